What follows belongs to an exercise in optimizing a design on an open flow for a short achievable clock period and few clock cycles; a production flow would make more cautious choices.
Only simulation tests tie the RTL to the original design; equivalence was not proved.
Runs are listed by start time; runs that overlapped did not see each other's results, and the first one shown may already differ from the original design.
Some runs may be left out. An edit can pass the tests and still lose a function that they never use.
Power is estimated from default activity; no workload was simulated.

--- config.mk ---
export PLATFORM = sky130hd
export DESIGN_NAME = cs4200_core
export DESIGN_NICKNAME = cs4200_core
export VERILOG_FILES = /design/flow/design.v
export SDC_FILE = /design/flow/constraint.sdc
export NUM_CORES = 4
export LEC_CHECK = 0
export CAP_MARGIN = 20
export CORE_MARGIN = 6
export CORE_UTILIZATION = 40
export SLEW_MARGIN = 20
--- constraint.sdc ---
create_clock -name core_clock -period 8.5 [get_ports {clk}]
set_input_delay 1.7000 -clock core_clock [delete_from_list [all_inputs] [get_ports {clk}]]
set_output_delay 1.7000 -clock core_clock [all_outputs]
set_load 0.01 [all_outputs]
--- design.v ---
module cs4200_core (
    input  wire        clk,
    input  wire        rst,           
    input  wire [29:0] prog_words,    
    output wire [31:0] imem_addr,
    input  wire [31:0] imem_rdata,
    output wire [31:0] dmem_addr,
    input  wire [31:0] dmem_rdata,
    output wire        dmem_we,
    output wire [3:0]  dmem_wstrb,
    output wire [31:0] dmem_wdata,
    output wire        halted,
    output wire        faulted,
    output wire [2:0]  fault_code,
    output wire [31:0] fault_pc,
    output wire [31:0] fault_info,
    input  wire [4:0]  dbg_addr,
    output wire [31:0] dbg_data
);
    localparam [31:0] DMEM_SIZE = 32'd4096;
    localparam [2:0] F_MISALIGNED_DATA   = 3'd1;
    localparam [2:0] F_DMEM_RANGE        = 3'd2;
    localparam [2:0] F_MISALIGNED_TARGET = 3'd3;
    localparam [2:0] F_TARGET_RANGE      = 3'd4;
    localparam [6:0] OP_R      = 7'b0110011;
    localparam [6:0] OP_I      = 7'b0010011;
    localparam [6:0] OP_LOAD   = 7'b0000011;
    localparam [6:0] OP_STORE  = 7'b0100011;
    localparam [6:0] OP_BRANCH = 7'b1100011;
    localparam [6:0] OP_LUI    = 7'b0110111;
    localparam [6:0] OP_AUIPC  = 7'b0010111;
    reg [31:0] pc;
    reg        ifid_valid;
    reg [31:0] ifid_pc;
    reg [31:0] ifid_word;
    reg        idex_valid;
    reg [31:0] idex_pc;
    reg [31:0] idex_imm;
    reg [4:0]  idex_rd, idex_rs1, idex_rs2;
    reg        idex_uses1, idex_uses2;
    reg        idex_regwrite, idex_alusrc, idex_memread, idex_memwrite, idex_branch;
    reg        idex_lui, idex_auipc;
    reg [2:0]  idex_funct3;
    reg        idex_alt;      
    reg        exmem_valid;
    reg [31:0] exmem_pc;
    reg [31:0] exmem_alu;
    reg [31:0] exmem_sdata;
    reg [4:0]  exmem_rd;
    reg        exmem_regwrite, exmem_memread, exmem_memwrite;
    reg [2:0]  exmem_funct3;
    reg        memwb_valid;
    reg [4:0]  memwb_rd;
    reg        memwb_regwrite;
    reg [31:0] memwb_val;
    reg [31:0] regs [1:31];
    reg        fault_q;
    reg [2:0]  fault_code_q;
    reg [31:0] fault_pc_q;
    reg [31:0] fault_info_q;
    wire [31:0] prog_bytes = {prog_words, 2'b00};
    wire [31:0] w      = ifid_word;
    wire [6:0]  opcode = w[6:0];
    wire [2:0]  funct3 = w[14:12];
    wire [6:0]  funct7 = w[31:25];
    wire [31:0] imm_i = {{20{w[31]}}, w[31:20]};
    wire [31:0] imm_s = {{20{w[31]}}, w[31:25], w[11:7]};
    wire [31:0] imm_b = {{19{w[31]}}, w[31], w[7], w[30:25], w[11:8], 1'b0};
    wire [31:0] imm_u = {w[31:12], 12'b0};
    reg        d_ok;
    reg        d_uses1, d_uses2;
    reg        d_regwrite, d_alusrc, d_memread, d_memwrite, d_branch;
    reg        d_lui, d_auipc, d_alt;
    reg [31:0] d_imm;
    always @(*) begin
        d_ok       = 1'b0;
        d_uses1    = 1'b0;
        d_uses2    = 1'b0;
        d_regwrite = 1'b0;
        d_alusrc   = 1'b0;
        d_memread  = 1'b0;
        d_memwrite = 1'b0;
        d_branch   = 1'b0;
        d_lui      = 1'b0;
        d_auipc    = 1'b0;
        d_alt      = 1'b0;
        d_imm      = 32'd0;
        case (opcode)
            OP_R: begin
                d_ok       = (funct7 == 7'b0000000) ||
                             (funct7 == 7'b0100000 && (funct3 == 3'b000 || funct3 == 3'b101));
                d_uses1    = 1'b1;
                d_uses2    = 1'b1;
                d_regwrite = 1'b1;
                d_alt      = funct7[5];
            end
            OP_I: begin
                case (funct3)
                    3'b001:  d_ok = (funct7 == 7'b0000000);
                    3'b101:  d_ok = (funct7 == 7'b0000000) || (funct7 == 7'b0100000);
                    default: d_ok = 1'b1;
                endcase
                d_uses1    = 1'b1;
                d_regwrite = 1'b1;
                d_alusrc   = 1'b1;
                d_alt      = (funct3 == 3'b101) && funct7[5];
                d_imm      = imm_i;
            end
            OP_LOAD: begin
                d_ok       = (funct3 == 3'b000) || (funct3 == 3'b001) || (funct3 == 3'b010) ||
                             (funct3 == 3'b100) || (funct3 == 3'b101);
                d_uses1    = 1'b1;
                d_regwrite = 1'b1;
                d_alusrc   = 1'b1;
                d_memread  = 1'b1;
                d_imm      = imm_i;
            end
            OP_STORE: begin
                d_ok       = (funct3 == 3'b000) || (funct3 == 3'b001) || (funct3 == 3'b010);
                d_uses1    = 1'b1;
                d_uses2    = 1'b1;
                d_alusrc   = 1'b1;
                d_memwrite = 1'b1;
                d_imm      = imm_s;
            end
            OP_BRANCH: begin
                d_ok       = (funct3 != 3'b010) && (funct3 != 3'b011);
                d_uses1    = 1'b1;
                d_uses2    = 1'b1;
                d_branch   = 1'b1;
                d_imm      = imm_b;
            end
            OP_LUI: begin
                d_ok       = 1'b1;
                d_regwrite = 1'b1;
                d_alusrc   = 1'b1;
                d_lui      = 1'b1;
                d_imm      = imm_u;
            end
            OP_AUIPC: begin
                d_ok       = 1'b1;
                d_regwrite = 1'b1;
                d_alusrc   = 1'b1;
                d_auipc    = 1'b1;
                d_imm      = imm_u;
            end
            default: d_ok = 1'b0;
        endcase
    end
    wire cand_valid = ifid_valid && d_ok;
    wire [4:0] d_rd  = w[11:7];
    wire [4:0] d_rs1 = w[19:15];
    wire [4:0] d_rs2 = w[24:20];
    wire load_use = idex_valid && idex_memread && (idex_rd != 5'd0) && cand_valid &&
                    ((d_uses1 && d_rs1 == idex_rd) || (d_uses2 && d_rs2 == idex_rd));
    wire ex_fwd1 = exmem_valid && exmem_regwrite && (exmem_rd != 5'd0) && (exmem_rd == idex_rs1);
    wire ex_fwd2 = exmem_valid && exmem_regwrite && (exmem_rd != 5'd0) && (exmem_rd == idex_rs2);
    wire wb_fwd1 = memwb_valid && memwb_regwrite && (memwb_rd != 5'd0) && (memwb_rd == idex_rs1);
    wire wb_fwd2 = memwb_valid && memwb_regwrite && (memwb_rd != 5'd0) && (memwb_rd == idex_rs2);
    wire [31:0] rf1 = (idex_rs1 == 5'd0) ? 32'd0 : regs[idex_rs1];
    wire [31:0] rf2 = (idex_rs2 == 5'd0) ? 32'd0 : regs[idex_rs2];
    wire [31:0] opnd1 = !idex_uses1 ? 32'd0 :
                        ex_fwd1     ? exmem_alu :
                        wb_fwd1     ? memwb_val : rf1;
    wire [31:0] opnd2 = !idex_uses2 ? 32'd0 :
                        ex_fwd2     ? exmem_alu :
                        wb_fwd2     ? memwb_val : rf2;
    wire [31:0] alu_b = idex_alusrc ? idex_imm : opnd2;
    wire [31:0] sra_out = $signed(opnd1) >>> alu_b[4:0];
    reg [31:0] alu_out;
    always @(*) begin
        case (idex_funct3)
            3'b000:  alu_out = idex_alt ? (opnd1 - alu_b) : (opnd1 + alu_b);
            3'b001:  alu_out = opnd1 << alu_b[4:0];
            3'b010:  alu_out = {31'd0, $signed(opnd1) < $signed(alu_b)};
            3'b011:  alu_out = {31'd0, opnd1 < alu_b};
            3'b100:  alu_out = opnd1 ^ alu_b;
            3'b101:  alu_out = idex_alt ? sra_out : (opnd1 >> alu_b[4:0]);
            3'b110:  alu_out = opnd1 | alu_b;
            default: alu_out = opnd1 & alu_b;
        endcase
    end
    wire [31:0] ex_result = idex_lui                        ? idex_imm :
                            idex_auipc                      ? idex_pc + idex_imm :
                            (idex_memread || idex_memwrite) ? opnd1 + idex_imm :
                            idex_branch                     ? 32'd0 : alu_out;
    reg br_cond;
    always @(*) begin
        case (idex_funct3)
            3'b000:  br_cond = (opnd1 == opnd2);
            3'b001:  br_cond = (opnd1 != opnd2);
            3'b100:  br_cond = $signed(opnd1) <  $signed(opnd2);
            3'b101:  br_cond = $signed(opnd1) >= $signed(opnd2);
            3'b110:  br_cond = opnd1 <  opnd2;
            default: br_cond = opnd1 >= opnd2;
        endcase
    end
    wire        br_taken  = idex_valid && idex_branch && br_cond;
    wire [31:0] br_target = idex_pc + idex_imm;
    wire        ex_fault_misaligned = br_taken && (br_target[1:0] != 2'b00);
    wire        ex_fault_range      = br_taken && (br_target > prog_bytes);
    wire        ex_fault            = ex_fault_misaligned || ex_fault_range;
    wire        mem_access = exmem_valid && (exmem_memread || exmem_memwrite);
    wire [31:0] maddr      = exmem_alu;
    wire        mem_misaligned = (exmem_funct3[1:0] == 2'b01 && maddr[0]) ||
                                 (exmem_funct3[1:0] == 2'b10 && maddr[1:0] != 2'b00);
    wire        mem_out_of_range = (maddr >= DMEM_SIZE);
    wire        mem_fault = mem_access && (mem_misaligned || mem_out_of_range);
    wire [31:0] rshift = dmem_rdata >> {maddr[1:0], 3'b000};
    reg  [31:0] load_val;
    always @(*) begin
        case (exmem_funct3)
            3'b000:  load_val = {{24{rshift[7]}}, rshift[7:0]};
            3'b001:  load_val = {{16{rshift[15]}}, rshift[15:0]};
            3'b100:  load_val = {24'd0, rshift[7:0]};
            3'b101:  load_val = {16'd0, rshift[15:0]};
            default: load_val = rshift;
        endcase
    end
    reg [3:0] st_mask;
    always @(*) begin
        case (exmem_funct3[1:0])
            2'b00:   st_mask = 4'b0001;
            2'b01:   st_mask = 4'b0011;
            default: st_mask = 4'b1111;
        endcase
    end
    assign dmem_addr  = maddr;
    assign dmem_we    = exmem_valid && exmem_memwrite && !mem_fault;
    assign dmem_wstrb = st_mask << maddr[1:0];
    assign dmem_wdata = exmem_sdata << {maddr[1:0], 3'b000};
    wire new_fault = !fault_q && (mem_fault || ex_fault);
    wire front_stop = fault_q || new_fault;       
    wire flush  = br_taken && !ex_fault;
    wire stall  = load_use;
    wire fetch_ok = (pc < prog_bytes);
    assign imem_addr = pc;
    integer i;
    always @(posedge clk) begin
        if (rst) begin
            pc             <= 32'd0;
            ifid_valid     <= 1'b0;
            idex_valid     <= 1'b0;
            exmem_valid    <= 1'b0;
            memwb_valid    <= 1'b0;
            exmem_alu      <= 32'd0;     
            fault_q        <= 1'b0;
            fault_code_q   <= 3'd0;
            fault_pc_q     <= 32'd0;
            fault_info_q   <= 32'd0;
            for (i = 1; i < 32; i = i + 1)
                regs[i] <= 32'd0;
        end else begin
            if (memwb_valid && memwb_regwrite && memwb_rd != 5'd0)
                regs[memwb_rd] <= memwb_val;
            memwb_valid    <= exmem_valid && !mem_fault;
            memwb_rd       <= exmem_rd;
            memwb_regwrite <= exmem_regwrite;
            memwb_val      <= exmem_memread ? load_val : exmem_alu;
            exmem_valid    <= idex_valid && !front_stop;
            if (idex_valid) begin
                exmem_pc       <= idex_pc;
                exmem_alu      <= ex_result;
                exmem_sdata    <= opnd2;
                exmem_rd       <= idex_rd;
                exmem_regwrite <= idex_regwrite;
                exmem_memread  <= idex_memread;
                exmem_memwrite <= idex_memwrite;
                exmem_funct3   <= idex_funct3;
            end
            idex_valid <= cand_valid && !stall && !flush && !front_stop;
            if (!stall) begin
                idex_pc       <= ifid_pc;
                idex_imm      <= d_imm;
                idex_rd       <= d_rd;
                idex_rs1      <= d_rs1;
                idex_rs2      <= d_rs2;
                idex_uses1    <= d_uses1;
                idex_uses2    <= d_uses2;
                idex_regwrite <= d_regwrite;
                idex_alusrc   <= d_alusrc;
                idex_memread  <= d_memread;
                idex_memwrite <= d_memwrite;
                idex_branch   <= d_branch;
                idex_lui      <= d_lui;
                idex_auipc    <= d_auipc;
                idex_funct3   <= funct3;
                idex_alt      <= d_alt;
            end
            if (front_stop) begin
                ifid_valid <= 1'b0;
            end else if (flush) begin
                ifid_valid <= 1'b0;
                pc         <= br_target;
            end else if (!stall) begin
                if (fetch_ok) begin
                    ifid_valid <= (imem_rdata != 32'd0);
                    ifid_pc    <= pc;
                    ifid_word  <= imem_rdata;
                    pc         <= pc + 32'd4;
                end else begin
                    ifid_valid <= 1'b0;
                end
            end
            if (new_fault) begin
                fault_q <= 1'b1;
                if (mem_fault) begin
                    fault_code_q <= mem_misaligned ? F_MISALIGNED_DATA : F_DMEM_RANGE;
                    fault_pc_q   <= exmem_pc;
                    fault_info_q <= maddr;
                end else begin
                    fault_code_q <= ex_fault_misaligned ? F_MISALIGNED_TARGET : F_TARGET_RANGE;
                    fault_pc_q   <= idex_pc;
                    fault_info_q <= br_target;
                end
            end
        end
    end
    wire pipe_empty = !ifid_valid && !idex_valid && !exmem_valid && !memwb_valid;
    assign halted     = !fault_q && pipe_empty && !fetch_ok;
    assign faulted    = fault_q && !exmem_valid && !memwb_valid;
    assign fault_code = fault_code_q;
    assign fault_pc   = fault_pc_q;
    assign fault_info = fault_info_q;
    assign dbg_data = (dbg_addr == 5'd0) ? 32'd0 : regs[dbg_addr];
endmodule
--- run.sh ---
#!/bin/bash
# synth_recipe.tcl (not shown) runs the flow's synth.tcl, then flattens the netlist and writes it again
# the make line also repeats each setting of config.mk as NAME=value (left out here)
make -C /OpenROAD-flow-scripts/flow DESIGN_CONFIG=/design/flow/config.mk WORK_HOME=/design/flow/orfs CLKGATE_MAP_FILE= SYNTH_SCRIPT=/design/flow/synth_recipe.tcl finish
==> results.json, run 1 <==
{
  "min_period_ns": 8.01,
  "tns_ns": 0,
  "synthArstFlopShare_pct": 0,
  "slew_headroom_pct": 18.8,
  "htreeDepth": 4,
  "final-seq-area_mm2": 0.0418,
  "share_seq_of_total_power_pct": 42.0,
  "top_register": "regs",
  "cts_root_buf": "clkbuf_16",
  "end_kind": "flip-flop",
  "die_h_um": 501,
  "max_freq_ghz": 0.125,
  "io_pins": 303,
  "criticalPathCategory": "flip-flop to flip-flop",
  "max_stage_delay_ns": 0.72,
  "synth_cell_types": 100,
  "synth_edf_count": 1293,
  "yosys.area.top_type": "edfxtp_1",
  "maxSlewViolCount": 0,
  "ys_ff_latch": 1439,
  "via_per_inst": 6.79,
  "initial_core_util_pct": 40.2,
  "drive_gt1_share_pct": 21.6,
  "syn_area_mm2": 0.0957,
  "avgSynthCellArea_um2": 12.2,
  "hp-class": "flip-flop to flip-flop",
  "post_cts_buffers": 0,
  "finalNetCount": 8394,
  "holdBufCountCts": 0,
  "cts_buffers": 164,
  "setup_slack_ns": 0.487,
  "core_region_area_mm2": 0.238,
  "status": "no timing/DRC/antenna violations",
  "grt_usage_pct": 33.4,
  "dp_hpwl_um": 303000,
  "yosysMostFrequentCell": "edfxtp_1",
  "fill_cells": 21500,
  "tightest_slew_ns": 1.21,
  "fin_skew_ns": 0.0565,
  "gp_congestion": 1.01,
  "p_comb_share_pct": 21.2,
  "wl_um": 434000,
  "antenna_found_initial": 33,
  "vdd_drop_max_uv": 181,
  "maxCapViolCount": 0,
  "grt_pass1_wl_um": 594000,
  "required_ns": 9.19,
  "p_switching_w": 0.00608,
  "die_x_um": 501,
  "fp.dieArea_mm2": 0.251,
  "detail-route-antenna-nets": 0,
  "drt_pass1_iterations": 7,
  "swShare_pct": 31.0,
  "slowest_stage": "or3_1",
  "worstPathArrival_ns": 8.70,
  "crit_chain": "or3_1 > o311a_1 > and2_1 > buf_4 > nand2_1 > o211ai_1 > o211ai_1 > o21ai_0 > inv_1 > ha_1 > nor3_1 > o21ai_0 > nand3_1 > o2111ai_1 > a41oi_1 > buf_4 > a21oi_1 > o41ai_1 > buf_4 > nor2_1 > nor4b_1 > xor2_1 > a211oi_1 > o21ai_0",
  "clk_pin_slew_ns": 0.07,
  "grt-ovfl-total": 0,
  "largest_reg_flops": 1024,
  "row_count": 179,
  "syn-instance-count": 7857,
  "drc": 0,
  "port_buffers": 302,
  "synth-seq-area-share_pct": 43.6,
  "ctsResizeCount": 0,
  "ys.flop_type": "edfxtp_1",
  "cts.sinks": 1439,
  "place_ws_ns": 0.956,
  "ys_top_cells_by_count": "edfxtp_1 (1293), and2_1 (989), mux4_2 (881), clkbuf_1 (511), nand2_1 (477)",
  "hold_viol_final": 0,
  "dp.cells": 11000,
  "path_max_fanout": 15,
  "start_kind": "flip-flop",
  "drt-initial-drc-count": 12100,
  "grt_max_degree": 99,
  "post_dp_cell_area_mm2": 0.104,
  "netlist.area_leader.share_pct": 40.6,
  "total_power_w": 0.0196,
  "area_growth_pct": 14.4,
  "p_clk_share_pct": 36.8,
  "clk_path_buf_depth": 3,
  "setup_viol": 0,
  "cp.buffers_inverters": 4,
  "synthTopCellsByArea": "edfxtp_1 (41%), mux4_2 (21%), and2_1 (6.5%)",
  "internal-power_w": 0.0135,
  "clock_latency_ns": 0.86,
  "min_period_over_period_pct": 94.3,
  "grt_pass1_vias": 74200,
  "path_delay_family": "compound AO/OA/AOI/OAI gates",
  "yosysWarnings": 1,
  "fin_area_mm2": 0.110,
  "cellPowerDensity_mw_per_mm2": 179,
  "instances_no_fill": 11400,
  "multiInputGateArea_mm2": 0.0511,
  "rsz0062_at_grt": "false",
  "cts_tree": "done",
  "p_leak_nw": 39.5,
  "wl_per_cell_um": 38.2,
  "vias": 77100
}
-- metal layers --
layer	wire length (um)	up-vias	global-route usage, %
met5	106	-	0
li1	-	30800	-
met3	52700	1336	9.34
met2	195000	5876	51.8
met4	31600	16	19.8
met1	155000	39100	41.9
-- cell type report --
| cell class | count | area share, % |
|---|---|---|
| Multi-Input combinational cell | 5526 | 46.6 |
| Sequential cell | 1439 | 38.2 |
| Timing Repair Buffer | 701 | 5.98 |
| Clock buffer | 195 | 3.91 |
| Tap cell | 3167 | 3.62 |
| Clock inverter | 108 | 0.961 |
| Inverter | 206 | 0.712 |
| Antenna cell | 18 | 0.0411 |
-- layout by cell type, fill, tap and decap left out, drive strengths merged, types with 32 or more instances in the layout --
cell and n:
dfxtp 146, edfxtp 1293, mux4 881, xnor2 61, o21ai 326, clkinv 85
o21a 45, nor3 113, a21o 92, ha 251, o211ai 131, nand4 33
nor4 35, and3 41, clkbuf 195, inv 210, nor2 430, and2 990
nor2b 41, a22oi 49, nand2b 33, a311oi 70, xor2 42, clkdlybuf4s50 296
a221oi 40, conb 32, mux2 81, a211oi 79, buf 405, mux2i 275
nand3 73, o22ai 54, nand2 477, a31oi 46, a21oi 368
-- cells by family (layout without fill, tap and decap cells) --
kind of cell / after synthesis / count (layout) / share of synthesized area [%]
AOI/OAI and AO/OA: 1530 / 1530 / 10.6
DFF: 1439 / 1439 / 43.6
and+or+nand+nor: 2369 / 2369 / 13.0
other: 1 / 50 / 0.00392
xor gates and xnor gates: 103 / 103 / 0.943
muxes: 1237 / 1237 / 24.6
buffers and inverters: 923 / 1210 / 3.87
adders and majority gates: 255 / 255 / 3.37
-- per-stage QoR --
stage	hold WS [ns]	utilization, %
2_1_floorplan	0.400	-
3_3_place_gp	0.401	43.7
3_5_place_dp	0.405	43.7
4_1_cts	0.418	46.0
5_1_grt	0.418	46.0
6_report	0.417	46.0
-- power by group through the flow --
| stage | Clock [W] | Combinational [W] | Sequential [W] |
|---|---|---|---|
| 5_1_grt | 0.00753 | 0.00426 | 0.00823 |
| 4_1_cts | 0.00724 | 0.00401 | 0.00822 |
| 6_report | 0.00722 | 0.00415 | 0.00822 |
| 2_1_floorplan | 0 | 0.00240 | 0.00820 |
| 3_3_place_gp | 0 | 0.00398 | 0.00835 |
| 3_5_place_dp | 0 | 0.00399 | 0.00836 |
-- final timing paths --
kind	startpoint	to	slack [ns]	cells after the start
max	memwb_rd[3]$_DFFE_PN_	exmem_alu[30]$_SDFFE_PP0P_	0.49	24
min	ifid_pc[16]$_DFFE_PP_	idex_pc[16]$_DFFE_PP_	0.42	0
max reg2reg	memwb_rd[3]$_DFFE_PN_	exmem_alu[30]$_SDFFE_PP0P_	0.49	24
min reg2reg	ifid_pc[16]$_DFFE_PP_	idex_pc[16]$_DFFE_PP_	0.42	0
Testbench counts, summed over its fixed seeds: cycles 106,563.
==> inputs of run 2 (changes only) <==
==> design.v (replaced) <==
module cs4200_core (
    input  wire        clk,
    input  wire        rst,           
    input  wire [29:0] prog_words,    
    output wire [31:0] imem_addr,
    input  wire [31:0] imem_rdata,
    output wire [31:0] dmem_addr,
    input  wire [31:0] dmem_rdata,
    output wire        dmem_we,
    output wire [3:0]  dmem_wstrb,
    output wire [31:0] dmem_wdata,
    output wire        halted,
    output wire        faulted,
    output wire [2:0]  fault_code,
    output wire [31:0] fault_pc,
    output wire [31:0] fault_info,
    input  wire [4:0]  dbg_addr,
    output wire [31:0] dbg_data
);
    localparam [2:0] F_MISALIGNED_DATA   = 3'd1;
    localparam [2:0] F_DMEM_RANGE        = 3'd2;
    localparam [2:0] F_MISALIGNED_TARGET = 3'd3;
    localparam [2:0] F_TARGET_RANGE      = 3'd4;
    localparam [6:0] OP_R      = 7'b0110011;
    localparam [6:0] OP_I      = 7'b0010011;
    localparam [6:0] OP_LOAD   = 7'b0000011;
    localparam [6:0] OP_STORE  = 7'b0100011;
    localparam [6:0] OP_BRANCH = 7'b1100011;
    localparam [6:0] OP_LUI    = 7'b0110111;
    localparam [6:0] OP_AUIPC  = 7'b0010111;
    reg [31:0] pc;                  
    reg        x_valid;
    reg [31:0] x_pc;
    reg [31:0] x_a, x_b;            
    reg [31:0] x_sd;                
    reg [4:0]  x_rd;
    reg        x_wr;                
    reg        x_load, x_store, x_branch;
    reg [2:0]  x_f3;
    reg        x_alt;               
    reg        x_pred;              
    reg        x_tseq;              
    reg [31:0] x_tgt;               
    reg [31:0] x_alt_pc;            
    reg [31:0] regs [1:31];
    reg        halt_q;
    reg        fault_q;
    reg [2:0]  fault_code_q;
    reg [31:0] fault_pc_q;
    reg [31:0] fault_info_q;
    wire [31:0] prog_bytes = {prog_words, 2'b00};
    wire [31:0] sum  = x_a + x_b;
    wire [31:0] diff = x_a - x_b;
    wire        lt_s = $signed(x_a) < $signed(x_b);
    wire        lt_u = x_a < x_b;
    wire        eq   = (x_a == x_b);
    wire [31:0] sra_out = $signed(x_a) >>> x_b[4:0];
    reg [31:0] alu_out;
    always @(*) begin
        case (x_f3)
            3'b000:  alu_out = x_alt ? diff : sum;
            3'b001:  alu_out = x_a << x_b[4:0];
            3'b010:  alu_out = {31'd0, lt_s};
            3'b011:  alu_out = {31'd0, lt_u};
            3'b100:  alu_out = x_a ^ x_b;
            3'b101:  alu_out = x_alt ? sra_out : (x_a >> x_b[4:0]);
            3'b110:  alu_out = x_a | x_b;
            default: alu_out = x_a & x_b;
        endcase
    end
    wire [31:0] maddr = sum;
    wire        mem_access = x_valid && (x_load || x_store);
    wire        mem_misaligned = (x_f3[1:0] == 2'b01 && maddr[0]) ||
                                 (x_f3[1:0] == 2'b10 && maddr[1:0] != 2'b00);
    wire        mem_out_of_range = (maddr[31:12] != 20'd0);
    wire        mem_fault = mem_access && (mem_misaligned || mem_out_of_range);
    wire [31:0] rshift = dmem_rdata >> {maddr[1:0], 3'b000};
    reg  [31:0] load_val;
    always @(*) begin
        case (x_f3)
            3'b000:  load_val = {{24{rshift[7]}}, rshift[7:0]};
            3'b001:  load_val = {{16{rshift[15]}}, rshift[15:0]};
            3'b100:  load_val = {24'd0, rshift[7:0]};
            3'b101:  load_val = {16'd0, rshift[15:0]};
            default: load_val = rshift;
        endcase
    end
    reg [3:0] st_mask;
    always @(*) begin
        case (x_f3[1:0])
            2'b00:   st_mask = 4'b0001;
            2'b01:   st_mask = 4'b0011;
            default: st_mask = 4'b1111;
        endcase
    end
    assign dmem_addr  = maddr;
    assign dmem_we    = x_valid && x_store && !mem_fault;
    assign dmem_wstrb = st_mask << maddr[1:0];
    assign dmem_wdata = x_sd << {maddr[1:0], 3'b000};
    wire [31:0] x_result = x_load ? load_val : alu_out;
    reg br_cond;
    always @(*) begin
        case (x_f3)
            3'b000:  br_cond = eq;
            3'b001:  br_cond = !eq;
            3'b100:  br_cond = lt_s;
            3'b101:  br_cond = !lt_s;
            3'b110:  br_cond = lt_u;
            default: br_cond = !lt_u;
        endcase
    end
    wire br_taken = x_branch && br_cond;
    wire br_fault_misaligned = br_taken && (x_tgt[1:0] != 2'b00);
    wire br_fault_range      = br_taken && (x_tgt > prog_bytes);
    wire br_fault = x_valid && (br_fault_misaligned || br_fault_range);
    wire new_fault = mem_fault || br_fault;
    wire redirect  = x_valid && (x_pred != br_taken) && !(br_taken && x_tseq);
    wire rf_we = x_valid && x_wr && !mem_fault;
    wire [31:0] w      = imem_rdata;
    wire [6:0]  opcode = w[6:0];
    wire [2:0]  funct3 = w[14:12];
    wire [6:0]  funct7 = w[31:25];
    wire [4:0]  d_rd   = w[11:7];
    wire [4:0]  d_rs1  = w[19:15];
    wire [4:0]  d_rs2  = w[24:20];
    wire [31:0] imm_i = {{20{w[31]}}, w[31:20]};
    wire [31:0] imm_s = {{20{w[31]}}, w[31:25], w[11:7]};
    wire [31:0] imm_b = {{19{w[31]}}, w[31], w[7], w[30:25], w[11:8], 1'b0};
    wire [31:0] imm_u = {w[31:12], 12'b0};
    wire is_r   = (opcode == OP_R);
    wire is_i   = (opcode == OP_I);
    wire is_ld  = (opcode == OP_LOAD);
    wire is_st  = (opcode == OP_STORE);
    wire is_br  = (opcode == OP_BRANCH);
    wire is_lui = (opcode == OP_LUI);
    wire is_aui = (opcode == OP_AUIPC);
    wire ok_r  = (funct7 == 7'b0000000) ||
                 (funct7 == 7'b0100000 && (funct3 == 3'b000 || funct3 == 3'b101));
    wire ok_i  = (funct3 == 3'b001) ? (funct7 == 7'b0000000) :
                 (funct3 == 3'b101) ? (funct7 == 7'b0000000 || funct7 == 7'b0100000) : 1'b1;
    wire ok_ld = (funct3 == 3'b000) || (funct3 == 3'b001) || (funct3 == 3'b010) ||
                 (funct3 == 3'b100) || (funct3 == 3'b101);
    wire ok_st = (funct3 == 3'b000) || (funct3 == 3'b001) || (funct3 == 3'b010);
    wire ok_br = (funct3 != 3'b010) && (funct3 != 3'b011);
    wire d_r   = is_r  && ok_r;
    wire d_i   = is_i  && ok_i;
    wire d_ld  = is_ld && ok_ld;
    wire d_st  = is_st && ok_st;
    wire d_br  = is_br && ok_br;
    wire d_wr  = (d_r || d_i || d_ld || is_lui || is_aui) && (d_rd != 5'd0);
    wire byp1 = rf_we && (x_rd == d_rs1);
    wire byp2 = rf_we && (x_rd == d_rs2);
    wire [31:0] rf1 = (d_rs1 == 5'd0) ? 32'd0 : regs[d_rs1];
    wire [31:0] rf2 = (d_rs2 == 5'd0) ? 32'd0 : regs[d_rs2];
    wire [31:0] v1  = byp1 ? x_result : rf1;
    wire [31:0] v2  = byp2 ? x_result : rf2;
    wire [31:0] d_a = is_aui ? pc : is_lui ? 32'd0 : v1;
    wire [31:0] d_b = d_r ? v2 : d_br ? v2 : d_st ? imm_s : (is_lui || is_aui) ? imm_u : imm_i;
    wire [2:0]  d_f3  = (d_r || d_i || d_br || d_ld || d_st) ? funct3 : 3'b000;
    wire        d_alt = (d_r && funct7[5]) || (d_i && funct3 == 3'b101 && funct7[5]);
    wire [31:0] pc4    = pc + 32'd4;
    wire [31:0] tgt    = pc + imm_b;
    wire        d_pred = d_br && w[31];
    wire        fetch_ok = (pc < prog_bytes);
    integer i;
    always @(posedge clk) begin
        if (rst) begin
            pc           <= 32'd0;
            x_valid      <= 1'b0;
            x_load       <= 1'b0;
            x_store      <= 1'b0;
            x_branch     <= 1'b0;
            x_wr         <= 1'b0;
            x_pred       <= 1'b0;
            halt_q       <= 1'b0;
            fault_q      <= 1'b0;
            fault_code_q <= 3'd0;
            fault_pc_q   <= 32'd0;
            fault_info_q <= 32'd0;
            for (i = 1; i < 32; i = i + 1)
                regs[i] <= 32'd0;
        end else begin
            if (rf_we)
                regs[x_rd] <= x_result;
            x_valid  <= fetch_ok && !redirect && !new_fault && !fault_q && !halt_q;
            x_pc     <= pc;
            x_a      <= d_a;
            x_b      <= d_b;
            x_sd     <= v2;
            x_rd     <= d_rd;
            x_wr     <= d_wr;
            x_load   <= d_ld;
            x_store  <= d_st;
            x_branch <= d_br;
            x_f3     <= d_f3;
            x_alt    <= d_alt;
            x_pred   <= d_pred;
            x_tseq   <= (imm_b == 32'd4);
            x_tgt    <= tgt;
            x_alt_pc <= d_pred ? pc4 : tgt;
            if (redirect)
                pc <= x_alt_pc;
            else if (fetch_ok)
                pc <= d_pred ? tgt : pc4;
            if (!fault_q && !halt_q) begin
                if (new_fault) begin
                    fault_q <= 1'b1;
                    fault_pc_q <= x_pc;
                    if (mem_fault) begin
                        fault_code_q <= mem_misaligned ? F_MISALIGNED_DATA : F_DMEM_RANGE;
                        fault_info_q <= maddr;
                    end else begin
                        fault_code_q <= br_fault_misaligned ? F_MISALIGNED_TARGET : F_TARGET_RANGE;
                        fault_info_q <= x_tgt;
                    end
                end else if (!fetch_ok && !redirect) begin
                    halt_q <= 1'b1;
                end
            end
        end
    end
    assign imem_addr  = pc;
    assign halted     = halt_q;
    assign faulted    = fault_q;
    assign fault_code = fault_code_q;
    assign fault_pc   = fault_pc_q;
    assign fault_info = fault_info_q;
    assign dbg_data = (dbg_addr == 5'd0) ? 32'd0 : regs[dbg_addr];
endmodule
==> run 2 against run 1 <==
  * Still clean
  * First-iteration DRC count shrank 3.8%
  * Sequential cell count shrank 108
  * Wire length shrank 12%
  * Non-clock buffer count shrank 159
  * Sequential share of layout area grew 1.3 points
  * Critical endpoint is now dmem_we
==> results.json, run 2 <==
{
  "finalNetCount": 7240,
  "grt_pass1_vias": 66100,
  "cp-endpoint": "dmem_we",
  "tightest_slew_ns": 1.12,
  "hold_viol_final": 0,
  "grt_max_degree": 134,
  "largest_reg_flops": 1024,
  "die_h_um": 478,
  "grt_usage_pct": 32.3,
  "grt_pass1_wl_um": 525000,
  "holdWs_ns": 0.470,
  "reg2regPathDepth": 16,
  "end_kind": "primary output",
  "wl_per_cell_um": 38.4,
  "top_register": "regs",
  "required_ns": 6.80,
  "post_cts_buffers": 0,
  "synth_edf_count": 1224,
  "r2r_start": "x_b[1]$_DFFE_PN_",
  "tns_ns": 0,
  "fin_area_mm2": 0.0987,
  "status": "no timing/DRC/antenna violations",
  "ys_ff_latch": 1331,
  "syn_area_mm2": 0.0869,
  "cp.buffers_inverters": 3,
  "fin_skew_ns": 0.0542,
  "initial_core_util_pct": 40.4,
  "synth-seq-area-share_pct": 44.8,
  "drt_pass1_iterations": 6,
  "synthTopCellsByArea": "edfxtp_1 (42%), mux4_2 (26%), nor2_1 (6.0%)",
  "maxSlewViolCount": 0,
  "drt-initial-drc-count": 11600,
  "ys.flop_type": "edfxtp_1",
  "hp-class": "flip-flop to flip-flop",
  "area_growth_pct": 13.5,
  "vias": 68800,
  "yosysMostFrequentCell": "nor2_1",
  "p_leak_nw": 35.3,
  "clk_path_buf_depth": 3,
  "die_x_um": 478,
  "htreeDepth": 4,
  "final_cell_mix": "nor2_1 (1375), edfxtp_1 (1224), mux4_2 (1011)",
  "avgSynthCellArea_um2": 12.6,
  "port_buffers": 302,
  "cp.depth": 13,
  "critical_path.startpoint": "x_b[1]$_DFFE_PN_",
  "min_period_over_period_pct": 95.1,
  "holdBufCountCts": 0,
  "start_kind": "flip-flop",
  "ctsResizeCount": 0,
  "slowest_stage": "a2111oi_2",
  "drive_gt1_share_pct": 24.4,
  "fin_util_pct": 45.8,
  "clock_latency_ns": 0.84,
  "path_max_fanout": 19,
  "criticalPathCategory": "flip-flop to primary output",
  "wl_um": 381000,
  "dp_hpwl_um": 251000,
  "netlist.area_leader.share_pct": 42.3,
  "clk_pin_slew_ns": 0.06,
  "max_freq_ghz": 0.124,
  "cts_tree": "done",
  "post_dp_cell_area_mm2": 0.0935,
  "max_stage_delay_ns": 0.78,
  "core_region_area_mm2": 0.215,
  "drc": 0,
  "detail-route-antenna-nets": 0,
  "row_count": 170,
  "via_per_inst": 6.93,
  "setup_viol": 0,
  "cts_buffers": 153,
  "io_pins": 303,
  "worstPathArrival_ns": 6.38,
  "cts.sinks": 1331,
  "timing.rr.end": "regs[9][25]$_SDFFCE_PN0P_",
  "maxCapViolCount": 0,
  "vdd_drop_max_uv": 203,
  "ys_top_cells_by_count": "nor2_1 (1380), edfxtp_1 (1224), mux4_2 (1011), clkbuf_1 (461), nand2_1 (361)",
  "path_delay_family": "simple AND/OR/NAND/NOR gates",
  "syn-instance-count": 6924,
  "cts_root_buf": "clkbuf_16",
  "yosysWarnings": 1,
  "fp.dieArea_mm2": 0.229,
  "cellPowerDensity_mw_per_mm2": 191,
  "synth_cell_types": 100,
  "r2r_setup_slack_ns": 1.05,
  "slew_headroom_pct": 25.5,
  "layout_commonest_cell": "nor2_1",
  "synthArstFlopShare_pct": 0,
  "gp_congestion": 0.955,
  "min_period_ns": 8.08,
  "grt-ovfl-total": 0,
  "antenna_found_initial": 22,
  "yosys.area.top_type": "edfxtp_1",
  "crit_chain": "buf_4 > inv_1 > fa_1 > nor2b_1 > o31a_1 > o21ai_0 > a2111oi_2 > nor2_1 > xnor2_1 > nor3_1 > and4_1 > and3_1 > clkdlybuf4s50_1",
  "rsz0062_at_grt": "false"
}
[run 2: how the worst min path moves through the flow]
| stage | cells after the start | end | slack (ns) | startpoint |
|---|---|---|---|---|
| after detailed placement | 2 | fault_code_q[2]$_SDFFE_PP0P_ | 0.46 | fault_code_q[2]$_SDFFE_PP0P_ |
| after global placement | 2 | fault_code_q[2]$_SDFFE_PP0P_ | 0.46 | fault_code_q[2]$_SDFFE_PP0P_ |
| after floorplan | 2 | fault_pc_q[10]$_SDFFE_PP0P_ | 0.45 | x_pc[10]$_DFFE_PN_ |
| after global routing | 2 | fault_pc_q[7]$_SDFFE_PP0P_ | 0.49 | x_pc[7]$_DFFE_PN_ |
| final | 2 | fault_code_q[2]$_SDFFE_PP0P_ | 0.47 | fault_code_q[2]$_SDFFE_PP0P_ |
| after CTS | 2 | fault_pc_q[7]$_SDFFE_PP0P_ | 0.47 | x_pc[7]$_DFFE_PN_ |
[run 2: cell families after synthesis]
family,share of synthesized area (%)
simple gates,10.6
flops,44.8
mux,29.2
compound gates,7.54
buf+inv,3.98
fa+ha+maj,2.76
xor+xnor,1.19
[run 2: final cells by class]
cell class / count / area (um2)
diodes: 9 / 22.5
clock buffers: 183 / 4070
clock inverters: 97 / 1080
fillers: 19100 / 117000
inverters: 190 / 721
multi-input cells: 4731 / 45100
flip-flops and latches: 1331 / 38900
well taps: 2838 / 3550
repair buffers: 542 / 5270
[run 2: worst register-to-register path, cell delays in order, from the launching register on]
cell	delay (ns)
edfxtp_1	0.32
buf_4	0.25
inv_1	0.43
fa_1	0.62
nor2b_1	0.19
o31a_1	0.39
o21ai_0	0.29
a2111oi_2	0.79
nor2_1	0.15
xnor2_1	0.35
nor3_1	0.54
nand4_1	0.56
a21oi_4	0.83
buf_4	0.36
nand3_2	0.12
nand2_2	0.56
buf_12	0.36
[run 2: power breakdown]
| part | switching (W) | internal (W) | total, W |
|---|---|---|---|
| clock network | 0.00297 | 0.00391 | 0.00688 |
| registers | 0.000276 | 0.00741 | 0.00769 |
| logic | 0.00273 | 0.00160 | 0.00432 |
| total | 0.00597 | 0.0129 | 0.0189 |
[run 2: through the flow]
step                      setup WS [ns]  power [W]  std cells
final                             0.418     0.0189       9921
after global routing              0.268     0.0193       9913
after CTS                         0.527     0.0188       9912
after detailed placement           1.39     0.0120       9632
after global placement             1.48     0.0120       9631
after floorplan                    1.72     0.0101       6924
[run 2: metal layers]
layer,wire [um],GRT usage [%]
met4,27000,18.4
met1,135000,41.2
met2,168000,49.0
met5,64,0
met3,51500,9.80
Testbench counts for the RTL of run 2, summed over its fixed seeds: cycles 87,009.
==> inputs of run 3 (changes only) <==
--- a/design.v
+++ b/design.v
@@ -42,6 +42,8 @@
     reg        x_tseq;              
     reg [31:0] x_tgt;               
     reg [31:0] x_alt_pc;            
+    reg [63:0] bh_valid;
+    reg [63:0] bh_taken;
     reg [31:0] regs [1:31];
     reg        halt_q;
     reg        fault_q;
@@ -160,7 +162,9 @@
     wire        d_alt = (d_r && funct7[5]) || (d_i && funct3 == 3'b101 && funct7[5]);
     wire [31:0] pc4    = pc + 32'd4;
     wire [31:0] tgt    = pc + imm_b;
-    wire        d_pred = d_br && w[31];
+    wire        st_pred = w[31] || ((d_rs1 == d_rs2) ? (funct3 == 3'b000 || funct3 == 3'b101 || funct3 == 3'b111)
+                                                     : (funct3 == 3'b001 || funct3 == 3'b101 || funct3 == 3'b111));
+    wire        d_pred = d_br && (bh_valid[pc[7:2]] ? bh_taken[pc[7:2]] : st_pred);
     wire        fetch_ok = (pc < prog_bytes);
     integer i;
     always @(posedge clk) begin
@@ -172,6 +176,7 @@
             x_branch     <= 1'b0;
             x_wr         <= 1'b0;
             x_pred       <= 1'b0;
+            bh_valid     <= 64'd0;
             halt_q       <= 1'b0;
             fault_q      <= 1'b0;
             fault_code_q <= 3'd0;
@@ -182,6 +187,10 @@
         end else begin
             if (rf_we)
                 regs[x_rd] <= x_result;
+            if (x_valid && x_branch) begin
+                bh_valid[x_pc[7:2]] <= 1'b1;
+                bh_taken[x_pc[7:2]] <= br_taken;
+            end
             x_valid  <= fetch_ok && !redirect && !new_fault && !fault_q && !halt_q;
             x_pc     <= pc;
             x_a      <= d_a;
--- a/config.mk
+++ b/config.mk
@@ -5,7 +5,9 @@
 export SDC_FILE = /design/flow/constraint.sdc
 export NUM_CORES = 4
 export LEC_CHECK = 0
+export ABC_CLOCK_PERIOD_IN_PS = 4500
 export CAP_MARGIN = 20
 export CORE_MARGIN = 6
 export CORE_UTILIZATION = 40
+export SETUP_SLACK_MARGIN = 3.5
 export SLEW_MARGIN = 20
==> run 3 against run 2 <==
  * Now fails the layout checks on slew limit
  * Synthesized cell count grew 12%
  * Cell area rose by 19%
  * Final cell count increased by 16%
  * Sequential power is 8.1% higher
  * Maximum frequency up 29%
  * Critical path type unchanged
  * Critical endpoint unchanged
==> results.json, run 3 <==
{
  "row_count": 177,
  "min_period_over_period_pct": 74.0,
  "fin_skew_ns": 0.0730,
  "crit_chain": "ha_2 > inv_2 > fa_2 > nor2b_4 > o31ai_4 > buf_6 > a221o_4 > buf_6 > a211oi_4 > nor2_2 > xnor2_2 > nor4b_2 > nand4_1 > nor2_2 > and3_4 > buf_6",
  "grt-ovfl-total": 0,
  "gp_congestion": 0.990,
  "antenna_found_initial": 39,
  "yosysMostFrequentCell": "nor2_1",
  "final_cell_mix": "edfxtp_1 (1288), nor2_1 (1222), mux4_2 (955)",
  "synthTopCellsByArea": "edfxtp_1 (41%), mux4_2 (23%), nor2_1 (5.5%)",
  "cpMostUsedCell": "buf_6",
  "vdd_drop_max_uv": 229,
  "p_leak_nw": 42.4,
  "worstPathArrival_ns": 4.59,
  "wl_um": 462000,
  "p_switching_w": 0.00702,
  "ys.flop_type": "edfxtp_1",
  "rsz0062_at_grt": "true",
  "setup_viol": 0,
  "fill_cells": 19500,
  "area_growth_pct": 25.6,
  "ys_ff_latch": 1459,
  "htreeDepth": 4,
  "grt_pass1_vias": 74400,
  "drt_pass1_iterations": 10,
  "grt_pass1_wl_um": 589000,
  "clk_path_buf_depth": 3,
  "status": "failed layout checks",
  "synth_cell_types": 99,
  "core_region_area_mm2": 0.233,
  "clock_latency_ns": 0.88,
  "grt_usage_pct": 33.8,
  "internal-power_w": 0.0146,
  "tns_ns": 0,
  "swShare_pct": 32.5,
  "grt_max_degree": 94,
  "max_freq_ghz": 0.159,
  "hp-class": "flip-flop to flip-flop",
  "multiInputGateArea_mm2": 0.0518,
  "cts_buffers": 168,
  "yosys.area.top_type": "edfxtp_1",
  "max_stage_delay_ns": 0.50,
  "p_clk_share_pct": 35.5,
  "wl_per_cell_um": 40.2,
  "final-seq-area_mm2": 0.0421,
  "cts.sinks": 1459,
  "drive_gt1_share_pct": 32.7,
  "slowest_stage": "edfxtp_1",
  "cts_tree": "done",
  "maxSlewViolCount": 29,
  "tightest_slew_ns": 1.54,
  "hold_viol_final": 0,
  "port_buffers": 302,
  "total_power_w": 0.0216,
  "synth_edf_count": 1288,
  "finalNetCount": 8569,
  "required_ns": 6.80,
  "layout_commonest_cell": "edfxtp_1",
  "via_per_inst": 7.11,
  "failed_checks": "slew limit",
  "fp.dieArea_mm2": 0.246,
  "largest_reg_flops": 1024,
  "cellPowerDensity_mw_per_mm2": 184,
  "start_kind": "flip-flop",
  "die_h_um": 496,
  "avgSynthCellArea_um2": 12.0,
  "min_period_ns": 6.29,
  "top_register": "regs",
  "drc": 0,
  "dp_hpwl_um": 266000,
  "maxCapViolCount": 0,
  "path_max_fanout": 6,
  "io_pins": 303,
  "drt-initial-drc-count": 15500,
  "dp.cells": 10600,
  "synthArstFlopShare_pct": 0,
  "ys_top_cells_by_count": "nor2_1 (1375), edfxtp_1 (1288), mux4_2 (955), clkbuf_1 (561), nand2_1 (388)",
  "p_comb_share_pct": 26.1,
  "synth-seq-area-share_pct": 45.0,
  "share_seq_of_total_power_pct": 38.4,
  "die_x_um": 496,
  "syn-instance-count": 7786,
  "criticalPathCategory": "flip-flop to primary output",
  "holdBufCountCts": 0,
  "slew_headroom_pct": -2.59,
  "netlist.area_leader.share_pct": 41.3,
  "cts_root_buf": "clkbuf_16",
  "instances_no_fill": 11500,
  "clk_pin_slew_ns": 0.06,
  "initial_core_util_pct": 40.3,
  "end_kind": "primary output",
  "vias": 81600,
  "yosysWarnings": 1,
  "detail-route-antenna-nets": 0,
  "syn_area_mm2": 0.0936
}
==> run 3: cell count changes in the layout (fill, tap and decap cells not counted), moves of 65 or more <==
cell             previous run  this run
clkdlybuf4s50_1           286       189
buf_4                     211       334
buf_12                     33       135
a21oi_1                   270       350
o21ai_0                   185       302
nor2_4                      1       114
buf_16                      1        66
clkbuf_16                 157       222
buf_6                       3       142
nor2_1                   1375      1222
nor2_2                      4       128
==> run 3: metrics by stage <==
step                      setup slack (ns)  hold WS [ns]  util, %  area, um2
after floorplan                       3.02         0.431        -      94300
after global placement                1.47         0.442     43.1     100000
after detailed placement              1.47         0.454     43.1     100000
after CTS                             2.26         0.468     48.0     112000
after global routing                  2.13         0.486     50.5     118000
final                                 2.21         0.461     50.6     118000
==> run 3: kinds of logic (layout without fill, tap and decap cells) <==
| group | Yosys count | in the layout | share of synthesized area (%) |
|---|---|---|---|
| buffers and inverters | 964 | 1578 | 4.05 |
| AO/OA/AOI/OAI | 1331 | 1333 | 9.20 |
| other | 0 | 23 | 0 |
| flip-flops | 1459 | 1459 | 45.0 |
| adder cells (fa/ha/maj) | 194 | 194 | 2.62 |
| XOR/XNOR | 124 | 124 | 1.17 |
| AND/OR/NAND/NOR | 2427 | 2441 | 11.4 |
| multiplexers | 1287 | 1287 | 26.6 |
==> run 3: worst max-delay path, delay by kind of cell (launching register included) <==
family,cells,cell delay [ns]
xor+xnor,1,0.17
compound gates,3,0.78
flops,1,0.50
buf+inv,4,0.44
fa+ha+maj,2,0.61
simple gates,6,1.23
==> run 3: cell type report <==
type | count | area share, %
Antenna cell | 23 | 0.0490
Clock buffer | 218 | 3.87
Clock inverter | 94 | 0.982
Inverter | 221 | 0.737
Multi-Input combinational cell | 5379 | 44.1
Sequential cell | 1459 | 35.8
Tap cell | 3043 | 3.24
Timing Repair Buffer | 1045 | 11.2
==> run 3: worst paths after layout <==
kind / end / start / slack, ns / cells past startpoint
min reg2reg: bh_valid[58]$_SDFFE_PP0P_ / bh_valid[58]$_SDFFE_PP0P_ / 0.46 / 2
max: dmem_we / x_b[0]$_DFFE_PN_ / 2.21 / 16
min: bh_valid[58]$_SDFFE_PP0P_ / bh_valid[58]$_SDFFE_PP0P_ / 0.46 / 2
max reg2reg: regs[16][17]$_SDFFCE_PN0P_ / x_b[0]$_DFFE_PN_ / 3.22 / 23
==> run 3: power groups by stage <==
stage	clock (W)	combinational [W]	sequential (W)
after floorplan	0	0.00262	0.00832
after global placement	0	0.00437	0.00845
after detailed placement	0	0.00438	0.00847
after CTS	0.00766	0.00504	0.00828
after global routing	0.00796	0.00572	0.00832
final	0.00767	0.00564	0.00831
==> run 3: repair_timing <==
action | in CTS | in global routing
setup buffers | 224 | 170
pin swaps | 70 | 96
setup endpoints to repair | 2385 | 2074
cloned | 42 | 69
endpoints found under the hold margin | 0 | 0
gates resized for setup | 847 | 728
==> run 3: metal layers <==
layer	vias to the layer above	share of wire, %	global-route usage [%]
met2	7915	41	49.7
li1	31100	-	-
met3	2066	16	12.1
met5	-	0.27	0.861
met4	52	8.9	19.8
met1	40500	33	43.2
Testbench counts for the RTL of run 3, summed over its fixed seeds: cycles 83,761.
==> inputs of run 4 (changes only) <==
--- a/design.v
+++ b/design.v
@@ -70,13 +70,18 @@
             default: alu_out = x_a & x_b;
         endcase
     end
-    wire [31:0] maddr = sum;
+    wire [12:0] lo_sum = {1'b0, x_a[11:0]} + {1'b0, x_b[11:0]};
+    wire [19:0] hx = x_a[31:12] ^ x_b[31:12];
+    wire [18:0] ho = x_a[30:12] | x_b[30:12];
+    wire        hi_rest = &(hx[19:1] ~^ ho[18:0]);
+    wire        hi_zero = hi_rest && (hx[0] == lo_sum[12]);
+    wire [31:0] maddr = sum;        
     wire        mem_access = x_valid && (x_load || x_store);
-    wire        mem_misaligned = (x_f3[1:0] == 2'b01 && maddr[0]) ||
-                                 (x_f3[1:0] == 2'b10 && maddr[1:0] != 2'b00);
-    wire        mem_out_of_range = (maddr[31:12] != 20'd0);
+    wire        mem_misaligned = (x_f3[1:0] == 2'b01 && lo_sum[0]) ||
+                                 (x_f3[1:0] == 2'b10 && lo_sum[1:0] != 2'b00);
+    wire        mem_out_of_range = !hi_zero;
     wire        mem_fault = mem_access && (mem_misaligned || mem_out_of_range);
-    wire [31:0] rshift = dmem_rdata >> {maddr[1:0], 3'b000};
+    wire [31:0] rshift = dmem_rdata >> {lo_sum[1:0], 3'b000};
     reg  [31:0] load_val;
     always @(*) begin
         case (x_f3)
@@ -95,10 +100,10 @@
             default: st_mask = 4'b1111;
         endcase
     end
-    assign dmem_addr  = maddr;
+    assign dmem_addr  = {20'd0, lo_sum[11:0]};
     assign dmem_we    = x_valid && x_store && !mem_fault;
-    assign dmem_wstrb = st_mask << maddr[1:0];
-    assign dmem_wdata = x_sd << {maddr[1:0], 3'b000};
+    assign dmem_wstrb = st_mask << lo_sum[1:0];
+    assign dmem_wdata = x_sd << {lo_sum[1:0], 3'b000};
     wire [31:0] x_result = x_load ? load_val : alu_out;
     reg br_cond;
     always @(*) begin
--- a/config.mk
+++ b/config.mk
@@ -9,5 +9,5 @@
 export CAP_MARGIN = 20
 export CORE_MARGIN = 6
 export CORE_UTILIZATION = 40
-export SETUP_SLACK_MARGIN = 3.5
+export SETUP_SLACK_MARGIN = 4.0
 export SLEW_MARGIN = 20
==> run 4 against run 3 <==
  * Fails layout checks on capacitance limit, slew limit
  * Setup slack improved by 0.71 ns
  * Synthesized area fell by 0.62%
  * Wire length shrank 6.1%
  * First-iteration DRC count shrank 15%
  * Register-to-register slack improved by 0.40 ns
  * Die area down 0.60%
  * Non-clock buffer count decreased by 42
  * Worst hold slack got worse by 0.0028 ns
  * Clock-buffer cell count shrank 18
  * Critical path depth shrank 7
  * Maximum frequency up 13%
  * Critical endpoint is now dbg_data[14]
  * Largest cell class unchanged
  * Highest routed layer unchanged
==> results.json, run 4 <==
{
  "required_ns": 6.80,
  "dp_hpwl_um": 256000,
  "start_kind": "input port",
  "setup_viol": 0,
  "antenna_found_initial": 42,
  "area_growth_pct": 25.5,
  "synthArstFlopShare_pct": 0,
  "yosysMostFrequentCell": "nor2_1",
  "drive_gt1_share_pct": 35.4,
  "netlist.area_leader.share_pct": 41.6,
  "cts_root_buf": "clkbuf_16",
  "slew_headroom_pct": -1.60,
  "end_kind": "primary output",
  "clk_pin_slew_ns": 0.06,
  "fin_skew_ns": 0.0752,
  "initial_core_util_pct": 40.4,
  "detail-route-antenna-nets": 0,
  "crit_chain": "buf_16 > buf_16 > buf_6 > buf_12 > mux4_2 > mux4_2 > mux2i_4 > nor2_1 > buf_2",
  "clk_path_buf_depth": 3,
  "p_leak_nw": 41.6,
  "maxSlewViolCount": 12,
  "yosys.area.top_type": "edfxtp_1",
  "die_x_um": 494,
  "failed_checks": "capacitance limit, slew limit",
  "avgSynthCellArea_um2": 12.3,
  "die_h_um": 494,
  "drc": 0,
  "worstPathArrival_ns": 3.88,
  "slowest_stage": "mux4_2",
  "syn_area_mm2": 0.0931,
  "top_register": "regs",
  "io_pins": 303,
  "synthTopCellsByArea": "edfxtp_1 (42%), mux4_2 (25%), nor2_1 (6.0%)",
  "grt_pass1_wl_um": 574000,
  "synth_edf_count": 1288,
  "vdd_drop_max_uv": 210,
  "clock_latency_ns": 0.87,
  "htreeDepth": 4,
  "largest_reg_flops": 1024,
  "finalNetCount": 8320,
  "final_cell_mix": "nor2_1 (1428), edfxtp_1 (1288), mux4_2 (1044)",
  "vias": 78400,
  "layout_commonest_cell": "nor2_1",
  "cts.sinks": 1459,
  "ys_ff_latch": 1459,
  "tightest_slew_ns": 1.52,
  "hold_viol_final": 0,
  "cts_buffers": 165,
  "holdBufCountCts": 0,
  "cts_tree": "done",
  "synth_cell_types": 103,
  "dp.cells": 10400,
  "grt-ovfl-total": 0,
  "syn-instance-count": 7540,
  "via_per_inst": 6.99,
  "maxCapViolCount": 2,
  "criticalPathCategory": "input port to primary output",
  "min_period_over_period_pct": 65.7,
  "tns_ns": 0,
  "max_freq_ghz": 0.179,
  "status": "failed layout checks",
  "row_count": 176,
  "rsz0062_at_grt": "true",
  "min_period_ns": 5.58,
  "hp-class": "flip-flop to flip-flop",
  "synth-seq-area-share_pct": 45.2,
  "port_buffers": 282,
  "ys_top_cells_by_count": "nor2_1 (1491), edfxtp_1 (1288), mux4_2 (1044), clkbuf_1 (488), a21oi_1 (381)",
  "yosysWarnings": 1,
  "fp.dieArea_mm2": 0.244,
  "cellPowerDensity_mw_per_mm2": 182,
  "gp_congestion": 1.01,
  "ys.flop_type": "edfxtp_1",
  "grt_usage_pct": 33.1,
  "core_region_area_mm2": 0.231,
  "grt_max_degree": 123,
  "wl_um": 434000,
  "drt-initial-drc-count": 13200,
  "path_max_fanout": 8,
  "drt_pass1_iterations": 12,
  "wl_per_cell_um": 38.7,
  "instances_no_fill": 11200,
  "fill_cells": 19200,
  "max_stage_delay_ns": 0.54,
  "grt_pass1_vias": 72800
}
-- run 4: cell count changes after synthesis, sizes merged, moves of 20 or more --
cell / previous run / this run
mux4: 955 / 1044
inv: 218 / 183
nor3: 109 / 73
a211oi: 106 / 73
nand3: 158 / 89
a221oi: 38 / 16
buf: 182 / 238
nor2b: 30 / 57
a22o: 30 / 2
clkbuf: 561 / 489
mux2i: 254 / 162
o221ai: 57 / 13
nand2: 388 / 368
nor2: 1462 / 1491
-- run 4: repair_timing --
action | 4_1_cts | 5_1_grt
resized for setup | 1044 | 665
gates cloned | 67 | 35
setup buffers | 284 | 142
setup endpoints to repair | 2405 | 1675
pin swaps | 87 | 245
-- run 4: cells by family after synthesis --
family	share of synthesized area, %
buffers and inverters	3.96
multiplexers	28.0
flip-flops	45.2
XOR/XNOR	1.36
other	0.00403
adder cells (fa/ha/maj)	2.63
AO/OA/AOI/OAI	8.11
AND/OR/NAND/NOR	10.7
-- run 4: per-layer routing --
metal,track usage (%),wire [um],up-vias
met5,0,169,-
met4,21.6,35700,18
met3,11.3,64800,1681
met2,49.2,187000,7429
met1,41.3,146000,39200
li1,-,-,30100
-- run 4: layout make-up --
type                            count  area (um2)  share of cell area (%)
Antenna cell                       31        77.6                  0.0664
Clock buffer                      200        4370                    3.74
Clock inverter                    105        1080                   0.928
Inverter                          189         769                   0.659
Multi-Input combinational cell   5205       52100                    44.6
Sequential cell                  1459       42100                    36.0
Tap cell                         3026        3790                    3.24
Timing Repair Buffer             1003       12500                    10.7
Timing Repair inverter              2        17.5                  0.0150
-- run 4: worst max-delay path: cells and delay by family --
family / cells / cell delay (ns)
multiplexers: 3 / 1.42
buffers and inverters: 5 / 0.62
AND/OR/NAND/NOR: 1 / 0.10
-- run 4: path summary, 6_finish.rpt --
| kind | startpoint | end | slack [ns] | cells after the start |
|---|---|---|---|---|
| worst min register to register | bh_valid[9]$_SDFFE_PP0P_ | bh_valid[9]$_SDFFE_PP0P_ | 0.46 | 2 |
| worst max register to register | x_b[0]$_DFFE_PN_ | bh_taken[23]$_DFFE_PP_ | 3.62 | 24 |
| worst min-delay path | bh_valid[9]$_SDFFE_PP0P_ | bh_valid[9]$_SDFFE_PP0P_ | 0.46 | 2 |
| worst max-delay path | dbg_addr[0] | dbg_data[14] | 2.92 | 9 |
-- run 4: power by group --
| group | switching (W) | internal (W) |
|---|---|---|
| combinational | 0.00332 | 0.00232 |
| sequential | 0.000278 | 0.00806 |
| clock | 0.00326 | 0.00408 |
| total | 0.00686 | 0.0145 |
-- run 4: metrics by stage --
step | util, % | instance area [um2] | power [W] | worst slack (ns) | hold slack, ns
after floorplan | - | 93900 | 0.0109 | 3.48 | 0.429
after global placement | 43.0 | 99200 | 0.0127 | 1.61 | 0.443
after detailed placement | 43.0 | 99200 | 0.0127 | 1.59 | 0.446
after CTS | 48.6 | 112000 | 0.0207 | 2.90 | 0.455
after global routing | 50.6 | 117000 | 0.0217 | 2.92 | 0.485
final | 50.7 | 117000 | 0.0213 | 2.92 | 0.458
Testbench counts for the RTL of run 4, summed over its fixed seeds: cycles 83,761.
==> inputs of run 5 (changes only) <==
--- a/design.v
+++ b/design.v
@@ -45,6 +45,15 @@
     reg [63:0] bh_valid;
     reg [63:0] bh_taken;
     reg [31:0] regs [1:31];
+    reg [31:1] zf;
+    wire [31:0] rf_all [0:31];
+    assign rf_all[0] = 32'd0;
+    genvar g;
+    generate
+        for (g = 1; g < 32; g = g + 1) begin : rf_rd
+            assign rf_all[g] = regs[g];
+        end
+    endgenerate
     reg        halt_q;
     reg        fault_q;
     reg [2:0]  fault_code_q;
@@ -123,6 +132,10 @@
     wire new_fault = mem_fault || br_fault;
     wire redirect  = x_valid && (x_pred != br_taken) && !(br_taken && x_tseq);
     wire rf_we = x_valid && x_wr && !mem_fault;
+    wire        x_addop  = (x_f3 == 3'b000) && !x_load && !x_store && !x_branch;
+    wire [31:0] zx       = x_a ^ x_b;
+    wire        add_zero = !zx[0] && (&(zx[31:1] ~^ (x_a[30:0] | x_b[30:0])));
+    wire        x_zero   = x_alt ? eq : add_zero;
     wire [31:0] w      = imem_rdata;
     wire [6:0]  opcode = w[6:0];
     wire [2:0]  funct3 = w[14:12];
@@ -157,8 +170,8 @@
     wire d_wr  = (d_r || d_i || d_ld || is_lui || is_aui) && (d_rd != 5'd0);
     wire byp1 = rf_we && (x_rd == d_rs1);
     wire byp2 = rf_we && (x_rd == d_rs2);
-    wire [31:0] rf1 = (d_rs1 == 5'd0) ? 32'd0 : regs[d_rs1];
-    wire [31:0] rf2 = (d_rs2 == 5'd0) ? 32'd0 : regs[d_rs2];
+    wire [31:0] rf1 = rf_all[d_rs1];
+    wire [31:0] rf2 = rf_all[d_rs2];
     wire [31:0] v1  = byp1 ? x_result : rf1;
     wire [31:0] v2  = byp2 ? x_result : rf2;
     wire [31:0] d_a = is_aui ? pc : is_lui ? 32'd0 : v1;
@@ -169,7 +182,13 @@
     wire [31:0] tgt    = pc + imm_b;
     wire        st_pred = w[31] || ((d_rs1 == d_rs2) ? (funct3 == 3'b000 || funct3 == 3'b101 || funct3 == 3'b111)
                                                      : (funct3 == 3'b001 || funct3 == 3'b101 || funct3 == 3'b111));
-    wire        d_pred = d_br && (bh_valid[pc[7:2]] ? bh_taken[pc[7:2]] : st_pred);
+    wire [4:0]  zr_idx   = (d_rs2 == 5'd0) ? d_rs1 : d_rs2;
+    wire        zr_xw    = x_valid && x_wr && (x_rd == zr_idx);
+    wire        zr_val   = (zr_idx == 5'd0) ? 1'b1 : zr_xw ? x_zero : zf[zr_idx];
+    wire        zr_known = (funct3[2:1] == 2'b00) && ((d_rs1 == 5'd0) || (d_rs2 == 5'd0)) &&
+                           !(zr_xw && !x_addop);
+    wire        d_pred = d_br && (zr_known ? (zr_val ^ funct3[0]) :
+                                  bh_valid[pc[7:2]] ? bh_taken[pc[7:2]] : st_pred);
     wire        fetch_ok = (pc < prog_bytes);
     integer i;
     always @(posedge clk) begin
@@ -189,9 +208,12 @@
             fault_info_q <= 32'd0;
             for (i = 1; i < 32; i = i + 1)
                 regs[i] <= 32'd0;
+            zf           <= {31{1'b1}};
         end else begin
-            if (rf_we)
+            if (rf_we) begin
                 regs[x_rd] <= x_result;
+                zf[x_rd]   <= (x_result == 32'd0);
+            end
             if (x_valid && x_branch) begin
                 bh_valid[x_pc[7:2]] <= 1'b1;
                 bh_taken[x_pc[7:2]] <= br_taken;
@@ -239,5 +261,5 @@
     assign fault_code = fault_code_q;
     assign fault_pc   = fault_pc_q;
     assign fault_info = fault_info_q;
-    assign dbg_data = (dbg_addr == 5'd0) ? 32'd0 : regs[dbg_addr];
+    assign dbg_data = rf_all[dbg_addr];
 endmodule
--- a/config.mk
+++ b/config.mk
@@ -6,8 +6,8 @@
 export NUM_CORES = 4
 export LEC_CHECK = 0
 export ABC_CLOCK_PERIOD_IN_PS = 4500
-export CAP_MARGIN = 20
+export CAP_MARGIN = 30
 export CORE_MARGIN = 6
 export CORE_UTILIZATION = 40
 export SETUP_SLACK_MARGIN = 4.0
-export SLEW_MARGIN = 20
+export SLEW_MARGIN = 40
==> run 5 against run 4 <==
  * The run now fails in 5_1_grt
  * Synthesized cell count grew 16%
  * Synthesized area down 6.0%
==> results.json, run 5 <==
{
  "status": "did not finish",
  "lastStage": "5_1_grt",
  "error": "[ERROR GRT-0232] Routing congestion too high. Check the congestion heatmap in the GUI.",
  "synthTopCellsByArea": "edfxtp_1 (43%), nor2_1 (6.5%), a22oi_1 (5.0%)",
  "ys_top_cells_by_count": "nor2_1 (1517), edfxtp_1 (1256), clkbuf_1 (668), a22oi_1 (586), a22o_1 (444)",
  "io_pins": 303,
  "synth-simple-area-share_pct": 14.6,
  "yosys.area.top_type": "edfxtp_1",
  "synth_comb_area_leader": "compound AO/OA/AOI/OAI gates",
  "yosysMostFrequentCell": "nor2_1",
  "ys.flop_type": "edfxtp_1",
  "syn-instance-count": 8769,
  "yosysWarnings": 1,
  "die_x_um": 480,
  "port_buffers": 282,
  "clk_path_buf_depth": 3,
  "holdBufCountCts": 0,
  "synthArstFlopShare_pct": 0,
  "synth_compound_gate_area_share_pct": 23.6,
  "synth_mux_area_share_pct": 4.73,
  "dp_hpwl_um": 376000,
  "synth_edf_count": 1256,
  "netlist.area_leader.share_pct": 43.1,
  "gp_congestion": 1.08,
  "cts.sinks": 1458,
  "avgSynthCellArea_um2": 9.97,
  "syn_area_mm2": 0.0874,
  "grt_usage_pct": 63.1,
  "ys_ff_latch": 1458,
  "post_dp_cell_area_mm2": 0.0969,
  "synthAdderAreaFrac_pct": 3.02,
  "grt_max_degree": 94,
  "cts_buffers": 165,
  "synth-seq-area-share_pct": 47.8,
  "grt-ovfl-total": 7,
  "htreeDepth": 4,
  "row_count": 171,
  "die_h_um": 480,
  "synth_xor_area_share_pct": 1.73,
  "synth_cell_types": 98,
  "cts_root_buf": "clkbuf_16",
  "initial_core_util_pct": 40.3
}
==> run 5: cell types whose count changed after synthesis, moves of 93 or more <==
cell	previous run	this run
a22oi_1	32	586
mux4_2	1044	64
clkbuf_1	488	668
nand4_1	28	215
a221oi_1	16	418
a222oi_1	4	97
nand3_1	88	208
a22o_1	2	444
==> run 5: worst max path at each step <==
| stage | slack [ns] | endpoint |
|---|---|---|
| floorplan | 3.27 | dmem_wdata[10] |
| global placement | 1.03 | zf[31]$_SDFFE_PP1P_ |
| detailed placement | 1.43 | zf[4]$_SDFFE_PP1P_ |
| CTS | 3.02 | dbg_data[23] |
==> run 5: timing repair <==
action / 4_1_cts
pin swaps: 403
cloned: 224
setup endpoints to repair: 2398
gates resized for setup: 2363
setup buffers: 660
==> run 5: power groups by stage <==
stage / logic, W / registers [W] / clock network (W)
CTS: 0.00521 / 0.00834 / 0.00753
detailed placement: 0.00381 / 0.00853 / 0
global placement: 0.00377 / 0.00855 / 0
floorplan: 0.00202 / 0.00832 / 0
==> run 5: logic make-up after synthesis <==
logic type | Yosys count
and+or+nand+nor | 2851
AOI/OAI and AO/OA | 2741
DFF | 1458
buffers and inverters | 1011
muxes | 326
adders and majority gates | 209
xor gates and xnor gates | 172
other | 1
==> run 5: through the flow <==
step	hold slack, ns	instances	worst slack [ns]
floorplan	0.426	8788	3.27
global placement	0.438	11500	1.03
detailed placement	0.449	11500	1.43
CTS	0.465	12700	3.02
==> run 5: metal layers <==
layer  global-route usage, %  GRT overflow
met5                    32.6             0
met4                    62.0             0
met3                    47.8             0
met2                    77.2             5
met1                    64.0             2
Testbench counts for the RTL of run 5, summed over its fixed seeds: cycles 82,748.
==> inputs of run 6 (changes only) <==
==> design.v (replaced) <==
module cs4200_core (
    input  wire        clk,
    input  wire        rst,           
    input  wire [29:0] prog_words,    
    output wire [31:0] imem_addr,
    input  wire [31:0] imem_rdata,
    output wire [31:0] dmem_addr,
    input  wire [31:0] dmem_rdata,
    output wire        dmem_we,
    output wire [3:0]  dmem_wstrb,
    output wire [31:0] dmem_wdata,
    output wire        halted,
    output wire        faulted,
    output wire [2:0]  fault_code,
    output wire [31:0] fault_pc,
    output wire [31:0] fault_info,
    input  wire [4:0]  dbg_addr,
    output wire [31:0] dbg_data
);
    localparam [2:0] F_MISALIGNED_DATA   = 3'd1;
    localparam [2:0] F_DMEM_RANGE        = 3'd2;
    localparam [2:0] F_MISALIGNED_TARGET = 3'd3;
    localparam [2:0] F_TARGET_RANGE      = 3'd4;
    reg [31:0] pc;                  
    reg        x0_valid,  x1_valid;
    reg [31:0] x0_pc,     x1_pc;
    reg [31:0] x0_a,      x1_a;         
    reg [31:0] x0_b,      x1_b;
    reg [4:0]  x0_rd,     x1_rd;
    reg        x0_wr,     x1_wr;        
    reg        x0_load,   x1_load;
    reg        x0_mem,    x1_mem;       
    reg        x0_branch, x1_branch;
    reg [2:0]  x0_f3,     x1_f3;
    reg        x0_alt,    x1_alt;       
    reg        x0_addop,  x1_addop;     
    reg        x0_pred,   x1_pred;      
    reg        x0_tseq,   x1_tseq;      
    reg [31:0] x0_tgt,    x1_tgt;       
    reg [31:0] x0_alt_pc, x1_alt_pc;    
    reg [31:0] m_a, m_b, m_sd;
    reg [2:0]  m_f3;
    reg        m_store;
    reg [31:0] regs [1:31];
    reg [31:1] zf;
    reg [63:0] bh_valid;
    reg [63:0] bh_taken;
    reg [31:0] nw_word [0:31];
    reg [4:0]  nw_tag  [0:31];
    reg [31:0] nw_valid;
    reg        halt_q;
    reg        fault_q;
    reg [2:0]  fault_code_q;
    reg [31:0] fault_pc_q;
    reg [31:0] fault_info_q;
    wire [31:0] prog_bytes = {prog_words, 2'b00};
    wire [31:0] rf_all [0:31];
    assign rf_all[0] = 32'd0;
    genvar g;
    generate
        for (g = 1; g < 32; g = g + 1) begin : rf_rd
            assign rf_all[g] = regs[g];
        end
    endgenerate
    wire [31:0] alu0, alu1;
    wire        eq0, eq1, lts0, lts1, ltu0, ltu1;
    cs4200_alu u_alu0 (.a(x0_a), .b(x0_b), .f3(x0_f3), .alt(x0_alt),
                       .y(alu0), .eq(eq0), .lt_s(lts0), .lt_u(ltu0));
    cs4200_alu u_alu1 (.a(x1_a), .b(x1_b), .f3(x1_f3), .alt(x1_alt),
                       .y(alu1), .eq(eq1), .lt_s(lts1), .lt_u(ltu1));
    wire [31:0] zx0 = x0_a ^ x0_b;
    wire [31:0] zx1 = x1_a ^ x1_b;
    wire        x0_zero = x0_alt ? eq0 : (!zx0[0] && (&(zx0[31:1] ~^ (x0_a[30:0] | x0_b[30:0]))));
    wire        x1_zero = x1_alt ? eq1 : (!zx1[0] && (&(zx1[31:1] ~^ (x1_a[30:0] | x1_b[30:0]))));
    wire [12:0] lo_sum = {1'b0, m_a[11:0]} + {1'b0, m_b[11:0]};
    wire [19:0] hx = m_a[31:12] ^ m_b[31:12];
    wire [18:0] ho = m_a[30:12] | m_b[30:12];
    wire        hi_zero = (&(hx[19:1] ~^ ho[18:0])) && (hx[0] == lo_sum[12]);
    wire [31:0] maddr = m_a + m_b;      
    wire        m_valid = (x0_valid && x0_mem) || (x1_valid && x1_mem);
    wire        mem_misaligned = (m_f3[1:0] == 2'b01 && lo_sum[0]) ||
                                 (m_f3[1:0] == 2'b10 && lo_sum[1:0] != 2'b00);
    wire        mem_bad   = mem_misaligned || !hi_zero;
    wire        mem_fault0 = x0_valid && x0_mem && mem_bad;
    wire        mem_fault1 = x1_valid && x1_mem && mem_bad;
    wire [31:0] rshift = dmem_rdata >> {lo_sum[1:0], 3'b000};
    reg  [31:0] load_val;
    always @(*) begin
        case (m_f3)
            3'b000:  load_val = {{24{rshift[7]}}, rshift[7:0]};
            3'b001:  load_val = {{16{rshift[15]}}, rshift[15:0]};
            3'b100:  load_val = {24'd0, rshift[7:0]};
            3'b101:  load_val = {16'd0, rshift[15:0]};
            default: load_val = rshift;
        endcase
    end
    reg [3:0] st_mask;
    always @(*) begin
        case (m_f3[1:0])
            2'b00:   st_mask = 4'b0001;
            2'b01:   st_mask = 4'b0011;
            default: st_mask = 4'b1111;
        endcase
    end
    assign dmem_addr  = {20'd0, lo_sum[11:0]};
    assign dmem_we    = m_valid && m_store && !mem_bad;
    assign dmem_wstrb = st_mask << lo_sum[1:0];
    assign dmem_wdata = m_sd << {lo_sum[1:0], 3'b000};
    wire [31:0] res0 = x0_load ? load_val : alu0;
    wire [31:0] res1 = x1_load ? load_val : alu1;
    function br_cond;
        input [2:0] f3;
        input eq, lt_s, lt_u;
        begin
            case (f3)
                3'b000:  br_cond = eq;
                3'b001:  br_cond = !eq;
                3'b100:  br_cond = lt_s;
                3'b101:  br_cond = !lt_s;
                3'b110:  br_cond = lt_u;
                default: br_cond = !lt_u;
            endcase
        end
    endfunction
    wire taken0 = x0_branch && br_cond(x0_f3, eq0, lts0, ltu0);
    wire taken1 = x1_branch && br_cond(x1_f3, eq1, lts1, ltu1);
    wire br_mis0 = taken0 && (x0_tgt[1:0] != 2'b00);
    wire br_mis1 = taken1 && (x1_tgt[1:0] != 2'b00);
    wire br_fault0 = x0_valid && taken0 && ((x0_tgt[1:0] != 2'b00) || (x0_tgt > prog_bytes));
    wire br_fault1 = x1_valid && taken1 && ((x1_tgt[1:0] != 2'b00) || (x1_tgt > prog_bytes));
    wire redir0 = x0_valid && (x0_pred != taken0) && !(taken0 && x0_tseq);
    wire redir1 = x1_valid && (x1_pred != taken1) && !(taken1 && x1_tseq);
    wire fault0 = mem_fault0 || br_fault0;
    wire fault1 = mem_fault1 || br_fault1;
    wire kill1  = fault0 || redir0;       
    wire new_fault = fault0 || (fault1 && !redir0);
    wire redirect  = redir0 || redir1;
    wire [31:0] redirect_pc = redir0 ? x0_alt_pc : x1_alt_pc;
    wire we0 = x0_valid && x0_wr && !mem_fault0;
    wire we1 = x1_valid && x1_wr && !mem_fault1 && !kill1;
    wire [31:0] w0 = imem_rdata;
    wire [31:0] w1 = nw_word[pc[6:2]];
    wire        hit = nw_valid[pc[6:2]] && (nw_tag[pc[6:2]] == pc[11:7]) && (pc[31:12] == 20'd0);
    wire        fetch_ok = (pc < prog_bytes);
    wire [4:0]  d0_rd, d0_rs1, d0_rs2, d1_rd, d1_rs1, d1_rs2;
    wire        d0_use1, d0_use2, d0_wr, d0_ld, d0_st, d0_br, d0_r, d0_lui, d0_aui, d0_alt, d0_addop;
    wire        d1_use1, d1_use2, d1_wr, d1_ld, d1_st, d1_br, d1_r, d1_lui, d1_aui, d1_alt, d1_addop;
    wire [2:0]  d0_f3, d1_f3;
    wire [31:0] d0_imm, d1_imm, d0_immb, d1_immb;
    cs4200_dec u_dec0 (.w(w0), .rd(d0_rd), .rs1(d0_rs1), .rs2(d0_rs2), .use1(d0_use1), .use2(d0_use2),
                       .wr(d0_wr), .ld(d0_ld), .st(d0_st), .br(d0_br), .r(d0_r), .lui(d0_lui),
                       .aui(d0_aui), .alt(d0_alt), .addop(d0_addop), .f3(d0_f3), .imm(d0_imm), .immb(d0_immb));
    cs4200_dec u_dec1 (.w(w1), .rd(d1_rd), .rs1(d1_rs1), .rs2(d1_rs2), .use1(d1_use1), .use2(d1_use2),
                       .wr(d1_wr), .ld(d1_ld), .st(d1_st), .br(d1_br), .r(d1_r), .lui(d1_lui),
                       .aui(d1_aui), .alt(d1_alt), .addop(d1_addop), .f3(d1_f3), .imm(d1_imm), .immb(d1_immb));
    wire xb0 = x0_valid && x0_wr;
    wire xb1 = x1_valid && x1_wr;
    wire [31:0] v01 = (xb1 && x1_rd == d0_rs1) ? res1 : (xb0 && x0_rd == d0_rs1) ? res0 : rf_all[d0_rs1];
    wire [31:0] v02 = (xb1 && x1_rd == d0_rs2) ? res1 : (xb0 && x0_rd == d0_rs2) ? res0 : rf_all[d0_rs2];
    wire [31:0] v11 = (xb1 && x1_rd == d1_rs1) ? res1 : (xb0 && x0_rd == d1_rs1) ? res0 : rf_all[d1_rs1];
    wire [31:0] v12 = (xb1 && x1_rd == d1_rs2) ? res1 : (xb0 && x0_rd == d1_rs2) ? res0 : rf_all[d1_rs2];
    wire [31:0] pc4 = pc + 32'd4;
    wire [31:0] pc8 = pc + 32'd8;
    wire [31:0] d0_a = d0_aui ? pc  : d0_lui ? 32'd0 : v01;
    wire [31:0] d1_a = d1_aui ? pc4 : d1_lui ? 32'd0 : v11;
    wire [31:0] d0_b = (d0_r || d0_br) ? v02 : d0_imm;
    wire [31:0] d1_b = (d1_r || d1_br) ? v12 : d1_imm;
    wire [31:0] tgt0 = pc  + d0_immb;
    wire [31:0] tgt1 = pc4 + d1_immb;
    function st_pred;
        input [31:0] w;
        begin
            st_pred = w[31] || ((w[19:15] == w[24:20]) ?
                                (w[14:12] == 3'b000 || w[14:12] == 3'b101 || w[14:12] == 3'b111) :
                                (w[14:12] == 3'b001 || w[14:12] == 3'b101 || w[14:12] == 3'b111));
        end
    endfunction
    wire [5:0] bh0 = pc[7:2];
    wire [5:0] bh1 = pc[7:2] + 6'd1;
    wire [4:0]  zr_idx  = (d0_rs2 == 5'd0) ? d0_rs1 : d0_rs2;
    wire        zr_x1   = xb1 && (x1_rd == zr_idx);
    wire        zr_x0   = xb0 && (x0_rd == zr_idx);
    wire        zr_val  = (zr_idx == 5'd0) ? 1'b1 : zr_x1 ? x1_zero : zr_x0 ? x0_zero : zf[zr_idx];
    wire        zr_known = (w0[14:13] == 2'b00) && ((d0_rs1 == 5'd0) || (d0_rs2 == 5'd0)) &&
                           !(zr_x1 && !x1_addop) && !(!zr_x1 && zr_x0 && !x0_addop);
    wire        pred0 = d0_br && (zr_known ? (zr_val ^ w0[12]) :
                                  bh_valid[bh0] ? bh_taken[bh0] : st_pred(w0));
    wire        pred1 = d1_br && (bh_valid[bh1] ? bh_taken[bh1] : st_pred(w1));
    wire d0_mem = d0_ld || d0_st;
    wire d1_mem = d1_ld || d1_st;
    wire raw = d0_wr && ((d1_use1 && d1_rs1 == d0_rd) || (d1_use2 && d1_rs2 == d0_rd));
    wire dual = hit && !pred0 && !raw && !(d0_mem && d1_mem) && !(d0_br && d1_mem);
    wire issue = fetch_ok && !redirect && !new_fault && !fault_q && !halt_q;
    integer i;
    always @(posedge clk) begin
        if (rst) begin
            pc           <= 32'd0;
            x0_valid     <= 1'b0;
            x1_valid     <= 1'b0;
            x0_mem       <= 1'b0;
            x1_mem       <= 1'b0;
            x0_wr        <= 1'b0;
            x1_wr        <= 1'b0;
            bh_valid     <= 64'd0;
            nw_valid     <= 32'd0;
            halt_q       <= 1'b0;
            fault_q      <= 1'b0;
            fault_code_q <= 3'd0;
            fault_pc_q   <= 32'd0;
            fault_info_q <= 32'd0;
            for (i = 1; i < 32; i = i + 1)
                regs[i] <= 32'd0;
            zf           <= {31{1'b1}};
        end else begin
            if (we0 && !(we1 && x1_rd == x0_rd)) begin
                regs[x0_rd] <= res0;
                zf[x0_rd]   <= (res0 == 32'd0);
            end
            if (we1) begin
                regs[x1_rd] <= res1;
                zf[x1_rd]   <= (res1 == 32'd0);
            end
            if (x0_valid && x0_branch) begin
                bh_valid[x0_pc[7:2]] <= 1'b1;
                bh_taken[x0_pc[7:2]] <= taken0;
            end
            if (x1_valid && x1_branch) begin
                bh_valid[x1_pc[7:2]] <= 1'b1;
                bh_taken[x1_pc[7:2]] <= taken1;
            end
            if (fetch_ok && pc[31:12] == 20'd0 && pc[11:2] != 10'd0) begin
                nw_word[pc[6:2] - 5'd1]  <= w0;
                nw_tag[pc[6:2] - 5'd1]   <= (pc[11:0] - 12'd4) >> 7;
                nw_valid[pc[6:2] - 5'd1] <= 1'b1;
            end
            x0_valid  <= issue;
            x1_valid  <= issue && dual;
            x0_pc     <= pc;
            x1_pc     <= pc4;
            x0_a      <= d0_a;
            x1_a      <= d1_a;
            x0_b      <= d0_b;
            x1_b      <= d1_b;
            x0_rd     <= d0_rd;
            x1_rd     <= d1_rd;
            x0_wr     <= d0_wr;
            x1_wr     <= d1_wr;
            x0_load   <= d0_ld;
            x1_load   <= d1_ld;
            x0_mem    <= d0_mem;
            x1_mem    <= d1_mem;
            x0_branch <= d0_br;
            x1_branch <= d1_br;
            x0_f3     <= d0_f3;
            x1_f3     <= d1_f3;
            x0_alt    <= d0_alt;
            x1_alt    <= d1_alt;
            x0_addop  <= d0_addop;
            x1_addop  <= d1_addop;
            x0_pred   <= pred0;
            x1_pred   <= pred1;
            x0_tseq   <= (d0_immb == 32'd4);
            x1_tseq   <= (d1_immb == 32'd4);
            x0_tgt    <= tgt0;
            x1_tgt    <= tgt1;
            x0_alt_pc <= pred0 ? pc4 : tgt0;
            x1_alt_pc <= pred1 ? pc8 : tgt1;
            if (d0_mem) begin
                m_a     <= v01;
                m_b     <= d0_imm;
                m_sd    <= v02;
                m_f3    <= d0_f3;
                m_store <= d0_st;
            end else begin
                m_a     <= v11;
                m_b     <= d1_imm;
                m_sd    <= v12;
                m_f3    <= d1_f3;
                m_store <= d1_st;
            end
            if (redirect)
                pc <= redirect_pc;
            else if (fetch_ok)
                pc <= pred0 ? tgt0 : !dual ? pc4 : pred1 ? tgt1 : pc8;
            if (!fault_q && !halt_q) begin
                if (new_fault) begin
                    fault_q <= 1'b1;
                    if (fault0) begin
                        fault_pc_q <= x0_pc;
                        if (mem_fault0) begin
                            fault_code_q <= mem_misaligned ? F_MISALIGNED_DATA : F_DMEM_RANGE;
                            fault_info_q <= maddr;
                        end else begin
                            fault_code_q <= br_mis0 ? F_MISALIGNED_TARGET : F_TARGET_RANGE;
                            fault_info_q <= x0_tgt;
                        end
                    end else begin
                        fault_pc_q <= x1_pc;
                        if (mem_fault1) begin
                            fault_code_q <= mem_misaligned ? F_MISALIGNED_DATA : F_DMEM_RANGE;
                            fault_info_q <= maddr;
                        end else begin
                            fault_code_q <= br_mis1 ? F_MISALIGNED_TARGET : F_TARGET_RANGE;
                            fault_info_q <= x1_tgt;
                        end
                    end
                end else if (!fetch_ok && !redirect) begin
                    halt_q <= 1'b1;
                end
            end
        end
    end
    assign imem_addr  = pc;
    assign halted     = halt_q;
    assign faulted    = fault_q;
    assign fault_code = fault_code_q;
    assign fault_pc   = fault_pc_q;
    assign fault_info = fault_info_q;
    assign dbg_data = rf_all[dbg_addr];
endmodule
module cs4200_alu (
    input  wire [31:0] a,
    input  wire [31:0] b,
    input  wire [2:0]  f3,
    input  wire        alt,
    output reg  [31:0] y,
    output wire        eq,
    output wire        lt_s,
    output wire        lt_u
);
    wire [31:0] sum  = a + b;
    wire [31:0] diff = a - b;
    assign lt_s = $signed(a) < $signed(b);
    assign lt_u = a < b;
    assign eq   = (a == b);
    wire [31:0] sra_out = $signed(a) >>> b[4:0];
    always @(*) begin
        case (f3)
            3'b000:  y = alt ? diff : sum;
            3'b001:  y = a << b[4:0];
            3'b010:  y = {31'd0, lt_s};
            3'b011:  y = {31'd0, lt_u};
            3'b100:  y = a ^ b;
            3'b101:  y = alt ? sra_out : (a >> b[4:0]);
            3'b110:  y = a | b;
            default: y = a & b;
        endcase
    end
endmodule
module cs4200_dec (
    input  wire [31:0] w,
    output wire [4:0]  rd,
    output wire [4:0]  rs1,
    output wire [4:0]  rs2,
    output wire        use1,    
    output wire        use2,    
    output wire        wr,      
    output wire        ld,
    output wire        st,
    output wire        br,
    output wire        r,       
    output wire        lui,
    output wire        aui,
    output wire        alt,     
    output wire        addop,   
    output wire [2:0]  f3,      
    output wire [31:0] imm,     
    output wire [31:0] immb     
);
    localparam [6:0] OP_R      = 7'b0110011;
    localparam [6:0] OP_I      = 7'b0010011;
    localparam [6:0] OP_LOAD   = 7'b0000011;
    localparam [6:0] OP_STORE  = 7'b0100011;
    localparam [6:0] OP_BRANCH = 7'b1100011;
    localparam [6:0] OP_LUI    = 7'b0110111;
    localparam [6:0] OP_AUIPC  = 7'b0010111;
    wire [6:0] opcode = w[6:0];
    wire [2:0] funct3 = w[14:12];
    wire [6:0] funct7 = w[31:25];
    assign rd  = w[11:7];
    assign rs1 = w[19:15];
    assign rs2 = w[24:20];
    wire [31:0] imm_i = {{20{w[31]}}, w[31:20]};
    wire [31:0] imm_s = {{20{w[31]}}, w[31:25], w[11:7]};
    wire [31:0] imm_u = {w[31:12], 12'b0};
    assign immb = {{19{w[31]}}, w[31], w[7], w[30:25], w[11:8], 1'b0};
    wire is_r  = (opcode == OP_R);
    wire is_i  = (opcode == OP_I);
    wire is_ld = (opcode == OP_LOAD);
    wire is_st = (opcode == OP_STORE);
    wire is_br = (opcode == OP_BRANCH);
    assign lui = (opcode == OP_LUI);
    assign aui = (opcode == OP_AUIPC);
    wire ok_r  = (funct7 == 7'b0000000) ||
                 (funct7 == 7'b0100000 && (funct3 == 3'b000 || funct3 == 3'b101));
    wire ok_i  = (funct3 == 3'b001) ? (funct7 == 7'b0000000) :
                 (funct3 == 3'b101) ? (funct7 == 7'b0000000 || funct7 == 7'b0100000) : 1'b1;
    wire ok_ld = (funct3 == 3'b000) || (funct3 == 3'b001) || (funct3 == 3'b010) ||
                 (funct3 == 3'b100) || (funct3 == 3'b101);
    wire ok_st = (funct3 == 3'b000) || (funct3 == 3'b001) || (funct3 == 3'b010);
    wire ok_br = (funct3 != 3'b010) && (funct3 != 3'b011);
    assign r   = is_r  && ok_r;
    wire   i   = is_i  && ok_i;
    assign ld  = is_ld && ok_ld;
    assign st  = is_st && ok_st;
    assign br  = is_br && ok_br;
    assign wr  = (r || i || ld || lui || aui) && (rd != 5'd0);
    assign use1 = r || i || ld || st || br;
    assign use2 = r || st || br;
    assign imm = st ? imm_s : (lui || aui) ? imm_u : imm_i;
    assign f3  = (r || i || br || ld || st) ? funct3 : 3'b000;
    assign alt = (r && funct7[5]) || (i && funct3 == 3'b101 && funct7[5]);
    assign addop = (lui || aui || ((r || i) && funct3 == 3'b000));
endmodule
--- a/config.mk
+++ b/config.mk
@@ -8,6 +8,6 @@
 export ABC_CLOCK_PERIOD_IN_PS = 4500
 export CAP_MARGIN = 30
 export CORE_MARGIN = 6
-export CORE_UTILIZATION = 40
+export CORE_UTILIZATION = 25
 export SETUP_SLACK_MARGIN = 4.0
 export SLEW_MARGIN = 40
==> run 6 against run 5 <==
  * The flow again stops in 5_1_grt
  * Synthesized cell count grew 100%
  * Synthesized area grew 110%
==> results.json, run 6 <==
{
  "status": "did not finish",
  "lastStage": "5_1_grt",
  "error": "[ERROR GRT-0232] Routing congestion too high. Check the congestion heatmap in the GUI.",
  "htreeDepth": 5,
  "port_buffers": 282,
  "yosys.area.top_type": "edfxtp_1",
  "synth_edf_count": 2682,
  "synthArstFlopShare_pct": 0,
  "ys_ff_latch": 2921,
  "grt-ovfl-total": 1,
  "initial_core_util_pct": 25.1,
  "clk_path_buf_depth": 4,
  "die_x_um": 874,
  "synth-seq-area-share_pct": 45.9,
  "syn_area_mm2": 0.186,
  "synthTopCellsByArea": "edfxtp_1 (43%), mux4_2 (5.3%), nand2_1 (4.3%)",
  "synth_cell_types": 125,
  "avgSynthCellArea_um2": 10.4,
  "dp.cells": 27600,
  "post_dp_cell_area_mm2": 0.211,
  "ys_top_cells_by_count": "edfxtp_1 (2682), nand2_1 (2121), clkbuf_1 (1170), nor2_1 (1015), o21ai_0 (847)",
  "syn-instance-count": 17900,
  "grt_usage_pct": 45.7,
  "die_h_um": 874,
  "yosysWarnings": 2,
  "dp_hpwl_um": 1030000,
  "cts_buffers": 346,
  "row_count": 316,
  "grt_max_degree": 78,
  "ys.flop_type": "edfxtp_1",
  "holdBufCountCts": 0,
  "place_ws_ns": 1.09,
  "netlist.area_leader.share_pct": 43.3,
  "yosysMostFrequentCell": "edfxtp_1",
  "cts_root_buf": "clkbuf_16",
  "io_pins": 303,
  "cts.sinks": 2921,
  "gp_congestion": 1.08
}
-- run 6: logic make-up after synthesis --
family / share of synthesized area (%)
compound gates: 24.0
xor+xnor: 1.79
simple gates: 12.7
flops: 45.9
fa+ha+maj: 3.01
mux: 7.83
buf+inv: 4.82
other cells: 0.00202
-- run 6: timing repair --
| action | in CTS |
|---|---|
| resized for setup | 5185 |
| pin swaps | 1108 |
| cloned | 350 |
| hold endpoints to repair | 0 |
| setup buffers | 1622 |
| endpoints found under the setup margin | 3822 |
-- run 6: per-stage QoR --
step	power, W	hold slack, ns	util, %
2_1_floorplan	0.0387	0.427	-
3_3_place_gp	0.0641	0.441	28.1
3_5_place_dp	0.0646	0.447	28.5
4_1_cts	0.0926	0.455	36.2
-- run 6: power groups by stage --
| stage | Clock, W | Sequential [W] | Combinational, W |
|---|---|---|---|
| floorplan | 0 | 0.0189 | 0.0198 |
| global placement | 0 | 0.0200 | 0.0441 |
| detailed placement | 0 | 0.0199 | 0.0447 |
| CTS | 0.0157 | 0.0193 | 0.0575 |
-- run 6: how the worst min path moves through the flow --
stage	startpoint	to	cells after the start
3_3_place_gp	nw_valid[21]$_SDFFE_PP0P_	nw_valid[21]$_SDFFE_PP0P_	1
4_1_cts	fault_info_q[28]$_SDFFE_PP0P_	fault_info_q[28]$_SDFFE_PP0P_	2
3_5_place_dp	fault_info_q[28]$_SDFFE_PP0P_	fault_info_q[28]$_SDFFE_PP0P_	2
2_1_floorplan	nw_valid[18]$_SDFFE_PP0P_	nw_valid[18]$_SDFFE_PP0P_	1
-- run 6: routing by layer --
metal	track usage [%]	GRT overflow
met4	37.7	0
met3	33.9	0
met2	56.5	1
met5	21.1	0
met1	49.4	0
Testbench counts for the RTL of run 6, summed over its fixed seeds: cycles 60,428.
==> inputs of run 7 (changes only) <==
--- a/design.v
+++ b/design.v
@@ -38,6 +38,7 @@
     reg        x0_tseq,   x1_tseq;      
     reg [31:0] x0_tgt,    x1_tgt;       
     reg [31:0] x0_alt_pc, x1_alt_pc;    
+    reg        x0_tbad,   x1_tbad;      
     reg [31:0] m_a, m_b, m_sd;
     reg [2:0]  m_f3;
     reg        m_store;
@@ -126,8 +127,8 @@
     wire taken1 = x1_branch && br_cond(x1_f3, eq1, lts1, ltu1);
     wire br_mis0 = taken0 && (x0_tgt[1:0] != 2'b00);
     wire br_mis1 = taken1 && (x1_tgt[1:0] != 2'b00);
-    wire br_fault0 = x0_valid && taken0 && ((x0_tgt[1:0] != 2'b00) || (x0_tgt > prog_bytes));
-    wire br_fault1 = x1_valid && taken1 && ((x1_tgt[1:0] != 2'b00) || (x1_tgt > prog_bytes));
+    wire br_fault0 = x0_valid && taken0 && x0_tbad;
+    wire br_fault1 = x1_valid && taken1 && x1_tbad;
     wire redir0 = x0_valid && (x0_pred != taken0) && !(taken0 && x0_tseq);
     wire redir1 = x1_valid && (x1_pred != taken1) && !(taken1 && x1_tseq);
     wire fault0 = mem_fault0 || br_fault0;
@@ -189,7 +190,7 @@
     wire d0_mem = d0_ld || d0_st;
     wire d1_mem = d1_ld || d1_st;
     wire raw = d0_wr && ((d1_use1 && d1_rs1 == d0_rd) || (d1_use2 && d1_rs2 == d0_rd));
-    wire dual = hit && !pred0 && !raw && !(d0_mem && d1_mem) && !(d0_br && d1_mem);
+    wire dual = hit && !pred0 && !raw && !(d0_mem && d1_mem) && !(d0_br && d1_st);
     wire issue = fetch_ok && !redirect && !new_fault && !fault_q && !halt_q;
     integer i;
     always @(posedge clk) begin
@@ -263,6 +264,8 @@
             x1_tseq   <= (d1_immb == 32'd4);
             x0_tgt    <= tgt0;
             x1_tgt    <= tgt1;
+            x0_tbad   <= (tgt0[1:0] != 2'b00) || (tgt0 > prog_bytes);
+            x1_tbad   <= (tgt1[1:0] != 2'b00) || (tgt1 > prog_bytes);
             x0_alt_pc <= pred0 ? pc4 : tgt0;
             x1_alt_pc <= pred1 ? pc8 : tgt1;
             if (d0_mem) begin
--- a/config.mk
+++ b/config.mk
@@ -5,9 +5,10 @@
 export SDC_FILE = /design/flow/constraint.sdc
 export NUM_CORES = 4
 export LEC_CHECK = 0
-export ABC_CLOCK_PERIOD_IN_PS = 4500
+export ABC_CLOCK_PERIOD_IN_PS = 3000
 export CAP_MARGIN = 30
 export CORE_MARGIN = 6
 export CORE_UTILIZATION = 25
-export SETUP_SLACK_MARGIN = 4.0
+export PLACE_DENSITY = 0.5
+export SETUP_SLACK_MARGIN = 3.2
 export SLEW_MARGIN = 40
==> run 7 against run 6 <==
  * The run again fails in 5_1_grt
  * Synthesized area fell by 0.25%
  * Synthesized cell count rose by 0.36%
==> results.json, run 7 <==
{
  "gp_congestion": 1.10,
  "error": "[ERROR GRT-0232] Routing congestion too high. Check the congestion heatmap in the GUI.",
  "cts_buffers": 355,
  "die_h_um": 873,
  "avgSynthCellArea_um2": 10.3,
  "io_pins": 303,
  "netlist.area_leader.share_pct": 43.5,
  "synthArstFlopShare_pct": 0,
  "lastStage": "5_1_grt",
  "status": "did not finish",
  "htreeDepth": 5,
  "cts_root_buf": "clkbuf_16",
  "synth_cell_types": 112,
  "cts.sinks": 2923,
  "yosysWarnings": 2,
  "grt-ovfl-total": 1,
  "ys_top_cells_by_count": "edfxtp_1 (2684), o21ai_0 (1562), clkbuf_1 (1353), nand3_1 (1288), nor2_1 (1084)",
  "holdBufCountCts": 0,
  "ys.flop_type": "edfxtp_1",
  "syn_area_mm2": 0.185,
  "initial_core_util_pct": 25.2,
  "dp.cells": 27600,
  "dp_hpwl_um": 998000,
  "ys_ff_latch": 2923,
  "synthTopCellsByArea": "edfxtp_1 (43%), mux4_2 (4.8%), o21ai_0 (4.2%)",
  "clk_path_buf_depth": 4,
  "port_buffers": 282,
  "synth-seq-area-share_pct": 46.0,
  "place_ws_ns": 0.944,
  "yosysMostFrequentCell": "edfxtp_1",
  "syn-instance-count": 18000,
  "grt_max_degree": 83,
  "grt_usage_pct": 47.1,
  "yosys.area.top_type": "edfxtp_1",
  "row_count": 315,
  "die_x_um": 873,
  "synth_edf_count": 2684
}
[run 7: cell count changes after synthesis, moves of 44 or more]
cell / before / now
nand2_1: 2121 / 974
nand3_1: 480 / 1288
o21ai_0: 847 / 1562
o31ai_1: 736 / 62
clkbuf_1: 1170 / 1353
buf_2: 367 / 191
mux2i_1: 314 / 413
a22oi_1: 757 / 834
mux2_2: 73 / 146
o22a_1: 79 / 8
nor2_1: 1015 / 1084
nand3b_1: 54 / 104
mux4_2: 436 / 392
[run 7: worst max path at each step]
stage,depth (start not counted),to,startpoint,slack (ns)
global placement,16,flip-flop,imem_rdata[3],0.63
floorplan,33,x1_tbad$_DFFE_PN_,flip-flop,2.35
CTS,30,x1_tbad$_DFFE_PN_,pc[2]$_SDFFE_PP0N_,2.37
detailed placement,14,zf[14]$_SDFF_PP1_,dmem_rdata[15],0.94
[run 7: layer usage]
metal | GRT overflow | track usage, %
met5 | 0 | 28.9
met4 | 0 | 37.6
met3 | 0 | 36.4
met2 | 0 | 57.2
met1 | 1 | 50.7
[run 7: metrics by stage]
stage | utilization, % | instance area, um2
after floorplan | - | 186000
after global placement | 28.2 | 208000
after detailed placement | 28.5 | 210000
after CTS | 34.4 | 254000
[run 7: power groups by stage]
| stage | logic [W] | registers [W] | clock network, W |
|---|---|---|---|
| detailed placement | 0.0481 | 0.0201 | 0 |
| floorplan | 0.0222 | 0.0190 | 0 |
| global placement | 0.0478 | 0.0202 | 0 |
| CTS | 0.0555 | 0.0196 | 0.0159 |
[run 7: cells by family after synthesis]
logic type / share of synthesized area [%]
other: 0.00202
xor gates and xnor gates: 1.74
buffers and inverters: 4.77
AOI/OAI and AO/OA: 23.6
adders and majority gates: 3.02
muxes: 7.88
DFF: 46.0
and+or+nand+nor: 12.9
[run 7: repair_timing]
item                                    in CTS
endpoints found under the setup margin    3547
setup buffers                              990
gates cloned                               319
gates resized for setup                   3953
pin swaps                                  622
Testbench counts for the RTL of run 7, summed over its fixed seeds: cycles 60,188.
==> inputs of run 8 (changes only) <==
--- a/design.v
+++ b/design.v
@@ -44,17 +44,36 @@
     reg        m_store;
     reg [31:0] regs [1:31];
     reg [31:1] zf;
+    reg        zw0_v, zw1_v;
+    reg [4:0]  zw0_rd, zw1_rd;
+    reg [31:0] zw0_res, zw1_res;
     reg [63:0] bh_valid;
     reg [63:0] bh_taken;
     reg [31:0] nw_word [0:31];
+    reg [31:0] nw_tgt  [0:31];      
     reg [4:0]  nw_tag  [0:31];
     reg [31:0] nw_valid;
+    reg [31:0] tc_word [0:31];
+    reg [31:0] tc_addr [0:31];      
+    reg [31:0] tc_tgt  [0:31];      
+    reg [4:0]  tc_tag  [0:31];
+    reg [31:0] tc_valid;
+    reg        tk_v;                
+    reg [11:0] tk_pc;               
+    reg        nf_v,   tf_v;
+    reg [4:0]  nf_idx, tf_idx;
+    reg [4:0]  nf_tag, tf_tag;
+    reg [31:0] nf_w,   tf_w;
+    reg [31:0] nf_tgt, tf_tgt;
+    reg [31:0] tf_addr;
+    reg [29:0] prog_q;
+    reg        first_q;
     reg        halt_q;
     reg        fault_q;
     reg [2:0]  fault_code_q;
     reg [31:0] fault_pc_q;
     reg [31:0] fault_info_q;
-    wire [31:0] prog_bytes = {prog_words, 2'b00};
+    wire [31:0] prog_bytes = {prog_q, 2'b00};
     wire [31:0] rf_all [0:31];
     assign rf_all[0] = 32'd0;
     genvar g;
@@ -140,9 +159,12 @@
     wire we0 = x0_valid && x0_wr && !mem_fault0;
     wire we1 = x1_valid && x1_wr && !mem_fault1 && !kill1;
     wire [31:0] w0 = imem_rdata;
-    wire [31:0] w1 = nw_word[pc[6:2]];
-    wire        hit = nw_valid[pc[6:2]] && (nw_tag[pc[6:2]] == pc[11:7]) && (pc[31:12] == 20'd0);
-    wire        fetch_ok = (pc < prog_bytes);
+    wire        lo_pc  = (pc[31:12] == 20'd0);
+    wire        nw_hit = nw_valid[pc[6:2]] && (nw_tag[pc[6:2]] == pc[11:7]) && lo_pc;
+    wire        tc_hit = tc_valid[pc[6:2]] && (tc_tag[pc[6:2]] == pc[11:7]) && lo_pc;
+    wire [31:0] w1 = tc_hit ? tc_word[pc[6:2]] : nw_word[pc[6:2]];
+    wire        fetch_ok = first_q ? (prog_words != 30'd0) : (pc < prog_bytes);
+    wire        fetch_go = fetch_ok && !(first_q && d0_br);
     wire [4:0]  d0_rd, d0_rs1, d0_rs2, d1_rd, d1_rs1, d1_rs2;
     wire        d0_use1, d0_use2, d0_wr, d0_ld, d0_st, d0_br, d0_r, d0_lui, d0_aui, d0_alt, d0_addop;
     wire        d1_use1, d1_use2, d1_wr, d1_ld, d1_st, d1_br, d1_r, d1_lui, d1_aui, d1_alt, d1_addop;
@@ -161,13 +183,19 @@
     wire [31:0] v11 = (xb1 && x1_rd == d1_rs1) ? res1 : (xb0 && x0_rd == d1_rs1) ? res0 : rf_all[d1_rs1];
     wire [31:0] v12 = (xb1 && x1_rd == d1_rs2) ? res1 : (xb0 && x0_rd == d1_rs2) ? res0 : rf_all[d1_rs2];
     wire [31:0] pc4 = pc + 32'd4;
-    wire [31:0] pc8 = pc + 32'd8;
     wire [31:0] d0_a = d0_aui ? pc  : d0_lui ? 32'd0 : v01;
-    wire [31:0] d1_a = d1_aui ? pc4 : d1_lui ? 32'd0 : v11;
+    wire [13:0] tlo  = {1'b0, pc[12:0]} + {1'b0, d0_immb[12:0]};
+    wire [18:0] phi  = pc[31:13];
+    wire [18:0] phi_p = phi + 19'd1;
+    wire [18:0] phi_m = phi - 19'd1;
+    wire [31:0] tgt0 = {(tlo[13] && !d0_immb[31]) ? phi_p :
+                        (!tlo[13] && d0_immb[31]) ? phi_m : phi, tlo[12:0]};
+    wire [31:0] s1pc = tc_hit ? tc_addr[pc[6:2]] : pc4;
+    wire [31:0] s1pc4 = s1pc + 32'd4;
+    wire [31:0] d1_a = d1_aui ? s1pc : d1_lui ? 32'd0 : v11;
     wire [31:0] d0_b = (d0_r || d0_br) ? v02 : d0_imm;
     wire [31:0] d1_b = (d1_r || d1_br) ? v12 : d1_imm;
-    wire [31:0] tgt0 = pc  + d0_immb;
-    wire [31:0] tgt1 = pc4 + d1_immb;
+    wire [31:0] tgt1 = tc_hit ? tc_tgt[pc[6:2]] : nw_tgt[pc[6:2]];
     function st_pred;
         input [31:0] w;
         begin
@@ -177,11 +205,15 @@
         end
     endfunction
     wire [5:0] bh0 = pc[7:2];
-    wire [5:0] bh1 = pc[7:2] + 6'd1;
+    wire [5:0] bh1 = s1pc[7:2];
     wire [4:0]  zr_idx  = (d0_rs2 == 5'd0) ? d0_rs1 : d0_rs2;
     wire        zr_x1   = xb1 && (x1_rd == zr_idx);
     wire        zr_x0   = xb0 && (x0_rd == zr_idx);
-    wire        zr_val  = (zr_idx == 5'd0) ? 1'b1 : zr_x1 ? x1_zero : zr_x0 ? x0_zero : zf[zr_idx];
+    wire        zw0_z   = (zw0_res == 32'd0);
+    wire        zw1_z   = (zw1_res == 32'd0);
+    wire        zr_val  = (zr_idx == 5'd0) ? 1'b1 : zr_x1 ? x1_zero : zr_x0 ? x0_zero :
+                          (zw1_v && zw1_rd == zr_idx) ? zw1_z :
+                          (zw0_v && zw0_rd == zr_idx) ? zw0_z : zf[zr_idx];
     wire        zr_known = (w0[14:13] == 2'b00) && ((d0_rs1 == 5'd0) || (d0_rs2 == 5'd0)) &&
                            !(zr_x1 && !x1_addop) && !(!zr_x1 && zr_x0 && !x0_addop);
     wire        pred0 = d0_br && (zr_known ? (zr_val ^ w0[12]) :
@@ -190,8 +222,13 @@
     wire d0_mem = d0_ld || d0_st;
     wire d1_mem = d1_ld || d1_st;
     wire raw = d0_wr && ((d1_use1 && d1_rs1 == d0_rd) || (d1_use2 && d1_rs2 == d0_rd));
-    wire dual = hit && !pred0 && !raw && !(d0_mem && d1_mem) && !(d0_br && d1_st);
-    wire issue = fetch_ok && !redirect && !new_fault && !fault_q && !halt_q;
+    wire dual = tc_hit ? (pred0 && !d1_st)
+                       : (nw_hit && !pred0 && !raw && !(d0_mem && d1_mem) && !(d0_br && d1_st));
+    wire issue = fetch_go && !redirect && !new_fault && !fault_q && !halt_q;
+    always @(posedge clk) begin
+        prog_q  <= prog_words;
+        first_q <= rst;
+    end
     integer i;
     always @(posedge clk) begin
         if (rst) begin
@@ -204,6 +241,10 @@
             x1_wr        <= 1'b0;
             bh_valid     <= 64'd0;
             nw_valid     <= 32'd0;
+            tc_valid     <= 32'd0;
+            tk_v         <= 1'b0;
+            nf_v         <= 1'b0;
+            tf_v         <= 1'b0;
             halt_q       <= 1'b0;
             fault_q      <= 1'b0;
             fault_code_q <= 3'd0;
@@ -212,15 +253,23 @@
             for (i = 1; i < 32; i = i + 1)
                 regs[i] <= 32'd0;
             zf           <= {31{1'b1}};
+            zw0_v        <= 1'b0;
+            zw1_v        <= 1'b0;
         end else begin
-            if (we0 && !(we1 && x1_rd == x0_rd)) begin
+            if (we0 && !(we1 && x1_rd == x0_rd))
                 regs[x0_rd] <= res0;
-                zf[x0_rd]   <= (res0 == 32'd0);
-            end
-            if (we1) begin
+            if (we1)
                 regs[x1_rd] <= res1;
-                zf[x1_rd]   <= (res1 == 32'd0);
-            end
+            zw0_v   <= we0;
+            zw1_v   <= we1;
+            zw0_rd  <= x0_rd;
+            zw1_rd  <= x1_rd;
+            zw0_res <= res0;
+            zw1_res <= res1;
+            if (zw0_v && !(zw1_v && zw1_rd == zw0_rd))
+                zf[zw0_rd] <= zw0_z;
+            if (zw1_v)
+                zf[zw1_rd] <= zw1_z;
             if (x0_valid && x0_branch) begin
                 bh_valid[x0_pc[7:2]] <= 1'b1;
                 bh_taken[x0_pc[7:2]] <= taken0;
@@ -229,15 +278,36 @@
                 bh_valid[x1_pc[7:2]] <= 1'b1;
                 bh_taken[x1_pc[7:2]] <= taken1;
             end
-            if (fetch_ok && pc[31:12] == 20'd0 && pc[11:2] != 10'd0) begin
-                nw_word[pc[6:2] - 5'd1]  <= w0;
-                nw_tag[pc[6:2] - 5'd1]   <= (pc[11:0] - 12'd4) >> 7;
-                nw_valid[pc[6:2] - 5'd1] <= 1'b1;
+            nf_v   <= fetch_ok && lo_pc && pc[11:2] != 10'd0;
+            nf_idx <= pc[6:2] - 5'd1;
+            nf_tag <= pc[11:7] - {4'd0, pc[6:2] == 5'd0};
+            nf_w   <= w0;
+            nf_tgt <= tgt0;
+            if (nf_v) begin
+                nw_word[nf_idx]  <= nf_w;
+                nw_tgt[nf_idx]   <= nf_tgt;
+                nw_tag[nf_idx]   <= nf_tag;
+                nw_valid[nf_idx] <= 1'b1;
+            end
+            tk_v    <= issue && pred0 && !dual && lo_pc;
+            tk_pc   <= pc[11:0];
+            tf_v    <= tk_v && fetch_ok;
+            tf_idx  <= tk_pc[6:2];
+            tf_tag  <= tk_pc[11:7];
+            tf_w    <= w0;
+            tf_addr <= pc;
+            tf_tgt  <= tgt0;
+            if (tf_v) begin
+                tc_word[tf_idx]  <= tf_w;
+                tc_addr[tf_idx]  <= tf_addr;
+                tc_tgt[tf_idx]   <= tf_tgt;
+                tc_tag[tf_idx]   <= tf_tag;
+                tc_valid[tf_idx] <= 1'b1;
             end
             x0_valid  <= issue;
             x1_valid  <= issue && dual;
             x0_pc     <= pc;
-            x1_pc     <= pc4;
+            x1_pc     <= s1pc;
             x0_a      <= d0_a;
             x1_a      <= d1_a;
             x0_b      <= d0_b;
@@ -267,7 +337,7 @@
             x0_tbad   <= (tgt0[1:0] != 2'b00) || (tgt0 > prog_bytes);
             x1_tbad   <= (tgt1[1:0] != 2'b00) || (tgt1 > prog_bytes);
             x0_alt_pc <= pred0 ? pc4 : tgt0;
-            x1_alt_pc <= pred1 ? pc8 : tgt1;
+            x1_alt_pc <= pred1 ? s1pc4 : tgt1;
             if (d0_mem) begin
                 m_a     <= v01;
                 m_b     <= d0_imm;
@@ -283,8 +353,8 @@
             end
             if (redirect)
                 pc <= redirect_pc;
-            else if (fetch_ok)
-                pc <= pred0 ? tgt0 : !dual ? pc4 : pred1 ? tgt1 : pc8;
+            else if (fetch_go)
+                pc <= !dual ? (pred0 ? tgt0 : pc4) : pred1 ? tgt1 : s1pc4;
             if (!fault_q && !halt_q) begin
                 if (new_fault) begin
                     fault_q <= 1'b1;
--- a/config.mk
+++ b/config.mk
@@ -8,7 +8,8 @@
 export ABC_CLOCK_PERIOD_IN_PS = 3000
 export CAP_MARGIN = 30
 export CORE_MARGIN = 6
-export CORE_UTILIZATION = 25
-export PLACE_DENSITY = 0.5
+export CORE_UTILIZATION = 20
+export PLACE_DENSITY = 0.4
 export SETUP_SLACK_MARGIN = 3.2
 export SLEW_MARGIN = 40
+export TNS_END_PERCENT = 10
==> run 8 against run 7 <==
  * Now clean on timing, DRC and antenna
  * Synthesized area up 85%
  * Synthesized cell count up 27%
==> results.json, run 8 <==
{
  "dp.cells": 45900,
  "slew_headroom_pct": 27.8,
  "die_x_um": 1320,
  "grt_pass1_vias": 257000,
  "antenna_found_initial": 401,
  "core_region_area_mm2": 1.71,
  "fp.dieArea_mm2": 1.75,
  "synth-simple-area-share_pct": 5.26,
  "port_buffers": 282,
  "grt_usage_pct": 25.7,
  "synth_compound_gate_area_share_pct": 12.6,
  "cellPowerDensity_mw_per_mm2": 273,
  "ys.flop_type": "edfxtp_1",
  "grt_max_degree": 125,
  "cp.depth": 29,
  "maxCapViolCount": 0,
  "place_ws_ns": -1.21,
  "setup_viol": 0,
  "final_cell_mix": "edfxtp_1 (7033), buf_4 (1876), mux4_2 (1739)",
  "synth_comb_area_leader": "multiplexers",
  "maxSlewViolCount": 0,
  "synth_edf_count": 7033,
  "die_h_um": 1320,
  "slowest_stage": "nor4_4",
  "synth-seq-area-share_pct": 63.3,
  "path_delay_family": "buffers and inverters",
  "synth_cell_types": 109,
  "cpMostUsedCell": "buf_12",
  "detail-route-antenna-nets": 0,
  "drt-initial-drc-count": 46400,
  "worstPathArrival_ns": 7.74,
  "synth_xor_area_share_pct": 1.03,
  "gp_congestion": 1.02,
  "vias": 280000,
  "vdd_drop_max_uv": 280,
  "finalNetCount": 25700,
  "instances_no_fill": 49000,
  "clk_path_buf_depth": 5,
  "cts_root_buf": "clkbuf_16",
  "layout_commonest_cell": "edfxtp_1",
  "cp.buffers_inverters": 14,
  "yosys.area.top_type": "edfxtp_1",
  "syn-instance-count": 22800,
  "max_stage_delay_ns": 0.74,
  "required_ns": 9.59,
  "tightest_slew_ns": 1.08,
  "start_kind": "flip-flop",
  "ys_ff_latch": 7340,
  "avgSynthCellArea_um2": 15.1,
  "synth_mux_area_share_pct": 13.4,
  "syn_area_mm2": 0.343,
  "dp_hpwl_um": 1550000,
  "cts_tree": "done",
  "hp-class": "flip-flop to flip-flop",
  "initial_core_util_pct": 20.1,
  "fill_cells": 175000,
  "wl_per_cell_um": 48.3,
  "status": "no timing/DRC/antenna violations",
  "synthArstFlopShare_pct": 0,
  "fin_skew_ns": 0.135,
  "rsz0062_at_grt": "true",
  "clock_latency_ns": 1.43,
  "min_period_ns": 6.64,
  "cts.sinks": 7340,
  "reg2regPathDepth": 29,
  "netlist.area_leader.share_pct": 61.5,
  "synthAdderAreaFrac_pct": 1.46,
  "criticalPathCategory": "flip-flop to flip-flop",
  "cts_buffers": 849,
  "via_per_inst": 5.72,
  "drc": 0,
  "htreeDepth": 6,
  "holdWs_ns": 0.457,
  "final-seq-area_mm2": 0.217,
  "setup_slack_ns": 1.86,
  "area_growth_pct": 29.3,
  "synthTopCellsByArea": "edfxtp_1 (62%), mux4_2 (11%), a22oi_1 (2.5%)",
  "drive_gt1_share_pct": 30.7,
  "row_count": 480,
  "yosysMostFrequentCell": "edfxtp_1",
  "drt_pass1_iterations": 13,
  "yosysWarnings": 2,
  "hold_viol_final": 0,
  "hold_depth": 2,
  "max_freq_ghz": 0.151,
  "end_kind": "flip-flop",
  "ys_top_cells_by_count": "edfxtp_1 (7033), mux4_2 (1739), clkbuf_1 (1416), o22ai_1 (1154), a22oi_1 (1130)",
  "clk_pin_slew_ns": 0.06,
  "multiInputGateArea_mm2": 0.126,
  "io_pins": 303,
  "p_leak_nw": 144,
  "path_max_fanout": 8,
  "grt-ovfl-total": 0,
  "wl_um": 2370000,
  "min_period_over_period_pct": 78.2,
  "grt_pass1_wl_um": 2940000
}
## run 8: cell types whose count changed after synthesis, sizes merged, moves of 69 or more
cell | before | now
mux4 | 392 | 1739
buf | 426 | 540
or3 | 162 | 70
a22o | 821 | 682
a22oi | 834 | 1140
o21ai | 1584 | 621
o22ai | 201 | 1154
edfxtp | 2684 | 7033
mux2i | 413 | 482
nand2 | 974 | 890
a221oi | 863 | 657
nand3 | 1289 | 451
a21oi | 693 | 792
## run 8: worst paths after layout
check / start / end / slack (ns)
worst max-delay path: flip-flop / m_sd[22]$_DFFE_PN_ / 1.86
worst max register to register: flip-flop / m_sd[22]$_DFFE_PN_ / 1.86
worst min-delay path: fault_info_q[3]$_SDFFE_PP0P_ / fault_info_q[3]$_SDFFE_PP0P_ / 0.46
worst min register to register: fault_info_q[3]$_SDFFE_PP0P_ / fault_info_q[3]$_SDFFE_PP0P_ / 0.46
## run 8: report_power, final
part           total (W)  switching [W]  internal, W
combinational     0.0413         0.0271       0.0143
clock             0.0369         0.0162       0.0207
sequential        0.0431        0.00165       0.0414
## run 8: repair_timing
item	CTS	global route
hold buffers	0	0
endpoints found under the setup margin	2592	2539
gates resized for setup	1785	644
pin swaps	477	317
setup buffers	688	282
gates cloned	64	25
## run 8: metal layers
metal,global-route usage (%),share of wire (%),vias up
li1,-,-,99900
met1,31.2,38,150000
met2,37.7,43,23300
met3,9.46,11,7168
met4,18.0,8.6,136
met5,0.597,0.11,-
## run 8: area by class of cell
type | instances | area share (%)
timing repair inverter | 1 | 0.00197
multi-input combinational | 13100 | 28.4
inverter | 450 | 0.406
antenna | 449 | 0.253
clock buffer | 1073 | 5.07
sequential | 7340 | 49.0
clock inverter | 496 | 1.07
timing repair buffer | 3504 | 9.40
tap | 22700 | 6.39
## run 8: cells by family (layout without fill, tap and decap cells)
family,after synthesis,in the layout
multiplexers,2387,2387
buffers and inverters,2409,5524
XOR/XNOR,403,403
other,1,469
AND/OR/NAND/NOR,3757,3758
adder cells (fa/ha/maj),398,398
flip-flops,7340,7340
AO/OA/AOI/OAI,6093,6093
## run 8: worst min-delay path: cells and delay by family (launching register included)
family	cells	cell delay (ns)
AOI/OAI and AO/OA	1	0.05
and+or+nand+nor	1	0.05
DFF	1	0.31
## run 8: metrics by stage
| stage | power, W | setup TNS (ns) | util [%] | instance area (um2) |
|---|---|---|---|---|
| 6_report | 0.121 | 0 | 26.0 | 444000 |
| 5_1_grt | 0.123 | 0 | 25.9 | 443000 |
| 4_1_cts | 0.118 | 0 | 25.5 | 436000 |
| 3_5_place_dp | 0.0779 | -1.21 | 23.0 | 392000 |
| 3_3_place_gp | 0.0777 | -1.89 | 22.8 | 390000 |
| 2_1_floorplan | 0.0574 | 0 | - | 344000 |
Testbench counts for the RTL of run 8, summed over its fixed seeds: cycles 57,221.

## afterwards: timing with drivers on the ports
How much do the figures lean on ideal ports? The routed layouts below were timed once more, with nothing changed but the port constraints. Step 1: set_driving_cell puts a clkbuf_16 on clk and a buf_2 on each other input, an assumption about the parent block. Step 2 adds t to the input delays and takes it off the output delays; t is the mean of the earliest and latest rising clock arrival at the registers after step 1. Input paths then give back, and output paths get back, about the clock's delay inside the block. a / b / c = ideal / step 1 / step 2; a / b = the first two.
run | shift t [ns] | setup slack, ns | clock arrival spread, ns
run 1 | 0.927 | 0.487 / 0.487 / 0.487 | 0.058 / 0.058
run 2 | 0.903 | 0.418 / 0.327 / 1.054 | 0.057 / 0.057
run 3 | 0.936 | 2.211 / 2.109 / 2.143 | 0.084 / 0.083
run 4 | 0.927 | 2.918 / 2.309 / 2.309 | 0.075 / 0.075
run 8 | 1.470 | 1.857 / 1.793 / 0.590 | 0.186 / 0.186
The setup slack of run 8, which loses most, moves by -0.064 ns with the drivers and by -1.267 ns with both steps.
